Context: an optimization exercise on an open-source flow, tuned for small area, a short achievable clock period and few clock cycles per item. The choices shown serve that exercise and are no tape-out recipe. In this exercise RTL edits were held to simulation tests only and were not proved equivalent to the original. The runs stand in the order in which they began. Some may have run side by side, so a run need not build on the results above it, and the first need not be the original design. Not every run is shown, and edits may drop behaviour that the tests do not exercise.

File: flow/config.mk
export PLATFORM = sky130hd
export DESIGN_NAME = rtpmix_slot
export DESIGN_NICKNAME = rtpmix_slot
export VERILOG_FILES = /design/flow/design.v
export SDC_FILE = /design/flow/constraint.sdc
export NUM_CORES = 4
export LEC_CHECK = 0
export CAP_MARGIN = 20
export CORE_MARGIN = 2
export CORE_UTILIZATION = 40
export SLEW_MARGIN = 20
File: flow/constraint.sdc
create_clock -name core_clock -period 400.0 [get_ports {clk}]
set_input_delay 80.0000 -clock core_clock [delete_from_list [all_inputs] [get_ports {clk}]]
set_output_delay 80.0000 -clock core_clock [all_outputs]
set_load 0.01 [all_outputs]
File: flow/design.v
module rtpmix_slot (
    input  wire         clk,
    input  wire         rst,           
    input  wire         in_valid,
    output wire         in_ready,
    input  wire [7:0]   in_mask,       
    input  wire [127:0] in_samples,    
    output reg          out_valid,
    input  wire         out_ready,
    output reg          out_present,
    output reg  [15:0]  out_data
);
    localparam N_LANES = 8;
    function [15:0] mix;
        input [15:0] a;
        input [15:0] b;
        reg signed [31:0] p;
        reg signed [31:0] q;
        reg signed [31:0] r;
        begin
            p = $signed(a) * $signed(b);
            q = p / 32'sd32767;                  
            if (a[15] && b[15])
                r = $signed(a) + $signed(b) + q;   
            else
                r = $signed(a) + $signed(b) - q;
            if (r > 32'sd32767)
                mix = 16'h7FFF;
            else if (r < -32'sd32768)
                mix = 16'h8000;
            else
                mix = r[15:0];
        end
    endfunction
    reg        acc_present;
    reg [15:0] acc;
    reg [15:0] lane_s;
    integer    l;
    always @(*) begin
        acc_present = 1'b0;
        acc         = 16'd0;
        for (l = 0; l < N_LANES; l = l + 1) begin
            lane_s = in_samples[16*l +: 16];
            if (in_mask[l]) begin
                if (acc_present)
                    acc = mix(acc, lane_s);
                else
                    acc = lane_s;
                acc_present = 1'b1;
            end
        end
    end
    assign in_ready = !out_valid || out_ready;
    always @(posedge clk) begin
        if (rst) begin
            out_valid <= 1'b0;
        end else if (in_ready) begin
            out_valid <= in_valid;
        end
    end
    always @(posedge clk) begin
        if (in_valid && in_ready) begin
            out_present <= acc_present;
            out_data    <= acc;
        end
    end
endmodule
File: flow/run.sh
#!/bin/bash
# synth_recipe.tcl (not shown) runs the flow's synth.tcl, then flattens the netlist and writes it again
# the make line also repeats each setting of config.mk as NAME=value (left out here)
make -C /OpenROAD-flow-scripts/flow DESIGN_CONFIG=/design/flow/config.mk WORK_HOME=/design/flow/orfs CLKGATE_MAP_FILE= SYNTH_SCRIPT=/design/flow/synth_recipe.tcl finish
==> results.tsv, run 1 <==
metric	value	unit
syn_area_per_cell	8.05	um^2
holdPathStages	2	
hold_violations	0	
synth_area	0.173	mm^2
rows	241	
synthDistinctLibCells	250	
cts.sinks	18	
vias	160000	
outcome	finished clean	
cts_tree	done	
antenna_left	0	
grt-ovfl-total	0	
synth_commonest_cells	inv_1 (2847), fa_1 (1848), nand2_1 (1815), nor2_1 (1533), xnor2_1 (1098)	
min_from	out_valid$_SDFFE_PP0N_	
antenna_found_initial	58	
yosysMostFrequentCell	inv_1	
io_pins	159	
max_stage_delay	0.91	ns
crit_fanout	93	
fin_crit	340.71	ns
whs_endpoint	out_valid$_SDFFE_PP0N_	
first_pass_iters	6	
crit_family	compound AO/OA/AOI/OAI gates	
slew_violations	0	
synth-edff-count	17	
fin_skew	0.00338	ns
syn_nets	24500	
synth_top_area_cell	fa_1	
dp.final_hpwl	462000	um
arrival	340.66	ns
globalplace.congestion	0.945	
grt_setup_unrepaired	false	
start_kind	input port	
area_growth	2.76	%
grt_pass1_vias	157000	
syn_inst	21500	
cts_buffers	3	
async_flop_share	0	%
setup_viol	0	
worst_hold_path_type	reg2reg	
rr_endpoint	out_data[15]$_DFFE_PP_	
drc	0	
met3WireLength	31400	um
cp-startpoint	in_mask[0]	
htree_levels	1	
r2r_start	out_valid$_SDFFE_PP0N_	
crit_end	out_data[12]$_DFFE_PP_	
wl_per_cell	20.8	um
yosysSeqAreaShare	0.306	%
fp.coreArea	0.431	mm^2
clock_latency	0.26	ns
cpMostUsedCell	a21oi_1	
path_class	in2reg	
fin_crit_sh	85.2	%
grt_max_degree	94	
first_iter_violations	13100	
top_layer_used	met5	
start_util	40.2	%
dr_wl_met2	258000	um
grt_usage	24.8	%
r2r_cells	2	
routed_wl	559000	um
grt_pass1_wl	892000	um
cts_resized	0	
die_area	0.439	mm^2
synth_ff_type	edfxtp_1	
synth_seq_cells	18	
die_w	662	um
nets	24100	
cpMaxStageDelayCell	a222oi_1	
setup_tns	0	ns
io_buffers	158	
cts_root_buf	clkbuf_16	
die_y	662	um
crit_cells	1141	
postCtsSetupBuffers	0	
rrSetupSlack	398.50	ns
relSlewSlack	19.7	%
maxCapViolations	0	
max_slew.worst_pin.slew	1.20	ns
worstSetupEndpointType	register	
critPathBufInv	78	
fmax	0.00294	GHz
synth_top_area_share	21.3	%
cts_max_path_buffers	2	
avgViaCountPerCell	5.93	
yosys_warnings	1	
cts.reportedPaths.clkPinSlew	0.06	ns
final_layout_size_suffix_gt1_share	15.0	%
wl_met1	254000	um
synth.area.top_cells	fa_1 (21%), ha_1 (6.8%), inv_1 (6.2%)	
required	399.95	ns
ctsHoldBuffers	0	
[metrics by stage]
stage | utilization, % | cell area, um^2 | hold slack [ns] | worst slack, ns | cells
detailed placement | 41.3 | 178000 | 0.519 | 61.92 | 26900
CTS | 41.3 | 178000 | 0.527 | 61.30 | 26900
finish | 41.3 | 178000 | 0.524 | 59.29 | 26900
global route | 41.3 | 178000 | 0.555 | 40.29 | 26900
global placement | 41.3 | 178000 | 0.511 | 65.96 | 26900
floorplan | - | 173000 | 0.593 | 101.88 | 21500
[placed cells by master (no fill, tap or decap), drive strengths merged, types with 153 or more instances in the layout]
cell,count
o211ai,236
mux2i,180
clkdlybuf4s50,153
nand3,548
or3,239
xor2,439
fa,1848
o31ai,167
o21bai,303
nor2,1666
buf,251
xnor2,1163
a211oi,189
a21o,275
and3,388
ha,938
o21ai,959
nand4,211
a31oi,305
or2,208
and2,842
o21a,230
inv,2852
a21oi,1145
nor4,301
nor3,610
nand2,1887
[sequential cells by signal, summed over array words and instances (netlist names)]
register     flops
out_data        16
out_present      1
out_valid        1
[routing by layer]
| metal | vias up | GRT usage (%) |
|---|---|---|
| met5 | - | 0 |
| met4 | 28 | 6.46 |
| met3 | 802 | 2.47 |
| met2 | 4983 | 41.1 |
| met1 | 79000 | 34.4 |
| li1 | 75100 | - |
[layout make-up]
class / instances / area, um^2
Inverter: 2876 / 10900
Multi-Input combinational cell: 17900 / 156000
Tap cell: 5710 / 7140
Antenna cell: 27 / 67.6
Sequential cell: 18 / 531
Fill cell: 44300 / 253000
Timing Repair Buffer: 404 / 3400
Clock inverter: 1 / 3.75
Clock buffer: 3 / 75.1
[kinds of logic after synthesis]
logic type,synth area share [%]
AO/OA/AOI/OAI,25.1
XOR/XNOR,8.70
adder cells (fa/ha/maj),28.2
buffers and inverters,9.83
flip-flops,0.306
multiplexers,1.82
AND/OR/NAND/NOR,26.0
Testbench counts, summed over its fixed seeds: cycles 32,008, items 32,000.
Power of run 1 is not shown: the default activity estimate is doubtful for this run.
==> run 2, diff against run 1 <==
==> flow/design.v (replaced) <==
module rtpmix_slot (
    input  wire         clk,
    input  wire         rst,           
    input  wire         in_valid,
    output wire         in_ready,
    input  wire [7:0]   in_mask,       
    input  wire [127:0] in_samples,    
    output wire         out_valid,
    input  wire         out_ready,
    output wire         out_present,
    output wire [15:0]  out_data
);
    reg [127:0] rs;
    reg         rp;
    reg         v1;
    integer     l;
    always @(posedge clk) begin
        for (l = 0; l < 8; l = l + 1)
            rs[16*l +: 16] <= in_samples[16*l +: 16] & {16{in_mask[l]}};
        rp <= |in_mask;
    end
    wire [15:0] m1, m2, m3, m4;
    rtpmix_mix u1 (.a(rs[15:0]), .b(rs[31:16]),  .r(m1));
    rtpmix_mix u2 (.a(m1),       .b(rs[47:32]),  .r(m2));
    rtpmix_mix u3 (.a(m2),       .b(rs[63:48]),  .r(m3));
    rtpmix_mix u4 (.a(m3),       .b(rs[79:64]),  .r(m4));
    reg [15:0] ma;
    reg [47:0] ms;
    reg        mp;
    reg        v2;
    always @(posedge clk) begin
        ma <= m4;
        ms <= rs[127:80];
        mp <= rp;
    end
    wire [15:0] m5, m6, m7;
    rtpmix_mix u5 (.a(ma), .b(ms[15:0]),  .r(m5));
    rtpmix_mix u6 (.a(m5), .b(ms[31:16]), .r(m6));
    rtpmix_mix u7 (.a(m6), .b(ms[47:32]), .r(m7));
    wire [16:0] w = {mp, m7};
    reg [16:0] e0, e1, e2, e3;
    reg        f0, f1, f2, f3;         
    wire       pop  = f0 && out_ready;
    wire       push = v2;
    assign in_ready    = !f3 && !(f2 && (v1 || v2)) && !(f1 && v1 && v2);
    assign out_valid   = f0;
    assign out_present = e0[16];
    assign out_data    = e0[15:0];
    wire g0 = pop ? f1 : f0;
    wire g1 = pop ? f2 : f1;
    wire g2 = pop ? f3 : f2;
    always @(posedge clk) begin
        if (push && !g0)          e0 <= w;
        else if (pop)             e0 <= e1;
        if (push && g0 && !g1)    e1 <= w;
        else if (pop)             e1 <= e2;
        if (push && g1 && !g2)    e2 <= w;
        else if (pop)             e2 <= e3;
        if (push && g2)           e3 <= w;
    end
    always @(posedge clk) begin
        if (rst) begin
            v1 <= 1'b0;
            v2 <= 1'b0;
            f0 <= 1'b0;
            f1 <= 1'b0;
            f2 <= 1'b0;
            f3 <= 1'b0;
        end else begin
            v1 <= in_valid && in_ready;
            v2 <= v1;
            if (push && !pop) begin
                f0 <= 1'b1;
                f1 <= f0;
                f2 <= f1;
                f3 <= f2;
            end else if (pop && !push) begin
                f0 <= f1;
                f1 <= f2;
                f2 <= f3;
                f3 <= 1'b0;
            end
        end
    end
endmodule
module rtpmix_mix (
    input  wire [15:0] a,
    input  wire [15:0] b,
    output wire [15:0] r
);
    wire sa = a[15];
    wire sb = b[15];
    wire [14:0] a1 = a[14:0] ^ {15{sa}};
    wire [14:0] b1 = b[14:0] ^ {15{sb}};
    wire n1 = ~(a1[0] & b1[0]);
    wire n2 = ~(a1[0] & b1[1]);
    wire n3 = ~(a1[0] & b1[2]);
    wire n4 = ~(a1[0] & b1[3]);
    wire n5 = ~(a1[0] & b1[4]);
    wire n6 = ~(a1[0] & b1[5]);
    wire n7 = ~(a1[0] & b1[6]);
    wire n8 = ~(a1[0] & b1[7]);
    wire n9 = ~(a1[0] & b1[8]);
    wire n10 = ~(a1[0] & b1[9]);
    wire n11 = ~(a1[0] & b1[10]);
    wire n12 = ~(a1[0] & b1[11]);
    wire n13 = ~(a1[0] & b1[12]);
    wire n14 = ~(a1[0] & b1[13]);
    wire n15 = ~(a1[0] & b1[14]);
    wire n16 = ~(a1[1] & b1[0]);
    wire n17 = ~(a1[1] & b1[1]);
    wire n18 = ~(a1[1] & b1[2]);
    wire n19 = ~(a1[1] & b1[3]);
    wire n20 = ~(a1[1] & b1[4]);
    wire n21 = ~(a1[1] & b1[5]);
    wire n22 = ~(a1[1] & b1[6]);
    wire n23 = ~(a1[1] & b1[7]);
    wire n24 = ~(a1[1] & b1[8]);
    wire n25 = ~(a1[1] & b1[9]);
    wire n26 = ~(a1[1] & b1[10]);
    wire n27 = ~(a1[1] & b1[11]);
    wire n28 = ~(a1[1] & b1[12]);
    wire n29 = ~(a1[1] & b1[13]);
    wire n30 = ~(a1[1] & b1[14]);
    wire n31 = ~(a1[2] & b1[0]);
    wire n32 = ~(a1[2] & b1[1]);
    wire n33 = ~(a1[2] & b1[2]);
    wire n34 = ~(a1[2] & b1[3]);
    wire n35 = ~(a1[2] & b1[4]);
    wire n36 = ~(a1[2] & b1[5]);
    wire n37 = ~(a1[2] & b1[6]);
    wire n38 = ~(a1[2] & b1[7]);
    wire n39 = ~(a1[2] & b1[8]);
    wire n40 = ~(a1[2] & b1[9]);
    wire n41 = ~(a1[2] & b1[10]);
    wire n42 = ~(a1[2] & b1[11]);
    wire n43 = ~(a1[2] & b1[12]);
    wire n44 = ~(a1[2] & b1[13]);
    wire n45 = ~(a1[2] & b1[14]);
    wire n46 = ~(a1[3] & b1[0]);
    wire n47 = ~(a1[3] & b1[1]);
    wire n48 = ~(a1[3] & b1[2]);
    wire n49 = ~(a1[3] & b1[3]);
    wire n50 = ~(a1[3] & b1[4]);
    wire n51 = ~(a1[3] & b1[5]);
    wire n52 = ~(a1[3] & b1[6]);
    wire n53 = ~(a1[3] & b1[7]);
    wire n54 = ~(a1[3] & b1[8]);
    wire n55 = ~(a1[3] & b1[9]);
    wire n56 = ~(a1[3] & b1[10]);
    wire n57 = ~(a1[3] & b1[11]);
    wire n58 = ~(a1[3] & b1[12]);
    wire n59 = ~(a1[3] & b1[13]);
    wire n60 = ~(a1[3] & b1[14]);
    wire n61 = ~(a1[4] & b1[0]);
    wire n62 = ~(a1[4] & b1[1]);
    wire n63 = ~(a1[4] & b1[2]);
    wire n64 = ~(a1[4] & b1[3]);
    wire n65 = ~(a1[4] & b1[4]);
    wire n66 = ~(a1[4] & b1[5]);
    wire n67 = ~(a1[4] & b1[6]);
    wire n68 = ~(a1[4] & b1[7]);
    wire n69 = ~(a1[4] & b1[8]);
    wire n70 = ~(a1[4] & b1[9]);
    wire n71 = ~(a1[4] & b1[10]);
    wire n72 = ~(a1[4] & b1[11]);
    wire n73 = ~(a1[4] & b1[12]);
    wire n74 = ~(a1[4] & b1[13]);
    wire n75 = ~(a1[4] & b1[14]);
    wire n76 = ~(a1[5] & b1[0]);
    wire n77 = ~(a1[5] & b1[1]);
    wire n78 = ~(a1[5] & b1[2]);
    wire n79 = ~(a1[5] & b1[3]);
    wire n80 = ~(a1[5] & b1[4]);
    wire n81 = ~(a1[5] & b1[5]);
    wire n82 = ~(a1[5] & b1[6]);
    wire n83 = ~(a1[5] & b1[7]);
    wire n84 = ~(a1[5] & b1[8]);
    wire n85 = ~(a1[5] & b1[9]);
    wire n86 = ~(a1[5] & b1[10]);
    wire n87 = ~(a1[5] & b1[11]);
    wire n88 = ~(a1[5] & b1[12]);
    wire n89 = ~(a1[5] & b1[13]);
    wire n90 = ~(a1[5] & b1[14]);
    wire n91 = ~(a1[6] & b1[0]);
    wire n92 = ~(a1[6] & b1[1]);
    wire n93 = ~(a1[6] & b1[2]);
    wire n94 = ~(a1[6] & b1[3]);
    wire n95 = ~(a1[6] & b1[4]);
    wire n96 = ~(a1[6] & b1[5]);
    wire n97 = ~(a1[6] & b1[6]);
    wire n98 = ~(a1[6] & b1[7]);
    wire n99 = ~(a1[6] & b1[8]);
    wire n100 = ~(a1[6] & b1[9]);
    wire n101 = ~(a1[6] & b1[10]);
    wire n102 = ~(a1[6] & b1[11]);
    wire n103 = ~(a1[6] & b1[12]);
    wire n104 = ~(a1[6] & b1[13]);
    wire n105 = ~(a1[6] & b1[14]);
    wire n106 = ~(a1[7] & b1[0]);
    wire n107 = ~(a1[7] & b1[1]);
    wire n108 = ~(a1[7] & b1[2]);
    wire n109 = ~(a1[7] & b1[3]);
    wire n110 = ~(a1[7] & b1[4]);
    wire n111 = ~(a1[7] & b1[5]);
    wire n112 = ~(a1[7] & b1[6]);
    wire n113 = ~(a1[7] & b1[7]);
    wire n114 = ~(a1[7] & b1[8]);
    wire n115 = ~(a1[7] & b1[9]);
    wire n116 = ~(a1[7] & b1[10]);
    wire n117 = ~(a1[7] & b1[11]);
    wire n118 = ~(a1[7] & b1[12]);
    wire n119 = ~(a1[7] & b1[13]);
    wire n120 = ~(a1[7] & b1[14]);
    wire n121 = ~(a1[8] & b1[0]);
    wire n122 = ~(a1[8] & b1[1]);
    wire n123 = ~(a1[8] & b1[2]);
    wire n124 = ~(a1[8] & b1[3]);
    wire n125 = ~(a1[8] & b1[4]);
    wire n126 = ~(a1[8] & b1[5]);
    wire n127 = ~(a1[8] & b1[6]);
    wire n128 = ~(a1[8] & b1[7]);
    wire n129 = ~(a1[8] & b1[8]);
    wire n130 = ~(a1[8] & b1[9]);
    wire n131 = ~(a1[8] & b1[10]);
    wire n132 = ~(a1[8] & b1[11]);
    wire n133 = ~(a1[8] & b1[12]);
    wire n134 = ~(a1[8] & b1[13]);
    wire n135 = ~(a1[8] & b1[14]);
    wire n136 = ~(a1[9] & b1[0]);
    wire n137 = ~(a1[9] & b1[1]);
    wire n138 = ~(a1[9] & b1[2]);
    wire n139 = ~(a1[9] & b1[3]);
    wire n140 = ~(a1[9] & b1[4]);
    wire n141 = ~(a1[9] & b1[5]);
    wire n142 = ~(a1[9] & b1[6]);
    wire n143 = ~(a1[9] & b1[7]);
    wire n144 = ~(a1[9] & b1[8]);
    wire n145 = ~(a1[9] & b1[9]);
    wire n146 = ~(a1[9] & b1[10]);
    wire n147 = ~(a1[9] & b1[11]);
    wire n148 = ~(a1[9] & b1[12]);
    wire n149 = ~(a1[9] & b1[13]);
    wire n150 = ~(a1[9] & b1[14]);
    wire n151 = ~(a1[10] & b1[0]);
    wire n152 = ~(a1[10] & b1[1]);
    wire n153 = ~(a1[10] & b1[2]);
    wire n154 = ~(a1[10] & b1[3]);
    wire n155 = ~(a1[10] & b1[4]);
    wire n156 = ~(a1[10] & b1[5]);
    wire n157 = ~(a1[10] & b1[6]);
    wire n158 = ~(a1[10] & b1[7]);
    wire n159 = ~(a1[10] & b1[8]);
    wire n160 = ~(a1[10] & b1[9]);
    wire n161 = ~(a1[10] & b1[10]);
    wire n162 = ~(a1[10] & b1[11]);
    wire n163 = ~(a1[10] & b1[12]);
    wire n164 = ~(a1[10] & b1[13]);
    wire n165 = ~(a1[10] & b1[14]);
    wire n166 = ~(a1[11] & b1[0]);
    wire n167 = ~(a1[11] & b1[1]);
    wire n168 = ~(a1[11] & b1[2]);
    wire n169 = ~(a1[11] & b1[3]);
    wire n170 = ~(a1[11] & b1[4]);
    wire n171 = ~(a1[11] & b1[5]);
    wire n172 = ~(a1[11] & b1[6]);
    wire n173 = ~(a1[11] & b1[7]);
    wire n174 = ~(a1[11] & b1[8]);
    wire n175 = ~(a1[11] & b1[9]);
    wire n176 = ~(a1[11] & b1[10]);
    wire n177 = ~(a1[11] & b1[11]);
    wire n178 = ~(a1[11] & b1[12]);
    wire n179 = ~(a1[11] & b1[13]);
    wire n180 = ~(a1[11] & b1[14]);
    wire n181 = ~(a1[12] & b1[0]);
    wire n182 = ~(a1[12] & b1[1]);
    wire n183 = ~(a1[12] & b1[2]);
    wire n184 = ~(a1[12] & b1[3]);
    wire n185 = ~(a1[12] & b1[4]);
    wire n186 = ~(a1[12] & b1[5]);
    wire n187 = ~(a1[12] & b1[6]);
    wire n188 = ~(a1[12] & b1[7]);
    wire n189 = ~(a1[12] & b1[8]);
    wire n190 = ~(a1[12] & b1[9]);
    wire n191 = ~(a1[12] & b1[10]);
    wire n192 = ~(a1[12] & b1[11]);
    wire n193 = ~(a1[12] & b1[12]);
    wire n194 = ~(a1[12] & b1[13]);
    wire n195 = ~(a1[12] & b1[14]);
    wire n196 = ~(a1[13] & b1[0]);
    wire n197 = ~(a1[13] & b1[1]);
    wire n198 = ~(a1[13] & b1[2]);
    wire n199 = ~(a1[13] & b1[3]);
    wire n200 = ~(a1[13] & b1[4]);
    wire n201 = ~(a1[13] & b1[5]);
    wire n202 = ~(a1[13] & b1[6]);
    wire n203 = ~(a1[13] & b1[7]);
    wire n204 = ~(a1[13] & b1[8]);
    wire n205 = ~(a1[13] & b1[9]);
    wire n206 = ~(a1[13] & b1[10]);
    wire n207 = ~(a1[13] & b1[11]);
    wire n208 = ~(a1[13] & b1[12]);
    wire n209 = ~(a1[13] & b1[13]);
    wire n210 = ~(a1[13] & b1[14]);
    wire n211 = ~(a1[14] & b1[0]);
    wire n212 = ~(a1[14] & b1[1]);
    wire n213 = ~(a1[14] & b1[2]);
    wire n214 = ~(a1[14] & b1[3]);
    wire n215 = ~(a1[14] & b1[4]);
    wire n216 = ~(a1[14] & b1[5]);
    wire n217 = ~(a1[14] & b1[6]);
    wire n218 = ~(a1[14] & b1[7]);
    wire n219 = ~(a1[14] & b1[8]);
    wire n220 = ~(a1[14] & b1[9]);
    wire n221 = ~(a1[14] & b1[10]);
    wire n222 = ~(a1[14] & b1[11]);
    wire n223 = ~(a1[14] & b1[12]);
    wire n224 = ~(a1[14] & b1[13]);
    wire n225 = ~(a1[14] & b1[14]);
    wire n226 = ~(sa & b1[0]);
    wire n227 = ~(sb & a1[0]);
    wire n228 = ~(sa & b1[1]);
    wire n229 = ~(sb & a1[1]);
    wire n230 = ~(sa & b1[2]);
    wire n231 = ~(sb & a1[2]);
    wire n232 = ~(sa & b1[3]);
    wire n233 = ~(sb & a1[3]);
    wire n234 = ~(sa & b1[4]);
    wire n235 = ~(sb & a1[4]);
    wire n236 = ~(sa & b1[5]);
    wire n237 = ~(sb & a1[5]);
    wire n238 = ~(sa & b1[6]);
    wire n239 = ~(sb & a1[6]);
    wire n240 = ~(sa & b1[7]);
    wire n241 = ~(sb & a1[7]);
    wire n242 = ~(sa & b1[8]);
    wire n243 = ~(sb & a1[8]);
    wire n244 = ~(sa & b1[9]);
    wire n245 = ~(sb & a1[9]);
    wire n246 = ~(sa & b1[10]);
    wire n247 = ~(sb & a1[10]);
    wire n248 = ~(sa & b1[11]);
    wire n249 = ~(sb & a1[11]);
    wire n250 = ~(sa & b1[12]);
    wire n251 = ~(sb & a1[12]);
    wire n252 = ~(sa & b1[13]);
    wire n253 = ~(sb & a1[13]);
    wire n254 = ~(sa & b1[14]);
    wire n255 = ~(sb & a1[14]);
    wire n256 = ~(sa & sb);
    wire n257 = n1 ^ n226 ^ n227;
    wire n258 = (n1 & n226) | (n1 & n227) | (n226 & n227);
    wire n259 = n16 ^ n2 ^ n228;
    wire n260 = (n16 & n2) | (n16 & n228) | (n2 & n228);
    wire n261 = n229 ^ n258 ^ n259;
    wire n262 = (n229 & n258) | (n229 & n259) | (n258 & n259);
    wire n263 = n17 ^ n230 ^ n231;
    wire n264 = (n17 & n230) | (n17 & n231) | (n230 & n231);
    wire n265 = n3 ^ n31 ^ n260;
    wire n266 = (n3 & n31) | (n3 & n260) | (n31 & n260);
    wire n267 = n263 ^ n262 ^ n265;
    wire n268 = (n263 & n262) | (n263 & n265) | (n262 & n265);
    wire n269 = n18 ^ n232 ^ n233;
    wire n270 = (n18 & n232) | (n18 & n233) | (n232 & n233);
    wire n271 = n32 ^ n4 ^ n46;
    wire n272 = (n32 & n4) | (n32 & n46) | (n4 & n46);
    wire n273 = n264 ^ n269 ^ n271;
    wire n274 = (n264 & n269) | (n264 & n271) | (n269 & n271);
    wire n275 = n266 ^ n273 ^ n268;
    wire n276 = (n266 & n273) | (n266 & n268) | (n273 & n268);
    wire n277 = n19 ^ n234 ^ n235;
    wire n278 = (n19 & n234) | (n19 & n235) | (n234 & n235);
    wire n279 = n33 ^ n47 ^ n5;
    wire n280 = (n33 & n47) | (n33 & n5) | (n47 & n5);
    wire n281 = n61 ^ n270 ^ n272;
    wire n282 = (n61 & n270) | (n61 & n272) | (n270 & n272);
    wire n283 = n277 ^ n279 ^ n274;
    wire n284 = (n277 & n279) | (n277 & n274) | (n279 & n274);
    wire n285 = n281 ^ n283 ^ n276;
    wire n286 = (n281 & n283) | (n281 & n276) | (n283 & n276);
    wire n287 = n20 ^ n236 ^ n237;
    wire n288 = (n20 & n236) | (n20 & n237) | (n236 & n237);
    wire n289 = n34 ^ n48 ^ n6;
    wire n290 = (n34 & n48) | (n34 & n6) | (n48 & n6);
    wire n291 = n62 ^ n76 ^ n278;
    wire n292 = (n62 & n76) | (n62 & n278) | (n76 & n278);
    wire n293 = n280 ^ n287 ^ n289;
    wire n294 = (n280 & n287) | (n280 & n289) | (n287 & n289);
    wire n295 = n282 ^ n291 ^ n293;
    wire n296 = (n282 & n291) | (n282 & n293) | (n291 & n293);
    wire n297 = n284 ^ n295 ^ n286;
    wire n298 = (n284 & n295) | (n284 & n286) | (n295 & n286);
    wire n299 = n21 ^ n238 ^ n239;
    wire n300 = (n21 & n238) | (n21 & n239) | (n238 & n239);
    wire n301 = n35 ^ n49 ^ n63;
    wire n302 = (n35 & n49) | (n35 & n63) | (n49 & n63);
    wire n303 = n7 ^ n77 ^ n91;
    wire n304 = (n7 & n77) | (n7 & n91) | (n77 & n91);
    wire n305 = n288 ^ n290 ^ n299;
    wire n306 = (n288 & n290) | (n288 & n299) | (n290 & n299);
    wire n307 = n301 ^ n303 ^ n292;
    wire n308 = (n301 & n303) | (n301 & n292) | (n303 & n292);
    wire n309 = n294 ^ n305 ^ n307;
    wire n310 = (n294 & n305) | (n294 & n307) | (n305 & n307);
    wire n311 = n296 ^ n309 ^ n298;
    wire n312 = (n296 & n309) | (n296 & n298) | (n309 & n298);
    wire n313 = n106 ^ n22 ^ n240;
    wire n314 = (n106 & n22) | (n106 & n240) | (n22 & n240);
    wire n315 = n241 ^ n36 ^ n50;
    wire n316 = (n241 & n36) | (n241 & n50) | (n36 & n50);
    wire n317 = n64 ^ n78 ^ n8;
    wire n318 = (n64 & n78) | (n64 & n8) | (n78 & n8);
    wire n319 = n92 ^ n300 ^ n302;
    wire n320 = (n92 & n300) | (n92 & n302) | (n300 & n302);
    wire n321 = n304 ^ n313 ^ n315;
    wire n322 = (n304 & n313) | (n304 & n315) | (n313 & n315);
    wire n323 = n317 ^ n306 ^ n319;
    wire n324 = (n317 & n306) | (n317 & n319) | (n306 & n319);
    wire n325 = n321 ^ n308 ^ n323;
    wire n326 = (n321 & n308) | (n321 & n323) | (n308 & n323);
    wire n327 = n310 ^ n325 ^ n312;
    wire n328 = (n310 & n325) | (n310 & n312) | (n325 & n312);
    wire n329 = n107 ^ n121 ^ n23;
    wire n330 = (n107 & n121) | (n107 & n23) | (n121 & n23);
    wire n331 = n242 ^ n243 ^ n37;
    wire n332 = (n242 & n243) | (n242 & n37) | (n243 & n37);
    wire n333 = n51 ^ n65 ^ n79;
    wire n334 = (n51 & n65) | (n51 & n79) | (n65 & n79);
    wire n335 = n9 ^ n93 ^ n314;
    wire n336 = (n9 & n93) | (n9 & n314) | (n93 & n314);
    wire n337 = n316 ^ n318 ^ n329;
    wire n338 = (n316 & n318) | (n316 & n329) | (n318 & n329);
    wire n339 = n331 ^ n333 ^ n320;
    wire n340 = (n331 & n333) | (n331 & n320) | (n333 & n320);
    wire n341 = n322 ^ n335 ^ n337;
    wire n342 = (n322 & n335) | (n322 & n337) | (n335 & n337);
    wire n343 = n324 ^ n339 ^ n341;
    wire n344 = (n324 & n339) | (n324 & n341) | (n339 & n341);
    wire n345 = n326 ^ n343 ^ n328;
    wire n346 = (n326 & n343) | (n326 & n328) | (n343 & n328);
    wire n347 = n10 ^ n108 ^ n122;
    wire n348 = (n10 & n108) | (n10 & n122) | (n108 & n122);
    wire n349 = n136 ^ n24 ^ n244;
    wire n350 = (n136 & n24) | (n136 & n244) | (n24 & n244);
    wire n351 = n245 ^ n38 ^ n52;
    wire n352 = (n245 & n38) | (n245 & n52) | (n38 & n52);
    wire n353 = n66 ^ n80 ^ n94;
    wire n354 = (n66 & n80) | (n66 & n94) | (n80 & n94);
    wire n355 = n330 ^ n332 ^ n334;
    wire n356 = (n330 & n332) | (n330 & n334) | (n332 & n334);
    wire n357 = n347 ^ n349 ^ n351;
    wire n358 = (n347 & n349) | (n347 & n351) | (n349 & n351);
    wire n359 = n353 ^ n336 ^ n338;
    wire n360 = (n353 & n336) | (n353 & n338) | (n336 & n338);
    wire n361 = n355 ^ n357 ^ n340;
    wire n362 = (n355 & n357) | (n355 & n340) | (n357 & n340);
    wire n363 = n342 ^ n359 ^ n361;
    wire n364 = (n342 & n359) | (n342 & n361) | (n359 & n361);
    wire n365 = n344 ^ n363 ^ n346;
    wire n366 = (n344 & n363) | (n344 & n346) | (n363 & n346);
    wire n367 = n109 ^ n11 ^ n123;
    wire n368 = (n109 & n11) | (n109 & n123) | (n11 & n123);
    wire n369 = n137 ^ n151 ^ n246;
    wire n370 = (n137 & n151) | (n137 & n246) | (n151 & n246);
    wire n371 = n247 ^ n25 ^ n39;
    wire n372 = (n247 & n25) | (n247 & n39) | (n25 & n39);
    wire n373 = n53 ^ n67 ^ n81;
    wire n374 = (n53 & n67) | (n53 & n81) | (n67 & n81);
    wire n375 = n95 ^ n348 ^ n350;
    wire n376 = (n95 & n348) | (n95 & n350) | (n348 & n350);
    wire n377 = n352 ^ n354 ^ n367;
    wire n378 = (n352 & n354) | (n352 & n367) | (n354 & n367);
    wire n379 = n369 ^ n371 ^ n373;
    wire n380 = (n369 & n371) | (n369 & n373) | (n371 & n373);
    wire n381 = n356 ^ n358 ^ n375;
    wire n382 = (n356 & n358) | (n356 & n375) | (n358 & n375);
    wire n383 = n377 ^ n379 ^ n360;
    wire n384 = (n377 & n379) | (n377 & n360) | (n379 & n360);
    wire n385 = n381 ^ n362 ^ n383;
    wire n386 = (n381 & n362) | (n381 & n383) | (n362 & n383);
    wire n387 = n364 ^ n385 ^ n366;
    wire n388 = (n364 & n385) | (n364 & n366) | (n385 & n366);
    wire n389 = n110 ^ n12 ^ n124;
    wire n390 = (n110 & n12) | (n110 & n124) | (n12 & n124);
    wire n391 = n138 ^ n152 ^ n166;
    wire n392 = (n138 & n152) | (n138 & n166) | (n152 & n166);
    wire n393 = n248 ^ n249 ^ n26;
    wire n394 = (n248 & n249) | (n248 & n26) | (n249 & n26);
    wire n395 = n40 ^ n54 ^ n68;
    wire n396 = (n40 & n54) | (n40 & n68) | (n54 & n68);
    wire n397 = n82 ^ n96 ^ n368;
    wire n398 = (n82 & n96) | (n82 & n368) | (n96 & n368);
    wire n399 = n370 ^ n372 ^ n374;
    wire n400 = (n370 & n372) | (n370 & n374) | (n372 & n374);
    wire n401 = n389 ^ n391 ^ n393;
    wire n402 = (n389 & n391) | (n389 & n393) | (n391 & n393);
    wire n403 = n395 ^ n376 ^ n378;
    wire n404 = (n395 & n376) | (n395 & n378) | (n376 & n378);
    wire n405 = n380 ^ n397 ^ n399;
    wire n406 = (n380 & n397) | (n380 & n399) | (n397 & n399);
    wire n407 = n401 ^ n382 ^ n403;
    wire n408 = (n401 & n382) | (n401 & n403) | (n382 & n403);
    wire n409 = n405 ^ n384 ^ n407;
    wire n410 = (n405 & n384) | (n405 & n407) | (n384 & n407);
    wire n411 = n386 ^ n409 ^ n388;
    wire n412 = (n386 & n409) | (n386 & n388) | (n409 & n388);
    wire n413 = n111 ^ n125 ^ n13;
    wire n414 = (n111 & n125) | (n111 & n13) | (n125 & n13);
    wire n415 = n139 ^ n153 ^ n167;
    wire n416 = (n139 & n153) | (n139 & n167) | (n153 & n167);
    wire n417 = n181 ^ n250 ^ n251;
    wire n418 = (n181 & n250) | (n181 & n251) | (n250 & n251);
    wire n419 = n27 ^ n41 ^ n55;
    wire n420 = (n27 & n41) | (n27 & n55) | (n41 & n55);
    wire n421 = n69 ^ n83 ^ n97;
    wire n422 = (n69 & n83) | (n69 & n97) | (n83 & n97);
    wire n423 = n390 ^ n392 ^ n394;
    wire n424 = (n390 & n392) | (n390 & n394) | (n392 & n394);
    wire n425 = n396 ^ n413 ^ n415;
    wire n426 = (n396 & n413) | (n396 & n415) | (n413 & n415);
    wire n427 = n417 ^ n419 ^ n421;
    wire n428 = (n417 & n419) | (n417 & n421) | (n419 & n421);
    wire n429 = n398 ^ n400 ^ n402;
    wire n430 = (n398 & n400) | (n398 & n402) | (n400 & n402);
    wire n431 = n423 ^ n425 ^ n427;
    wire n432 = (n423 & n425) | (n423 & n427) | (n425 & n427);
    wire n433 = n404 ^ n406 ^ n429;
    wire n434 = (n404 & n406) | (n404 & n429) | (n406 & n429);
    wire n435 = n431 ^ n408 ^ n433;
    wire n436 = (n431 & n408) | (n431 & n433) | (n408 & n433);
    wire n437 = n410 ^ n435 ^ n412;
    wire n438 = (n410 & n435) | (n410 & n412) | (n435 & n412);
    wire n439 = n112 ^ n126 ^ n14;
    wire n440 = (n112 & n126) | (n112 & n14) | (n126 & n14);
    wire n441 = n140 ^ n154 ^ n168;
    wire n442 = (n140 & n154) | (n140 & n168) | (n154 & n168);
    wire n443 = n182 ^ n196 ^ n252;
    wire n444 = (n182 & n196) | (n182 & n252) | (n196 & n252);
    wire n445 = n253 ^ n28 ^ n42;
    wire n446 = (n253 & n28) | (n253 & n42) | (n28 & n42);
    wire n447 = n56 ^ n70 ^ n84;
    wire n448 = (n56 & n70) | (n56 & n84) | (n70 & n84);
    wire n449 = n98 ^ n414 ^ n416;
    wire n450 = (n98 & n414) | (n98 & n416) | (n414 & n416);
    wire n451 = n418 ^ n420 ^ n422;
    wire n452 = (n418 & n420) | (n418 & n422) | (n420 & n422);
    wire n453 = n439 ^ n441 ^ n443;
    wire n454 = (n439 & n441) | (n439 & n443) | (n441 & n443);
    wire n455 = n445 ^ n447 ^ n424;
    wire n456 = (n445 & n447) | (n445 & n424) | (n447 & n424);
    wire n457 = n426 ^ n428 ^ n449;
    wire n458 = (n426 & n428) | (n426 & n449) | (n428 & n449);
    wire n459 = n451 ^ n453 ^ n430;
    wire n460 = (n451 & n453) | (n451 & n430) | (n453 & n430);
    wire n461 = n455 ^ n432 ^ n457;
    wire n462 = (n455 & n432) | (n455 & n457) | (n432 & n457);
    wire n463 = n434 ^ n459 ^ n461;
    wire n464 = (n434 & n459) | (n434 & n461) | (n459 & n461);
    wire n465 = n436 ^ n463 ^ n438;
    wire n466 = (n436 & n463) | (n436 & n438) | (n463 & n438);
    wire n467 = n113 ^ n127 ^ n141;
    wire n468 = (n113 & n127) | (n113 & n141) | (n127 & n141);
    wire n469 = n15 ^ n155 ^ n169;
    wire n470 = (n15 & n155) | (n15 & n169) | (n155 & n169);
    wire n471 = n183 ^ n197 ^ n211;
    wire n472 = (n183 & n197) | (n183 & n211) | (n197 & n211);
    wire n473 = n254 ^ n255 ^ n29;
    wire n474 = (n254 & n255) | (n254 & n29) | (n255 & n29);
    wire n475 = n43 ^ n57 ^ n71;
    wire n476 = (n43 & n57) | (n43 & n71) | (n57 & n71);
    wire n477 = n85 ^ n99 ^ n440;
    wire n478 = (n85 & n99) | (n85 & n440) | (n99 & n440);
    wire n479 = n442 ^ n444 ^ n446;
    wire n480 = (n442 & n444) | (n442 & n446) | (n444 & n446);
    wire n481 = n448 ^ n467 ^ n469;
    wire n482 = (n448 & n467) | (n448 & n469) | (n467 & n469);
    wire n483 = n471 ^ n473 ^ n475;
    wire n484 = (n471 & n473) | (n471 & n475) | (n473 & n475);
    wire n485 = n450 ^ n452 ^ n454;
    wire n486 = (n450 & n452) | (n450 & n454) | (n452 & n454);
    wire n487 = n477 ^ n479 ^ n481;
    wire n488 = (n477 & n479) | (n477 & n481) | (n479 & n481);
    wire n489 = n483 ^ n456 ^ n458;
    wire n490 = (n483 & n456) | (n483 & n458) | (n456 & n458);
    wire n491 = n485 ^ n487 ^ n460;
    wire n492 = (n485 & n487) | (n485 & n460) | (n487 & n460);
    wire n493 = n462 ^ n489 ^ n491;
    wire n494 = (n462 & n489) | (n462 & n491) | (n489 & n491);
    wire n495 = n464 ^ n493 ^ n466;
    wire n496 = (n464 & n493) | (n464 & n466) | (n493 & n466);
    wire n497 = n100 ^ n114 ^ n128;
    wire n498 = (n100 & n114) | (n100 & n128) | (n114 & n128);
    wire n499 = n142 ^ n156 ^ n170;
    wire n500 = (n142 & n156) | (n142 & n170) | (n156 & n170);
    wire n501 = n184 ^ n198 ^ n212;
    wire n502 = (n184 & n198) | (n184 & n212) | (n198 & n212);
    wire n503 = n30 ^ n44 ^ n58;
    wire n504 = (n30 & n44) | (n30 & n58) | (n44 & n58);
    wire n505 = n72 ^ n86 ^ n468;
    wire n506 = (n72 & n86) | (n72 & n468) | (n86 & n468);
    wire n507 = n470 ^ n472 ^ n474;
    wire n508 = (n470 & n472) | (n470 & n474) | (n472 & n474);
    wire n509 = n476 ^ n497 ^ n499;
    wire n510 = (n476 & n497) | (n476 & n499) | (n497 & n499);
    wire n511 = n501 ^ n503 ^ n478;
    wire n512 = (n501 & n503) | (n501 & n478) | (n503 & n478);
    wire n513 = n480 ^ n482 ^ n484;
    wire n514 = (n480 & n482) | (n480 & n484) | (n482 & n484);
    wire n515 = n505 ^ n507 ^ n509;
    wire n516 = (n505 & n507) | (n505 & n509) | (n507 & n509);
    wire n517 = n486 ^ n511 ^ n488;
    wire n518 = (n486 & n511) | (n486 & n488) | (n511 & n488);
    wire n519 = n513 ^ n515 ^ n490;
    wire n520 = (n513 & n515) | (n513 & n490) | (n515 & n490);
    wire n521 = n517 ^ n492 ^ n519;
    wire n522 = (n517 & n492) | (n517 & n519) | (n492 & n519);
    wire n523 = n494 ^ n521 ^ n496;
    wire n524 = (n494 & n521) | (n494 & n496) | (n521 & n496);
    wire n525 = n101 ^ n115 ^ n129;
    wire n526 = (n101 & n115) | (n101 & n129) | (n115 & n129);
    wire n527 = n143 ^ n157 ^ n171;
    wire n528 = (n143 & n157) | (n143 & n171) | (n157 & n171);
    wire n529 = n185 ^ n199 ^ n213;
    wire n530 = (n185 & n199) | (n185 & n213) | (n199 & n213);
    wire n531 = n45 ^ n59 ^ n73;
    wire n532 = (n45 & n59) | (n45 & n73) | (n59 & n73);
    wire n533 = n87 ^ n498 ^ n500;
    wire n534 = (n87 & n498) | (n87 & n500) | (n498 & n500);
    wire n535 = n502 ^ n504 ^ n525;
    wire n536 = (n502 & n504) | (n502 & n525) | (n504 & n525);
    wire n537 = n527 ^ n529 ^ n531;
    wire n538 = (n527 & n529) | (n527 & n531) | (n529 & n531);
    wire n539 = n506 ^ n508 ^ n510;
    wire n540 = (n506 & n508) | (n506 & n510) | (n508 & n510);
    wire n541 = n533 ^ n535 ^ n537;
    wire n542 = (n533 & n535) | (n533 & n537) | (n535 & n537);
    wire n543 = n512 ^ n514 ^ n516;
    wire n544 = (n512 & n514) | (n512 & n516) | (n514 & n516);
    wire n545 = n539 ^ n541 ^ n518;
    wire n546 = (n539 & n541) | (n539 & n518) | (n541 & n518);
    wire n547 = n543 ^ n520 ^ n545;
    wire n548 = (n543 & n520) | (n543 & n545) | (n520 & n545);
    wire n549 = n522 ^ n547 ^ n524;
    wire n550 = (n522 & n547) | (n522 & n524) | (n547 & n524);
    wire n551 = n102 ^ n116 ^ n130;
    wire n552 = (n102 & n116) | (n102 & n130) | (n116 & n130);
    wire n553 = n144 ^ n158 ^ n172;
    wire n554 = (n144 & n158) | (n144 & n172) | (n158 & n172);
    wire n555 = n186 ^ n200 ^ n214;
    wire n556 = (n186 & n200) | (n186 & n214) | (n200 & n214);
    wire n557 = n60 ^ n74 ^ n88;
    wire n558 = (n60 & n74) | (n60 & n88) | (n74 & n88);
    wire n559 = n526 ^ n528 ^ n530;
    wire n560 = (n526 & n528) | (n526 & n530) | (n528 & n530);
    wire n561 = n532 ^ n551 ^ n553;
    wire n562 = (n532 & n551) | (n532 & n553) | (n551 & n553);
    wire n563 = n555 ^ n557 ^ n534;
    wire n564 = (n555 & n557) | (n555 & n534) | (n557 & n534);
    wire n565 = n536 ^ n538 ^ n559;
    wire n566 = (n536 & n538) | (n536 & n559) | (n538 & n559);
    wire n567 = n561 ^ n540 ^ n563;
    wire n568 = (n561 & n540) | (n561 & n563) | (n540 & n563);
    wire n569 = n542 ^ n565 ^ n544;
    wire n570 = (n542 & n565) | (n542 & n544) | (n565 & n544);
    wire n571 = n567 ^ n546 ^ n569;
    wire n572 = (n567 & n546) | (n567 & n569) | (n546 & n569);
    wire n573 = n548 ^ n571 ^ n550;
    wire n574 = (n548 & n571) | (n548 & n550) | (n571 & n550);
    wire n575 = n103 ^ n117 ^ n131;
    wire n576 = (n103 & n117) | (n103 & n131) | (n117 & n131);
    wire n577 = n145 ^ n159 ^ n173;
    wire n578 = (n145 & n159) | (n145 & n173) | (n159 & n173);
    wire n579 = n187 ^ n201 ^ n215;
    wire n580 = (n187 & n201) | (n187 & n215) | (n201 & n215);
    wire n581 = n75 ^ n89 ^ n552;
    wire n582 = (n75 & n89) | (n75 & n552) | (n89 & n552);
    wire n583 = n554 ^ n556 ^ n558;
    wire n584 = (n554 & n556) | (n554 & n558) | (n556 & n558);
    wire n585 = n575 ^ n577 ^ n579;
    wire n586 = (n575 & n577) | (n575 & n579) | (n577 & n579);
    wire n587 = n560 ^ n562 ^ n581;
    wire n588 = (n560 & n562) | (n560 & n581) | (n562 & n581);
    wire n589 = n583 ^ n585 ^ n564;
    wire n590 = (n583 & n585) | (n583 & n564) | (n585 & n564);
    wire n591 = n566 ^ n587 ^ n568;
    wire n592 = (n566 & n587) | (n566 & n568) | (n587 & n568);
    wire n593 = n589 ^ n570 ^ n591;
    wire n594 = (n589 & n570) | (n589 & n591) | (n570 & n591);
    wire n595 = n572 ^ n593 ^ n574;
    wire n596 = (n572 & n593) | (n572 & n574) | (n593 & n574);
    wire n597 = n104 ^ n118 ^ n132;
    wire n598 = (n104 & n118) | (n104 & n132) | (n118 & n132);
    wire n599 = n146 ^ n160 ^ n174;
    wire n600 = (n146 & n160) | (n146 & n174) | (n160 & n174);
    wire n601 = n188 ^ n202 ^ n216;
    wire n602 = (n188 & n202) | (n188 & n216) | (n202 & n216);
    wire n603 = n90 ^ n576 ^ n578;
    wire n604 = (n90 & n576) | (n90 & n578) | (n576 & n578);
    wire n605 = n580 ^ n597 ^ n599;
    wire n606 = (n580 & n597) | (n580 & n599) | (n597 & n599);
    wire n607 = n601 ^ n582 ^ n584;
    wire n608 = (n601 & n582) | (n601 & n584) | (n582 & n584);
    wire n609 = n586 ^ n603 ^ n605;
    wire n610 = (n586 & n603) | (n586 & n605) | (n603 & n605);
    wire n611 = n588 ^ n607 ^ n590;
    wire n612 = (n588 & n607) | (n588 & n590) | (n607 & n590);
    wire n613 = n609 ^ n592 ^ n611;
    wire n614 = (n609 & n592) | (n609 & n611) | (n592 & n611);
    wire n615 = n594 ^ n613 ^ n596;
    wire n616 = (n594 & n613) | (n594 & n596) | (n613 & n596);
    wire n617 = n105 ^ n119 ^ n133;
    wire n618 = (n105 & n119) | (n105 & n133) | (n119 & n133);
    wire n619 = n147 ^ n161 ^ n175;
    wire n620 = (n147 & n161) | (n147 & n175) | (n161 & n175);
    wire n621 = n189 ^ n203 ^ n217;
    wire n622 = (n189 & n203) | (n189 & n217) | (n203 & n217);
    wire n623 = n598 ^ n600 ^ n602;
    wire n624 = (n598 & n600) | (n598 & n602) | (n600 & n602);
    wire n625 = n617 ^ n619 ^ n621;
    wire n626 = (n617 & n619) | (n617 & n621) | (n619 & n621);
    wire n627 = n604 ^ n606 ^ n623;
    wire n628 = (n604 & n606) | (n604 & n623) | (n606 & n623);
    wire n629 = n625 ^ n608 ^ n610;
    wire n630 = (n625 & n608) | (n625 & n610) | (n608 & n610);
    wire n631 = n627 ^ n612 ^ n629;
    wire n632 = (n627 & n612) | (n627 & n629) | (n612 & n629);
    wire n633 = n614 ^ n631 ^ n616;
    wire n634 = (n614 & n631) | (n614 & n616) | (n631 & n616);
    wire n635 = n120 ^ n134 ^ n148;
    wire n636 = (n120 & n134) | (n120 & n148) | (n134 & n148);
    wire n637 = n162 ^ n176 ^ n190;
    wire n638 = (n162 & n176) | (n162 & n190) | (n176 & n190);
    wire n639 = n204 ^ n218 ^ n618;
    wire n640 = (n204 & n218) | (n204 & n618) | (n218 & n618);
    wire n641 = n620 ^ n622 ^ n635;
    wire n642 = (n620 & n622) | (n620 & n635) | (n622 & n635);
    wire n643 = n637 ^ n624 ^ n626;
    wire n644 = (n637 & n624) | (n637 & n626) | (n624 & n626);
    wire n645 = n639 ^ n641 ^ n628;
    wire n646 = (n639 & n641) | (n639 & n628) | (n641 & n628);
    wire n647 = n643 ^ n630 ^ n645;
    wire n648 = (n643 & n630) | (n643 & n645) | (n630 & n645);
    wire n649 = n632 ^ n647 ^ n634;
    wire n650 = (n632 & n647) | (n632 & n634) | (n647 & n634);
    wire n651 = n135 ^ n149 ^ n163;
    wire n652 = (n135 & n149) | (n135 & n163) | (n149 & n163);
    wire n653 = n177 ^ n191 ^ n205;
    wire n654 = (n177 & n191) | (n177 & n205) | (n191 & n205);
    wire n655 = n219 ^ n636 ^ n638;
    wire n656 = (n219 & n636) | (n219 & n638) | (n636 & n638);
    wire n657 = n651 ^ n653 ^ n640;
    wire n658 = (n651 & n653) | (n651 & n640) | (n653 & n640);
    wire n659 = n642 ^ n655 ^ n644;
    wire n660 = (n642 & n655) | (n642 & n644) | (n655 & n644);
    wire n661 = n657 ^ n646 ^ n659;
    wire n662 = (n657 & n646) | (n657 & n659) | (n646 & n659);
    wire n663 = n648 ^ n661 ^ n650;
    wire n664 = (n648 & n661) | (n648 & n650) | (n661 & n650);
    wire n665 = n150 ^ n164 ^ n178;
    wire n666 = (n150 & n164) | (n150 & n178) | (n164 & n178);
    wire n667 = n192 ^ n206 ^ n220;
    wire n668 = (n192 & n206) | (n192 & n220) | (n206 & n220);
    wire n669 = n652 ^ n654 ^ n665;
    wire n670 = (n652 & n654) | (n652 & n665) | (n654 & n665);
    wire n671 = n667 ^ n656 ^ n669;
    wire n672 = (n667 & n656) | (n667 & n669) | (n656 & n669);
    wire n673 = n658 ^ n671 ^ n660;
    wire n674 = (n658 & n671) | (n658 & n660) | (n671 & n660);
    wire n675 = n662 ^ n673 ^ n664;
    wire n676 = (n662 & n673) | (n662 & n664) | (n673 & n664);
    wire n677 = n165 ^ n179 ^ n193;
    wire n678 = (n165 & n179) | (n165 & n193) | (n179 & n193);
    wire n679 = n207 ^ n221 ^ n666;
    wire n680 = (n207 & n221) | (n207 & n666) | (n221 & n666);
    wire n681 = n668 ^ n677 ^ n670;
    wire n682 = (n668 & n677) | (n668 & n670) | (n677 & n670);
    wire n683 = n679 ^ n672 ^ n681;
    wire n684 = (n679 & n672) | (n679 & n681) | (n672 & n681);
    wire n685 = n683 ^ n674 ^ n676;
    wire n686 = (n683 & n674) | (n683 & n676) | (n674 & n676);
    wire n687 = n180 ^ n194 ^ n208;
    wire n688 = (n180 & n194) | (n180 & n208) | (n194 & n208);
    wire n689 = n222 ^ n678 ^ n687;
    wire n690 = (n222 & n678) | (n222 & n687) | (n678 & n687);
    wire n691 = n680 ^ n689 ^ n682;
    wire n692 = (n680 & n689) | (n680 & n682) | (n689 & n682);
    wire n693 = n684 ^ n691 ^ n686;
    wire n694 = (n684 & n691) | (n684 & n686) | (n691 & n686);
    wire n695 = n195 ^ n209 ^ n223;
    wire n696 = (n195 & n209) | (n195 & n223) | (n209 & n223);
    wire n697 = n688 ^ n695 ^ n690;
    wire n698 = (n688 & n695) | (n688 & n690) | (n695 & n690);
    wire n699 = n697 ^ n692 ^ n694;
    wire n700 = (n697 & n692) | (n697 & n694) | (n692 & n694);
    wire n701 = n210 ^ n224 ^ n696;
    wire n702 = (n210 & n224) | (n210 & n696) | (n224 & n696);
    wire n703 = n701 ^ n698 ^ n700;
    wire n704 = (n701 & n698) | (n701 & n700) | (n698 & n700);
    wire n705 = n225 ^ n702 ^ n704;
    wire n706 = (n225 & n702) | (n225 & n704) | (n702 & n704);
    wire n707 = ~(n256 ^ n257);
    wire n708 = n256 | n257;
    wire n709 = ~(n261 ^ n708);
    wire n710 = n261 | n708;
    wire n711 = ~(n267 ^ n710);
    wire n712 = n267 | n710;
    wire n713 = ~(n275 ^ n712);
    wire n714 = n275 | n712;
    wire n715 = ~(n285 ^ n714);
    wire n716 = n285 | n714;
    wire n717 = ~(n297 ^ n716);
    wire n718 = n297 | n716;
    wire n719 = ~(n311 ^ n718);
    wire n720 = n311 | n718;
    wire n721 = ~(n327 ^ n720);
    wire n722 = n327 | n720;
    wire n723 = ~(n345 ^ n722);
    wire n724 = n345 | n722;
    wire n725 = ~(n365 ^ n724);
    wire n726 = n365 | n724;
    wire n727 = ~(n387 ^ n726);
    wire n728 = n387 | n726;
    wire n729 = ~(n411 ^ n728);
    wire n730 = n411 | n728;
    wire n731 = ~(n437 ^ n730);
    wire n732 = n437 | n730;
    wire n733 = ~(n465 ^ n732);
    wire n734 = n465 | n732;
    wire n735 = ~(n495 ^ n734);
    wire n736 = n495 | n734;
    wire n737 = ~(n523 ^ n736);
    wire n738 = n523 | n736;
    wire n739 = ~(n549 ^ n738);
    wire n740 = n549 | n738;
    wire n741 = ~(n573 ^ n740);
    wire n742 = n573 | n740;
    wire n743 = ~(n595 ^ n742);
    wire n744 = n595 | n742;
    wire n745 = ~(n615 ^ n744);
    wire n746 = n615 | n744;
    wire n747 = ~(n633 ^ n746);
    wire n748 = n633 | n746;
    wire n749 = ~(n649 ^ n748);
    wire n750 = n649 | n748;
    wire n751 = ~(n663 ^ n750);
    wire n752 = n663 | n750;
    wire n753 = ~(n675 ^ n752);
    wire n754 = n675 | n752;
    wire n755 = ~(n685 ^ n754);
    wire n756 = n685 | n754;
    wire n757 = ~(n693 ^ n756);
    wire n758 = n693 | n756;
    wire n759 = ~(n699 ^ n758);
    wire n760 = n699 | n758;
    wire n761 = ~(n703 ^ n760);
    wire n762 = n703 | n760;
    wire n763 = ~(n705 ^ n762);
    wire n764 = n705 | n762;
    wire n765 = ~(n706 ^ n764);
    wire n766 = n706 | n764;
    wire [30:0] nx = {n766, n765, n763, n761, n759, n757, n755, n753, n751, n749, n747, n745, n743, n741, n739, n737, n735, n733, n731, n729, n727, n725, n723, n721, n719, n717, n715, n713, n711, n709, n707};
    wire [15:0] nh = nx[30:15];
    wire [14:0] nl = nx[14:0];
    wire [15:0] nk;
    assign nk[0] = 1'b0;
    genvar i;
    generate for (i = 0; i < 15; i = i + 1) begin : cmp
        assign nk[i+1] = (nl[i] & nh[i]) | (nl[i] & nk[i]) | (nh[i] & nk[i]);
    end endgenerate
    wire c   = ~(nk[15] & nh[15]);
    wire neg = ~sa & ~sb;                  
    wire [15:0] hq = ~nh ^ {16{neg}};
    wire cin = c ^ neg;
    wire [16:0] cab;
    wire [15:0] sab;
    assign cab[0] = 1'b0;
    generate for (i = 0; i < 16; i = i + 1) begin : ab
        assign sab[i]   = a[i] ^ b[i] ^ cab[i];
        assign cab[i+1] = (a[i] & b[i]) | (a[i] & cab[i]) | (b[i] & cab[i]);
    end endgenerate
    wire [16:0] cr;
    wire [15:0] rp;
    assign cr[0] = 1'b0;
    generate for (i = 0; i < 16; i = i + 1) begin : rr
        assign rp[i]   = sab[i] ^ hq[i] ^ cr[i];
        assign cr[i+1] = (sab[i] & hq[i]) | (sab[i] & cr[i]) | (hq[i] & cr[i]);
    end endgenerate
    wire [16:0] pa;
    assign pa[0] = cin;
    generate for (i = 0; i < 16; i = i + 1) begin : inc
        assign r[i]    = rp[i] ^ pa[i];
        assign pa[i+1] = pa[i] & rp[i];
    end endgenerate
endmodule
==> results.tsv, run 2 <==
metric	value	unit	change
place_area	0.0727	mm^2	-59%
synth_mux_area_share	0.865	%	-0.95 points
cts.sinks	268		+250
io_pins	159		unchanged
grt_max_degree	41		-56%
fin_area	0.0739	mm^2	-59%
synth-simple-area-share	12.9	%	-13 points
synth-xor-area-share	5.64	%	-3.1 points
nFillCells	16000		-64%
synth_top_area_share	52.6	%	+31 points
r2r_start	rs[15]$_DFF_P_		
nets	9426		-61%
cpMaxStageDelayCell	clkdlybuf4s50_1		
syn_nets	9279		-62%
synth_area	0.0674	mm^2	-61%
synth-edff-count	68		+51
globalplace.congestion	0.904		-4.4%
start_kind	register		
grt_setup_unrepaired	false		
rr_endpoint	ma[15]$_DFF_P_		
rows	150		-38%
required	320.00	ns	-79.95 ns
cts_max_path_buffers	3		+1
seqCellArea	0.00605	mm^2	+1000%
avgViaCountPerCell	4.98		-16%
hold_violations	0		unchanged
dp.final_hpwl	149000	um	-68%
r2r_cells	241		+239
synth_compound_gate_area_share	1.54	%	-24 points
crit_fanout	7		-92%
fin_skew	0.0596	ns	+0.0562 ns
yosysMostFrequentCell	fa_1		
yosys_warnings	1		unchanged
regMostFlops	rs		
postCtsSetupBuffers	0		unchanged
final_cell_mix	fa_1 (1771), inv_1 (1712), nor2_1 (1404)		
antenna_found_initial	3		-95%
syn_inst	7027		-67%
final_layout_size_suffix_gt1_share	7.18	%	-7.8 points
cts.reportedPaths.clkPinSlew	0.05	ns	about the same
vias	46900		-71%
grt_usage	22.5	%	-2.3 points
async_flop_share	0	%	unchanged
synth-adder-area-share	59.0	%	+31 points
yosysSeqAreaShare	8.97	%	+8.7 points
synth_seq_cells	268		+250
worstSetupEndpointType	output pin		
cts_resized	0		unchanged
largest_reg_flops	128		+112
first_iter_violations	3140		-76%
grt-ovfl-total	0		unchanged
io_buffers	158		unchanged
layout_commonest_cell	fa_1		
start_util	40.3	%	+0.11 points
htree_levels	2		+1
synth_top_area_cell	fa_1		
largestRegisters	rs (128), ms (48)		
max_slew.worst_pin.slew	1.20	ns	-0.000824 ns
setup_tns	0	ns	unchanged
ctsHoldBuffers	0		unchanged
antenna_left	0		unchanged
setup_viol	0		unchanged
grt_pass1_vias	52800		-66%
clock_latency	0.66	ns	+0.40 ns
relSlewSlack	20.2	%	+0.53 points
cts_tree	done		
cts_buffers	36		+33
synth_ff_type	dfxtp_1		
worstPathCellList	a21o_1 -> a221oi_1 -> clkdlybuf4s50_1		
worst_hold_path_type	reg2reg		
slew_violations	0		unchanged
fin_crit_sh	20.5	%	-65 points
path_class	reg2out		
outcome	finished clean		
fmax	0.0122	GHz	+320%
arrival	2.10	ns	-338.56 ns
synth_commonest_cells	fa_1 (1771), inv_1 (1712), nor2_1 (1404), ha_1 (341), xnor2_1 (300)		
grt_pass1_wl	298000	um	-67%
synthDistinctLibCells	61		-76%
area_growth	9.59	%	
cts_root_buf	clkbuf_16		
max_stage_delay	0.61	ns	-0.30 ns
syn_area_per_cell	9.59	um^2	+19%
fp.coreArea	0.167	mm^2	-61%
synth_comb_area_leader	adder cells		
cp-startpoint	v2$_SDFF_PP0_		
maxCapViolations	0		unchanged
first_pass_iters	5		-1
synth.area.top_cells	fa_1 (53%), inv_1 (9.5%), nor2_1 (7.8%)		
multi_input_comb_area	0.0542	mm^2	-65%
die_y	415	um	-37%
fin_crit	82.10	ns	-258.61 ns
die_area	0.172	mm^2	-61%
crit_end	in_ready		
die_w	415	um	-37%
routed_wl	189000	um	-66%
drc	0		unchanged
wl_per_cell	20.1	um	-3.4%
rrSetupSlack	334.09	ns	-64.41 ns
[run 2: changes by cell type after synthesis, sizes merged, moves of 597 or more]
cell   change
nand2   -1714
ha       -597
nor3     -604
and2     -706
inv     -1138
o21ai    -928
a21oi   -1123
xnor2    -860
[run 2: worst max-delay path, delay by kind of cell, from the launching register on]
kind | cells | cell delay (ns)
buffers and inverters | 1 | 0.61
AOI/OAI and AO/OA | 2 | 0.52
DFF | 1 | 0.37
[run 2: how the worst min path moves through the flow]
stage	startpoint	to	slack, ns	depth (start not counted)
2_1_floorplan	rp$_DFF_P_	mp$_DFF_P_	0.31	0
3_3_place_gp	rs[120]$_DFF_P_	ms[40]$_DFF_P_	0.31	0
3_5_place_dp	rs[100]$_DFF_P_	ms[20]$_DFF_P_	0.31	0
4_1_cts	rs[113]$_DFF_P_	ms[33]$_DFF_P_	0.33	0
5_1_grt	rs[113]$_DFF_P_	ms[33]$_DFF_P_	0.33	0
6_report	rs[120]$_DFF_P_	ms[40]$_DFF_P_	0.33	0
[run 2: stage by stage]
stage                     util [%]  hold WS, ns  instances  setup WS [ns]
final                         44.2        0.326       9405         317.90
after global routing          44.2        0.328       9404         317.83
after CTS                     44.2        0.326       9403         317.87
after detailed placement      43.5        0.312       9339         317.49
after global placement        43.5        0.313       9339         317.59
after floorplan                  -        0.310       7027         318.04
[run 2: metal layers]
layer	global-route usage, %	wire (um)
met5	0	0
met4	10.5	9880
met3	3.36	13100
met2	38.3	92000
met1	28.2	73600
[run 2: kinds of logic after synthesis]
group | Yosys count
flip-flops | 268
buffers and inverters | 1983
AO/OA/AOI/OAI | 156
XOR/XNOR | 430
multiplexers | 52
AND/OR/NAND/NOR | 2018
adder cells (fa/ha/maj) | 2120
[run 2: final cells by class]
| cell class | instances | area share (%) |
|---|---|---|
| clock buffers | 44 | 1.31 |
| inverters | 1714 | 8.71 |
| well taps | 2204 | 3.73 |
| multi-input cells | 4776 | 73.4 |
| repair buffers | 378 | 4.39 |
| clock inverters | 20 | 0.295 |
| flip-flops and latches | 268 | 8.19 |
| diodes | 1 | 0.00339 |
Testbench counts for the RTL of run 2, summed over its fixed seeds: cycles 32,024, items 32,000.
Power of run 2 is left out: the tool's default activity adds up to more than one toggle a clock period on the data nets, which glitch-free logic cannot reach.
--- run 3: outline of the changes from run 2 ---
flow/design.v: 894 -> 4068 lines; modules unchanged: 0
  rtpmix_slot: edited, 85 -> 4058 lines, shown in part
  rtpmix_fa: new, 10 lines
  removed: rtpmix_mix
==> module rtpmix_slot, changes in run 3, first 42 of 4100 lines <==
@@ -11,75 +11,4048 @@
     output wire [15:0]  out_data
 );
     reg [127:0] rs;
-    reg         rp;
-    reg         v1;
-    integer     l;
+    reg [7:0]   rm;
     always @(posedge clk) begin
-        for (l = 0; l < 8; l = l + 1)
-            rs[16*l +: 16] <= in_samples[16*l +: 16] & {16{in_mask[l]}};
-        rp <= |in_mask;
+        rs <= in_samples;
+        rm <= in_mask;
     end
-    wire [15:0] m1, m2, m3, m4;
-    rtpmix_mix u1 (.a(rs[15:0]), .b(rs[31:16]),  .r(m1));
-    rtpmix_mix u2 (.a(m1),       .b(rs[47:32]),  .r(m2));
-    rtpmix_mix u3 (.a(m2),       .b(rs[63:48]),  .r(m3));
-    rtpmix_mix u4 (.a(m3),       .b(rs[79:64]),  .r(m4));
+    wire [15:0] lane0 = rs[ 15:  0] & {16{rm[0]}};
+    wire [15:0] lane1 = rs[ 31: 16] & {16{rm[1]}};
+    wire [15:0] lane2 = rs[ 47: 32] & {16{rm[2]}};
+    wire [15:0] lane3 = rs[ 63: 48] & {16{rm[3]}};
+    wire [15:0] lane4 = rs[ 79: 64] & {16{rm[4]}};
+    wire [15:0] lane5 = rs[ 95: 80] & {16{rm[5]}};
+    wire [15:0] lane6 = rs[111: 96] & {16{rm[6]}};
+    wire [15:0] lane7 = rs[127:112] & {16{rm[7]}};
+    wire m1_t = lane0[15] ^ lane1[15];
+    wire n1 = lane1[0] ^ 1'b0;
+    wire n2 = lane1[1] & ~lane1[0];
+    wire n3 = lane1[1] ^ m1_t;
+    wire n4 = (n1 & lane0[0]) ^ n3;
+    wire n5 = ((n1 & lane0[1]) | (n2 & lane0[0])) ^ n3;
+    wire n6 = ((n1 & lane0[2]) | (n2 & lane0[1])) ^ n3;
+    wire n7 = ((n1 & lane0[3]) | (n2 & lane0[2])) ^ n3;
+    wire n8 = ((n1 & lane0[4]) | (n2 & lane0[3])) ^ n3;
+    wire n9 = ((n1 & lane0[5]) | (n2 & lane0[4])) ^ n3;
+    wire n10 = ((n1 & lane0[6]) | (n2 & lane0[5])) ^ n3;
+    wire n11 = ((n1 & lane0[7]) | (n2 & lane0[6])) ^ n3;
+    wire n12 = ((n1 & lane0[8]) | (n2 & lane0[7])) ^ n3;
+    wire n13 = ((n1 & lane0[9]) | (n2 & lane0[8])) ^ n3;
==> module rtpmix_fa as of run 3 <==
module rtpmix_fa (
    input  wire x,
    input  wire y,
    input  wire z,
    output wire s,
    output wire c
);
    assign s = x ^ y ^ z;
    assign c = (x & y) | (x & z) | (y & z);
endmodule
--- a/flow/config.mk
+++ b/flow/config.mk
@@ -9,3 +9,5 @@
 export CORE_MARGIN = 2
 export CORE_UTILIZATION = 40
 export SLEW_MARGIN = 20
+export SYNTH_HIERARCHICAL = 1
+export SYNTH_MINIMUM_KEEP_SIZE = 0
==> results.tsv, run 3 <==
metric	value	unit	change
seqCellArea	0.00577	mm^2	-4.7%
rows	146		-2.7%
setup_viol	0		unchanged
synth_ff_type	dfxtp_1		
yosysMostFrequentCell	fa_1		
synthDistinctLibCells	69		+13%
htree_levels	2		unchanged
hold_violations	0		unchanged
drc	0		unchanged
largestRegisters	rs (128), ms (48)		
syn_nets	8206		-12%
async_flop_share	0	%	unchanged
synth-edff-count	17		-75%
grt_setup_unrepaired	false		
yosysSeqAreaShare	9.00	%	+0.029 points
first_iter_violations	5376		+71%
cts.reportedPaths.clkPinSlew	0.06	ns	about the same
cts_buffers	35		-2.8%
globalplace.congestion	0.897		-0.73%
cpMaxStageDelayCell	o21ai_1		
ctsHoldBuffers	0		unchanged
relSlewSlack	21.6	%	+1.4 points
synth_top_area_share	31.1	%	-21 points
worst_hold_path_type	reg2reg		
cts_resized	0		unchanged
cts_root_buf	clkbuf_16		
maxCapViolations	0		unchanged
antenna_found_initial	2		-1
vias	50200		+7.1%
synth.area.top_cells	fa_1 (31%), xnor2_1 (9.3%), dfxtp_1 (8.2%)		
final_cell_mix	fa_1 (994), xnor2_1 (676), xor2_1 (573)		
synth_top_area_cell	fa_1		
grt_usage	22.3	%	-0.18 points
setup_tns	0	ns	unchanged
fp.coreArea	0.159	mm^2	-5.2%
antenna_left	0		unchanged
place_area	0.0666	mm^2	-8.4%
grt_pass1_vias	51000		-3.4%
first_pass_iters	10		+5
fin_skew	0.0488	ns	-0.0107 ns
slew_violations	0		unchanged
clock_latency	0.62	ns	-0.04 ns
regMostFlops	rs		
required	400.52	ns	+80.52 ns
path_class	in2reg		
fin_crit_sh	20.5	%	-0.061 points
cts_tree	done		
fin_area	0.0678	mm^2	-8.2%
start_util	40.3	%	about the same
crit_family	compound AO/OA/AOI/OAI gates		
synth_commonest_cells	fa_1 (994), xnor2_1 (676), xor2_1 (580), a21oi_1 (447), clkbuf_1 (395)		
grt-ovfl-total	0		unchanged
syn_inst	6733		-4.2%
synth_seq_cells	279		+4.1%
io_pins	159		unchanged
crit_fanout	16		+9
die_w	404	um	-2.6%
fin_crit	81.86	ns	-0.243 ns
avgViaCountPerCell	5.90		+18%
final_layout_size_suffix_gt1_share	8.64	%	+1.5 points
nets	7883		-16%
die_area	0.163	mm^2	-5.1%
routed_wl	184000	um	-2.5%
grt_pass1_wl	294000	um	-1.6%
multi_input_comb_area	0.0544	mm^2	+0.24%
io_buffers	158		unchanged
cts.sinks	279		+4.1%
fin_util	42.8	%	-1.4 points
synth_area	0.0640	mm^2	-5.1%
yosys_warnings	7		+6
die_y	404	um	-2.6%
grt_max_degree	83		+100%
hold-worst-slack	0.433	ns	+0.107 ns
largest_reg_flops	128		unchanged
nFillCells	15400		-4.2%
outcome	finished clean		
arrival	82.38	ns	+80.28 ns
layout_commonest_cell	fa_1		
max_slew.worst_pin.slew	1.17	ns	-0.0237 ns
syn_area_per_cell	9.50	um^2	-0.96%
worstPathCellList	clkdlybuf4s50_1 -> nand2_1 -> inv_1 -> o21ai_1 -> o22ai_1 -> nor2_1		
critPathBufInv	2		+1
worstSetupEndpointType	register		
start_kind	input port		
dp.final_hpwl	132000	um	-11%
fmax	0.0122	GHz	+0.30%
postCtsSetupBuffers	0		unchanged
area_growth	5.99	%	
wl_per_cell	21.6	um	+7.8%
cts_max_path_buffers	3		unchanged
max_stage_delay	0.68	ns	+0.07 ns
antenna_cells	0		-1
-- run 3: cell types whose count changed after synthesis, sizes merged, moves of 184 or more --
cell / before / now
nor2: 1404 / 203
buf: 33 / 309
fa: 1771 / 994
a22oi: 19 / 371
a221oi: 2 / 186
a21oi: 22 / 447
o22ai: 27 / 292
xnor2: 303 / 676
xor2: 126 / 580
inv: 1714 / 215
-- run 3: area by class of cell --
type / count / share of cell area, %
clock buffers: 44 / 1.46
inverters: 217 / 1.20
flip-flops and latches: 279 / 8.50
repair buffers: 358 / 4.55
well taps: 2072 / 3.82
clock inverters: 17 / 0.303
multi-input cells: 5519 / 80.2
-- run 3: kinds of logic (layout without fill, tap and decap cells) --
logic type	count (synthesis)	count (layout)	synth area share (%)
compound gates	1709	1709	17.7
xor+xnor	1256	1256	17.2
fa+ha+maj	1412	1412	39.0
buf+inv	935	636	6.22
flops	279	279	9.00
mux	208	208	3.63
simple gates	934	934	7.31
-- run 3: path summary, 6_finish.rpt --
kind	start	endpoint	slack [ns]	cells after the start
max	out_ready	e0[8]$_DFF_P_	318.15	6
min	rs[85]$_DFF_P_	ms[5]$_DFF_P_	0.43	1
max reg2reg	rm[0]$_DFF_P_	ma[15]$_DFF_P_	331.45	226
min reg2reg	rs[85]$_DFF_P_	ms[5]$_DFF_P_	0.43	1
-- run 3: metrics by stage --
stage | std cells | worst slack (ns)
global placement | 8445 | 317.53
global route | 8506 | 318.02
detailed placement | 8445 | 317.42
CTS | 8506 | 318.03
floorplan | 6733 | 318.79
finish | 8506 | 318.15
-- run 3: per-layer routing --
metal / share of wire [%] / global-route usage [%] / wire length (um) / vias up
met3: 7.6 / 2.93 / 14000 / 314
met5: 0.015 / 0 / 27 / -
li1: - / - / - / 22600
met4: 2.8 / 6.47 / 5110 / 4
met1: 43 / 31.1 / 78900 / 25200
met2: 47 / 36.2 / 85900 / 2167
-- run 3: worst reg2reg max path, delay by kind of cell (launching register included) --
kind | cells | cell delay (ns)
fa+ha+maj | 184 | 56.90
simple gates | 6 | 1.49
compound gates | 7 | 1.66
buf+inv | 14 | 4.61
mux | 2 | 0.29
xor+xnor | 13 | 3.22
flops | 1 | 0.30
-- run 3: Yosys stat by module (local to each module, per instance) --
module       copies in the design  cells  area, um^2
rtpmix_slot                     1   5739       44100
rtpmix_fa                     994      1        20.0
Testbench counts for the RTL of run 3, summed over its fixed seeds: cycles 32,024, items 32,000.
Power of run 3 is left out for the same reason.
==> run 4, diff against run 3 <==
--- a/flow/config.mk
+++ b/flow/config.mk
@@ -7,7 +7,8 @@
 export LEC_CHECK = 0
 export CAP_MARGIN = 20
 export CORE_MARGIN = 2
-export CORE_UTILIZATION = 40
+export CORE_UTILIZATION = 65
+export PLACE_DENSITY = 0.75
 export SLEW_MARGIN = 20
 export SYNTH_HIERARCHICAL = 1
 export SYNTH_MINIMUM_KEEP_SIZE = 0
==> results.tsv, run 4 <==
metric	value	unit	change
outcome	finished clean		
synth_area	0.0640	mm^2	unchanged
max_stage_delay	0.56	ns	-0.12 ns
required	400.17	ns	-0.35 ns
synthDistinctLibCells	69		unchanged
area_growth	4.23	%	
cts_root_buf	clkbuf_16		
start_util	65.3	%	+25 points
nFillCells	7650		-50%
crit_fanout	17		+1
final_cell_mix	fa_1 (994), xnor2_1 (676), xor2_1 (572)		
die_area	0.101	mm^2	-38%
grt_usage	34.3	%	+12 points
antenna_left	0		unchanged
first_iter_violations	6100		+13%
critPathBufInv	2		unchanged
die_y	318	um	-21%
io_buffers	158		unchanged
grt_pass1_wl	281000	um	-4.3%
largestRegisters	rs (128), ms (48)		
cpMostUsedCell	nand2_1		
grt_pass1_vias	50900		-0.23%
multi_input_comb_area	0.0544	mm^2	about the same
nets	7867		-0.20%
setup_tns	0	ns	unchanged
fin_crit_sh	20.4	%	-0.033 points
largest_reg_flops	128		unchanged
fp.coreArea	0.0980	mm^2	-38%
fin_skew	0.0408	ns	-0.00803 ns
synth_top_area_share	31.1	%	unchanged
seqCellArea	0.00576	mm^2	about the same
yosys_warnings	7		unchanged
grt-ovfl-total	0		unchanged
syn_inst	6733		unchanged
async_flop_share	0	%	unchanged
grt_setup_unrepaired	false		
start_kind	input port		
yosysSeqAreaShare	9.00	%	unchanged
drc	0		unchanged
rows	115		-21%
clock_latency	0.62	ns	about the same
synth-edff-count	17		unchanged
dp.final_hpwl	124000	um	-6.0%
synth_top_area_cell	fa_1		
vias	50900		+1.3%
fmax	0.0122	GHz	+0.16%
antenna_found_initial	0		-2
worstPathCellList	clkdlybuf4s50_1 -> nand2_1 -> inv_1 -> nand2_1		
path_class	in2reg		
syn_nets	8206		unchanged
cts_buffers	35		unchanged
final_layout_size_suffix_gt1_share	8.43	%	-0.21 points
cpMaxStageDelayCell	nand2_1		
crit_family	buffers and inverters		
synth.area.top_cells	fa_1 (31%), xnor2_1 (9.3%), dfxtp_1 (8.2%)		
htree_levels	2		unchanged
slew_violations	0		unchanged
worstSetupEndpointType	register		
cts.sinks	279		unchanged
cts_max_path_buffers	3		unchanged
cts_tree	done		
die_w	318	um	-21%
yosysMostFrequentCell	fa_1		
synth_commonest_cells	fa_1 (994), xnor2_1 (676), xor2_1 (580), a21oi_1 (447), clkbuf_1 (395)		
regMostFlops	rs		
hold_violations	0		unchanged
setup_viol	0		unchanged
layout_commonest_cell	fa_1		
synth_ff_type	dfxtp_1		
grt_max_degree	83		unchanged
max_slew.worst_pin.slew	1.11	ns	-0.0615 ns
globalplace.congestion	0.934		+4.1%
wl_per_cell	22.5	um	+4.2%
synth_seq_cells	279		unchanged
io_pins	159		unchanged
postCtsSetupBuffers	0		unchanged
routed_wl	174000	um	-5.6%
fin_crit	81.72	ns	-0.132 ns
syn_area_per_cell	9.50	um^2	unchanged
worst_hold_path_type	reg2reg		
avgViaCountPerCell	6.60		+12%
arrival	81.89	ns	-0.49 ns
cts_resized	0		unchanged
relSlewSlack	25.9	%	+4.3 points
cts.reportedPaths.clkPinSlew	0.06	ns	about the same
ctsHoldBuffers	0		unchanged
first_pass_iters	8		-2
maxCapViolations	0		unchanged
[run 4: cell count changes in the layout (fill, tap and decap cells not counted), sizes merged]
cell	delta
buf	-16
inv	-2
clkinv	+3
bufinv	-2
diode	+1
clkbuf	+1
[run 4: cell families after synthesis]
family / after synthesis / share of synthesized area, %
adder cells (fa/ha/maj): 1412 / 39.0
XOR/XNOR: 1256 / 17.2
AND/OR/NAND/NOR: 934 / 7.31
multiplexers: 208 / 3.63
buffers and inverters: 935 / 6.22
AO/OA/AOI/OAI: 1709 / 17.7
flip-flops: 279 / 9.00
[run 4: per-module statistics from Yosys, one instance, submodules excluded]
| module | copies in the design | flops+latches | cells |
|---|---|---|---|
| rtpmix_slot | 1 | 279 | 5739 |
| rtpmix_fa | 994 | 0 | 1 |
[run 4: layout make-up]
cell class	instances	area share, %
Antenna cell	1	0.00375
Clock buffer	45	1.49
Clock inverter	16	0.244
Inverter	217	1.22
Multi-Input combinational cell	5519	81.5
Sequential cell	279	8.64
Tap cell	1287	2.41
Timing Repair Buffer	342	4.44
[run 4: worst register-to-register path, delay by kind of cell, from the launching register on]
family	cells	cell delay [ns]
simple gates	7	1.98
fa+ha+maj	182	56.81
compound gates	8	1.51
xor+xnor	13	4.53
buf+inv	14	4.63
flops	1	0.32
mux	2	0.29
[run 4: final timing paths]
| path | endpoint | depth (start not counted) | slack (ns) | from |
|---|---|---|---|---|
| hold / removal | ms[11]$_DFF_P_ | 1 | 0.40 | rs[91]$_DFF_P_ |
| setup reg to reg | ma[15]$_DFF_P_ | 226 | 329.86 | rm[0]$_DFF_P_ |
| hold reg to reg | ms[11]$_DFF_P_ | 1 | 0.40 | rs[91]$_DFF_P_ |
| setup / recovery | e3[12]$_DFFE_PP_ | 4 | 318.28 | out_ready |
[run 4: per-layer routing]
metal	GRT usage [%]	share of wire, %
met5	0	0
met3	5.09	9.5
met2	54.6	46
met4	13.6	4.1
met1	47.3	40
[run 4: stage by stage]
stage	setup WS, ns	instances	utilization, %	instance area, um^2	hold slack, ns
after global routing	318.08	7705	68.0	66700	0.441
after floorplan	318.79	6733	-	64000	0.406
after detailed placement	317.41	7644	66.9	65500	0.414
after CTS	318.02	7705	68.0	66700	0.390
final	318.28	7706	68.1	66700	0.400
after global placement	317.50	7644	66.9	65500	0.418
Power of run 4 is left out for the same reason.
==> run 5, diff against run 4 <==
--- a/flow/config.mk
+++ b/flow/config.mk
@@ -5,6 +5,7 @@
 export SDC_FILE = /design/flow/constraint.sdc
 export NUM_CORES = 4
 export LEC_CHECK = 0
+export ABC_AREA = 1
 export CAP_MARGIN = 20
 export CORE_MARGIN = 2
 export CORE_UTILIZATION = 65
==> results.tsv, run 5 <==
metric	value	unit	change
grt_max_degree	103		+24%
seqCellArea	0.00576	mm^2	-0.15%
fin_skew	0.0316	ns	-0.00924 ns
syn_area_per_cell	9.50	um^2	about the same
max_slew.worst_pin.slew	1.06	ns	-0.0506 ns
arrival	82.26	ns	+0.37 ns
clock_latency	0.66	ns	+0.04 ns
critPathBufInv	3		+1
antenna_found_initial	3		+3
start_util	65.3	%	about the same
postCtsSetupBuffers	0		unchanged
async_flop_share	0	%	unchanged
first_pass_iters	9		+1
setup_tns	0	ns	unchanged
grt-ovfl-total	0		unchanged
dp.final_hpwl	111000	um	-10%
path_class	in2reg		
fin_util	69.0	%	+0.94 points
slew_violations	0		unchanged
start_kind	input port		
first_iter_violations	4380		-28%
cts.sinks	279		unchanged
final_cell_mix	xor2_1 (1049), fa_1 (994), o22ai_1 (889)		
fin_crit	81.93	ns	+0.208 ns
setup_viol	0		unchanged
rows	106		-7.8%
min_from	v1$_SDFF_PP0_		
wl_met1	57300	um	-18%
multi_input_comb_area	0.0441	mm^2	-19%
cts_buffers	31		-11%
yosysMostFrequentCell	xor2_1		
cts_tree	done		
nFillCells	6398		-16%
synth_commonest_cells	xor2_1 (1049), fa_1 (994), o22ai_1 (889), inv_1 (676), nand2_1 (538)		
grt_pass1_vias	44600		-12%
synth_seq_cells	279		unchanged
worstSetupEndpointType	register		
layout_commonest_cell	xor2_1		
r2r_start	rm[0]$_DFF_P_		
die_area	0.0859	mm^2	-15%
grt_setup_unrepaired	false		
syn_nets	7189		-12%
fin_crit_sh	20.5	%	+0.052 points
r2r_cells	215		-4.9%
avgViaCountPerCell	6.35		-3.9%
rrSetupSlack	333.89	ns	+4.03 ns
yosys_warnings	7		unchanged
drc	0		unchanged
worst_hold_path_type	reg2reg		
maxCapViolations	0		unchanged
cts_max_path_buffers	3		unchanged
rr_endpoint	ma[15]$_DFF_P_		
required	400.33	ns	+0.16 ns
holdPathStages	2		+1
antenna_left	0		unchanged
die_y	293	um	-7.8%
cpMaxStageDelayCell	buf_4		
fmax	0.0122	GHz	-0.25%
routed_wl	149000	um	-14%
synth_area	0.0543	mm^2	-15%
synth-edff-count	17		unchanged
grt_usage	34.9	%	+0.61 points
synth_top_area_share	36.6	%	+5.5 points
crit_family	buffers and inverters		
syn_inst	5716		-15%
synth.area.top_cells	fa_1 (37%), xor2_1 (17%), o22ai_1 (10%)		
ctsHoldBuffers	0		unchanged
synth_ff_type	dfxtp_1		
cts.reportedPaths.clkPinSlew	0.06	ns	about the same
htree_levels	1		-1
cts_root_buf	clkbuf_16		
wl_per_cell	22.0	um	-2.2%
met3WireLength	15400	um	-6.8%
crit_fanout	102		+85
nets	7131		-9.4%
dr_wl_met2	68800	um	-15%
cp-startpoint	out_ready		
fp.coreArea	0.0832	mm^2	-15%
top_layer_used	met5		
vias	42900		-16%
hold_violations	0		unchanged
io_buffers	158		unchanged
area_growth	5.60	%	
io_pins	159		unchanged
largestRegisters	rs (128), ms (48)		
synthDistinctLibCells	38		-45%
largest_reg_flops	128		unchanged
outcome	finished clean		
relSlewSlack	28.7	%	+2.8 points
cts_resized	0		unchanged
die_w	293	um	-7.8%
final_layout_size_suffix_gt1_share	4.44	%	-4.0 points
yosysSeqAreaShare	10.6	%	+1.6 points
max_stage_delay	0.80	ns	+0.24 ns
worstPathCellList	clkdlybuf4s50_1 -> nand2_1 -> clkinv_2 -> buf_4 -> o21ai_0		
regMostFlops	rs		
synth_top_area_cell	fa_1		
whs_endpoint	v2$_SDFF_PP0_		
grt_pass1_wl	240000	um	-15%
globalplace.congestion	0.952		+1.9%
[run 5: cell types whose count changed in the layout (fill, tap and decap cells not counted), moves of 78 or more]
cell      change
maj3_1       -78
nor2b_1      -99
inv_1       +481
o21ai_0      -79
o22ai_1     +597
mux2_2      -192
xnor2_1     -627
a21oi_1     -361
and2_1      -110
a221oi_1    -185
buf_4        -88
a22oi_1     -336
nand2_1     +239
xor2_1      +477
[run 5: worst register-to-register path: cells and delay by family, from the launching register on]
kind                       cells  cell delay, ns
AOI/OAI and AO/OA              1            0.20
xor gates and xnor gates       8            3.16
adders and majority gates    184           58.48
buffers and inverters          9            2.77
DFF                            1            0.32
and+or+nand+nor               13            1.01
[run 5: stage by stage]
step / hold WS (ns) / setup WS [ns] / std cells / cell area [um^2]
6_report: 0.407 / 318.07 / 6763 / 57400
3_5_place_dp: 0.399 / 317.52 / 6705 / 56200
4_1_cts: 0.411 / 318.13 / 6761 / 57400
5_1_grt: 0.421 / 317.84 / 6761 / 57400
2_1_floorplan: 0.386 / 318.30 / 5716 / 54300
3_3_place_gp: 0.396 / 317.60 / 6705 / 56200
[run 5: cell type report]
class | instances | area share [%]
diodes | 2 | 0.00872
clock buffers | 44 | 1.73
clock inverters | 12 | 0.225
inverters | 741 | 4.85
multi-input cells | 4351 | 76.8
flip-flops and latches | 279 | 10.0
well taps | 1080 | 2.36
repair buffers | 254 | 4.01
[run 5: worst max-delay path by stage]
stage	endpoint	slack, ns	cells past startpoint
2_1_floorplan	e3[0]$_DFFE_PP_	318.30	5
3_3_place_gp	e3[10]$_DFFE_PP_	317.60	5
3_5_place_dp	e3[10]$_DFFE_PP_	317.52	5
4_1_cts	e3[9]$_DFFE_PP_	318.13	5
5_1_grt	e3[3]$_DFFE_PP_	317.84	5
6_report	e3[10]$_DFFE_PP_	318.07	5
[run 5: logic make-up (layout without fill, tap and decap cells)]
logic type      count (synthesis)  count (layout)  synth area share (%)
compound gates               1156            1156                  13.2
xor+xnor                     1101            1101                  17.8
fa+ha+maj                    1333            1333                  44.4
buf+inv                      1086            1051                  8.34
flops                         279             279                  10.6
mux                            17              17                 0.313
other cells                     0               2                     0
simple gates                  744             744                  5.34
[run 5: per-module statistics from Yosys, one instance, submodules excluded]
module | cells inside | copies in the design
rtpmix_slot | 4722 | 1
rtpmix_fa | 1 | 994
[run 5: metal layers]
| metal | global-route usage, % | up-vias |
|---|---|---|
| met4 | 15.4 | 2 |
| met3 | 6.48 | 530 |
| met5 | 0 | - |
| met1 | 47.4 | 21100 |
| li1 | - | 18600 |
| met2 | 55.0 | 2666 |
Power of run 5 is left out for the same reason.
==> run 6, diff against run 5 <==
==> flow/flow/run.sh (new file) <==
#!/bin/bash
# The standard layout, with plain buffers (instead of the automatically
# chosen delay buffer) on the input and output ports.
set -euo pipefail
bash standard.sh "BUFFER_PORTS_ARGS=-buffer_cell sky130_fd_sc_hd__buf_2" finish > standard_flow.log 2>&1
==> flow/standard.sh (new file) <==
#!/bin/bash
# synth_recipe.tcl (not shown) runs the flow's synth.tcl, then flattens the netlist and writes it again
# the make line also repeats each setting of config.mk as NAME=value (left out here)
make -C /OpenROAD-flow-scripts/flow DESIGN_CONFIG=/design/flow/config.mk WORK_HOME=/design/flow/orfs CLKGATE_MAP_FILE= SYNTH_SCRIPT=/design/flow/synth_recipe.tcl "${@:-finish}"
removed: flow/run.sh
==> results.tsv, run 6 <==
metric	value	unit	change
io_pins	159		unchanged
fp.coreArea	0.0832	mm^2	unchanged
cts_root_buf	clkbuf_16		
r2r_cells	215		unchanged
grt_max_degree	68		-34%
die_area	0.0859	mm^2	unchanged
grt_usage	35.2	%	+0.23 points
holdPathStages	2		unchanged
cts_resized	0		unchanged
area_growth	4.08	%	
nets	7133		+0.028%
fin_crit	81.98	ns	+0.0460 ns
fin_ws	318.02	ns	-0.0460 ns
antenna_cells	0		-2
dp.final_hpwl	112000	um	about the same
synth_top_area_cell	fa_1		
async_flop_share	0	%	unchanged
postCtsSetupBuffers	0		unchanged
final_layout_size_suffix_gt1_share	7.25	%	+2.8 points
globalplace.congestion	0.949		-0.25%
pre_cts_slack	317.40	ns	-0.122 ns
synth_seq_cells	279		unchanged
maxCapViolations	0		unchanged
routed_wl	149000	um	+0.22%
io_buffers	158		unchanged
setup_tns	0	ns	unchanged
cts.reportedPaths.clkPinSlew	0.06	ns	about the same
relSlewSlack	27.5	%	-1.2 points
wl_per_cell	22.1	um	+0.19%
synth_commonest_cells	xor2_1 (1049), fa_1 (994), o22ai_1 (889), inv_1 (676), nand2_1 (538)		
htree_levels	1		unchanged
cts_tree	done		
antenna_found_initial	2		-1
start_kind	input port		
dpl.cell_count	6706		+0.015%
hold_violations	0		unchanged
antenna_left	0		unchanged
synth_ff_type	dfxtp_1		
whs_endpoint	ms[45]$_DFF_P_		
outcome	finished clean		
place_area	0.0555	mm^2	-1.4%
syn_inst	5716		unchanged
synth.area.top_cells	fa_1 (37%), xor2_1 (17%), o22ai_1 (10%)		
ctsHoldBuffers	0		unchanged
r2r_start	rm[0]$_DFF_P_		
largestRegisters	rs (128), ms (48)		
rr_endpoint	ma[15]$_DFF_P_		
avgViaCountPerCell	6.36		+0.22%
worst_hold_path_type	reg2reg		
synth-edff-count	17		unchanged
max_slew.worst_pin.slew	1.09	ns	+0.0259 ns
grt-ovfl-total	0		unchanged
layout_commonest_cell	xor2_1		
cts.sinks	279		unchanged
syn_area_per_cell	9.50	um^2	unchanged
setup_viol	0		unchanged
synth_area	0.0543	mm^2	unchanged
crit_fanout	67		-34%
yosysSeqAreaShare	10.6	%	unchanged
die_y	293	um	unchanged
rows	106		unchanged
arrival	82.31	ns	+0.05 ns
syn_nets	7189		unchanged
first_pass_iters	6		-3
drc	0		unchanged
fmax	0.0122	GHz	about the same
min_from	rs[125]$_DFF_P_		
die_w	293	um	unchanged
largest_reg_flops	128		unchanged
fin_crit_sh	20.5	%	about the same
vias	43000		+0.25%
grt_pass1_wl	240000	um	+0.28%
first_iter_violations	4600		+5.0%
required	400.33	ns	about the same
synth_top_area_share	36.6	%	unchanged
final_cell_mix	xor2_1 (1049), fa_1 (994), o22ai_1 (889)		
regMostFlops	rs		
layout.cells.non_filler	6765		+0.030%
synthDistinctLibCells	38		unchanged
worstSetupEndpointType	register		
grt_pass1_vias	44800		+0.45%
path_class	in2reg		
grt_setup_unrepaired	false		
fin_area	0.0565	mm^2	-1.4%
start_util	65.3	%	unchanged
clock_latency	0.64	ns	-0.02 ns
slew_violations	0		unchanged
cts_max_path_buffers	3		unchanged
yosys_warnings	7		unchanged
rrSetupSlack	334.07	ns	+0.18 ns
cts_buffers	31		unchanged
fin_skew	0.0190	ns	-0.0126 ns
yosysMostFrequentCell	xor2_1		
## run 6: final cells by class
| type | instances | area (um^2) |
|---|---|---|
| Clock buffer | 37 | 828 |
| Tap cell | 1080 | 1350 |
| Sequential cell | 279 | 5760 |
| Multi-Input combinational cell | 4351 | 44100 |
| Inverter | 741 | 2780 |
| Clock inverter | 21 | 225 |
| Fill cell | 6512 | 26600 |
| Timing Repair Buffer | 256 | 1540 |
## run 6: worst max path at each step
stage	start	to	slack (ns)	cells past startpoint
2_1_floorplan	out_ready	e3[0]$_DFFE_PP_	318.30	5
3_3_place_gp	out_ready	e3[10]$_DFFE_PP_	317.45	6
3_5_place_dp	out_ready	e3[10]$_DFFE_PP_	317.40	6
4_1_cts	out_ready	e3[10]$_DFFE_PP_	318.05	6
5_1_grt	out_ready	e3[10]$_DFFE_PP_	317.79	6
6_report	out_ready	e3[10]$_DFFE_PP_	318.02	6
## run 6: metal layers
metal  track usage, %  share of wire (%)
met5                0              0.013
met4             14.5                5.0
met3             7.69                 11
met2             56.1                 46
met1             46.8                 38
## run 6: cell families after synthesis
kind of cell,after synthesis,share of synthesized area [%]
AO/OA/AOI/OAI,1156,13.2
multiplexers,17,0.313
buffers and inverters,1086,8.34
XOR/XNOR,1101,17.8
AND/OR/NAND/NOR,744,5.34
flip-flops,279,10.6
adder cells (fa/ha/maj),1333,44.4
## run 6: per-module statistics from Yosys, one instance, submodules excluded
module	flip-flops and latches	cell area [um^2]
rtpmix_fa	0	20.0
rtpmix_slot	279	34400
## run 6: critical path, cell delays in order
cell and delay (ns):
buf_2 0.10, nand2_1 0.46, clkinv_2 0.67, buf_4 0.54, o21ai_1 0.21, buf_4 0.30
## run 6: per-stage QoR
| step | util [%] | hold WS (ns) |
|---|---|---|
| after floorplan | - | 0.386 |
| after global placement | 66.7 | 0.392 |
| after detailed placement | 66.7 | 0.398 |
| after CTS | 68.0 | 0.395 |
| after global routing | 68.0 | 0.417 |
| final | 68.0 | 0.402 |
Power of run 6 is left out for the same reason.
==> run 7, diff against run 6 <==
--- a/flow/design.v
+++ b/flow/design.v
@@ -4008,54 +4008,85 @@
     wire [15:0] acc2 = m7_r;
     wire [16:0] w = {mp, acc2};
     reg v1, v2;                        
-    reg f0, f1, f2, f3;                
+    reg ov;                            
+    reg c1, c2, c3;                    
+    reg [2:0] rp, wp;                  
     reg t1, t2, t3;                    
     reg ir;                            
-    reg [16:0] e0, e1, e2, e3;         
+    reg [16:0] o, s0, s1, s2;
     wire acc  = in_valid && ir;
     wire push = v2;
+    wire sw   = push && ov;            
     assign in_ready    = ir;
-    assign out_valid   = f0;
-    assign out_present = e0[16];
-    assign out_data    = e0[15:0];
-    wire [16:0] e0_n = (push && !f0) ? w : e0;
-    wire [16:0] e1_n = (push && f0 && !f1) ? w : e1;
-    wire [16:0] e2_n = (push && f1 && !f2) ? w : e2;
-    wire [16:0] e3_n = (push && f2 && !f3) ? w : e3;
-    wire [16:0] e0_p = !f0 ? e0_n : (push && !f1) ? w : e1;
-    wire [16:0] e1_p = !f0 ? e1_n : (push && f1 && !f2) ? w : e2;
-    wire [16:0] e2_p = !f0 ? e2_n : (push && f2 && !f3) ? w : e3;
-    wire [16:0] e3_p = !f0 ? e3_n : (push && f3) ? w : e3;
-    wire [3:0] f_n = push ? {f2, f1, f0, 1'b1} : {f3, f2, f1, f0};
-    wire [3:0] f_p = !f0 ? f_n : push ? {f3, f2, f1, f0} : {1'b0, f3, f2, f1};
+    assign out_valid   = ov;
+    assign out_present = o[16];
+    assign out_data    = o[15:0];
+    wire [16:0] shead = ({17{rp[0]}} & s0) | ({17{rp[1]}} & s1) | ({17{rp[2]}} & s2);
+    wire [16:0] o_n  = ov ? o : w;
+    wire [16:0] o_p  = (ov && c1) ? shead : w;
+    wire        ov_n = ov || push;
+    wire        ov_p = ov ? (c1 || push) : push;
+    wire [2:0]  wp_a = {wp[1:0], wp[2]};
+    wire [2:0]  rp_a = {rp[1:0], rp[2]};
+    wire [2:0]  wp_n = sw ? wp_a : wp;
+    wire [2:0]  wp_p = (sw && (!ov || c1)) ? wp_a : wp;
+    wire [2:0]  rp_p = (ov && c1) ? rp_a : rp;
+    wire [2:0]  c_up = {c2, c1, 1'b1};
+    wire [2:0]  c_dn = {1'b0, c3, c2};
+    wire [2:0]  c_0  = {c3, c2, c1};
+    wire [2:0]  c_n  = sw ? c_up : c_0;
+    wire [2:0]  c_p  = !ov ? c_0 : !c1 ? c_0 : sw ? c_0 : c_dn;
     wire [3:0] t_up = {t3, t2, t1, 1'b1};        
     wire [3:0] t_dn = {1'b0, !ir, t3, t2};
     wire [3:0] t_0  = {!ir, t3, t2, t1};
-    wire [3:0] t_a  = out_ready && f0 ? t_0 : t_up;    
-    wire [3:0] t_b  = out_ready && f0 ? t_dn : t_0;    
-    wire [3:0] t_nx = acc ? t_a : t_b;
+    wire [3:0] t_n  = acc ? t_up : t_0;
+    wire [3:0] t_p  = !ov ? t_n : acc ? t_0 : t_dn;
+    wire [16:0] o_d;
+    wire        ov_d;
+    wire [2:0]  wp_d, rp_d, c_d;
+    wire [3:0]  t_d;
+    rtpmix_mux mo[16:0] (.s(out_ready), .a(o_p),  .b(o_n),  .y(o_d));
+    rtpmix_mux mov      (.s(out_ready), .a(ov_p), .b(ov_n), .y(ov_d));
+    rtpmix_mux mwp[2:0] (.s(out_ready), .a(wp_p), .b(wp_n), .y(wp_d));
+    rtpmix_mux mrp[2:0] (.s(out_ready), .a(rp_p), .b(rp),   .y(rp_d));
+    rtpmix_mux mc[2:0]  (.s(out_ready), .a(c_p),  .b(c_n),  .y(c_d));
+    rtpmix_mux mt[3:0]  (.s(out_ready), .a(t_p),  .b(t_n),  .y(t_d));
     always @(posedge clk) begin
-        e0 <= out_ready ? e0_p : e0_n;
-        e1 <= out_ready ? e1_p : e1_n;
-        e2 <= out_ready ? e2_p : e2_n;
-        e3 <= out_ready ? e3_p : e3_n;
+        o <= o_d;
+        if (sw && wp[0]) s0 <= w;
+        if (sw && wp[1]) s1 <= w;
+        if (sw && wp[2]) s2 <= w;
     end
     always @(posedge clk) begin
         if (rst) begin
             v1 <= 1'b0;
             v2 <= 1'b0;
-            {f3, f2, f1, f0} <= 4'b0000;
+            ov <= 1'b0;
+            {c3, c2, c1} <= 3'b000;
+            rp <= 3'b001;
+            wp <= 3'b001;
             {t3, t2, t1} <= 3'b000;
             ir <= 1'b1;
         end else begin
             v1 <= acc;
             v2 <= v1;
-            {f3, f2, f1, f0} <= out_ready ? f_p : f_n;
-            {t3, t2, t1} <= t_nx[2:0];
-            ir <= !t_nx[3];
+            ov <= ov_d;
+            {c3, c2, c1} <= c_d;
+            rp <= rp_d;
+            wp <= wp_d;
+            {t3, t2, t1} <= t_d[2:0];
+            ir <= !t_d[3];
         end
     end
 endmodule
+module rtpmix_mux (
+    input  wire s,
+    input  wire a,
+    input  wire b,
+    output wire y
+);
+    assign y = s ? a : b;
+endmodule
 module rtpmix_fa (
     input  wire x,
     input  wire y,
==> flow/run.sh (new file) <==
#!/bin/bash
# synth_recipe.tcl (not shown) runs the flow's synth.tcl, then flattens the netlist and writes it again
# the make line also repeats each setting of config.mk as NAME=value (left out here)
make -C /OpenROAD-flow-scripts/flow DESIGN_CONFIG=/design/flow/config.mk WORK_HOME=/design/flow/orfs CLKGATE_MAP_FILE= SYNTH_SCRIPT=/design/flow/synth_recipe.tcl finish
removed: flow/flow/run.sh
removed: flow/standard.sh
==> results.tsv, run 7 <==
metric	value	unit	change
regMostFlops	rs		
cts.reportedPaths.clkPinSlew	0.07	ns	about the same
yosys_warnings	7		unchanged
maxCapViolations	0		unchanged
globalplace.congestion	0.972		+2.3%
synth_area	0.0544	mm^2	+0.15%
arrival	1.51	ns	-80.80 ns
crit_family	buffers and inverters		
cts_buffers	37		+19%
synth_ff_type	dfxtp_1		
grt_pass1_wl	241000	um	+0.39%
fp.coreArea	0.0833	mm^2	+0.16%
final_cell_mix	xor2_1 (1043), fa_1 (994), o22ai_1 (900)		
synth.area.top_cells	fa_1 (37%), xor2_1 (17%), o22ai_1 (10%)		
cts.sinks	285		+2.2%
fin_skew	0.0234	ns	+0.00440 ns
cts_max_path_buffers	3		unchanged
die_y	293	um	about the same
htree_levels	2		+1
worstSetupEndpointType	output pin		
syn_area_per_cell	9.54	um^2	+0.43%
start_kind	register		
worstPathCellList	clkdlybuf4s50_1		
hold_violations	0		unchanged
max_slew.worst_pin.slew	1.07	ns	-0.0149 ns
ctsHoldBuffers	0		unchanged
drc	0		unchanged
slew_violations	0		unchanged
first_pass_iters	6		unchanged
yosysMostFrequentCell	xor2_1		
yosysSeqAreaShare	11.4	%	+0.83 points
antenna_left	0		unchanged
grt_setup_unrepaired	false		
cts_root_buf	clkbuf_16		
antenna_cells	0		unchanged
cts_tree	done		
setup_viol	0		unchanged
fmax	0.0123	GHz	+0.57%
path_class	reg2out		
grt_usage	35.6	%	+0.42 points
area_growth	5.78	%	
crit_fanout	2		-97%
grt_pass1_vias	44100		-1.5%
final_layout_size_suffix_gt1_share	4.21	%	-3.0 points
syn_nets	7172		-0.24%
routed_wl	150000	um	+0.61%
fin_crit_sh	20.4	%	-0.12 points
layout_commonest_cell	xor2_1		
cts_resized	0		unchanged
clock_latency	0.62	ns	-0.02 ns
synth_top_area_share	36.6	%	-0.053 points
cpMaxStageDelayCell	clkdlybuf4s50_1		
synth-edff-count	51		+34
required	320.00	ns	-80.33 ns
io_pins	159		unchanged
dp.final_hpwl	112000	um	+0.54%
die_area	0.0860	mm^2	+0.14%
setup_tns	0	ns	unchanged
wl_per_cell	22.3	um	+0.82%
synth_top_area_cell	fa_1		
largest_reg_flops	128		unchanged
io_buffers	158		unchanged
max_stage_delay	0.55	ns	-0.12 ns
synthDistinctLibCells	32		-16%
die_w	293	um	about the same
worst_hold_path_type	reg2reg		
grt-ovfl-total	0		unchanged
synth_seq_cells	285		+2.2%
vias	42500		-1.3%
avgViaCountPerCell	6.29		-1.1%
antenna_found_initial	0		-2
first_iter_violations	5064		+10%
rows	106		unchanged
postCtsSetupBuffers	0		unchanged
fin_crit	81.51	ns	-0.465 ns
largestRegisters	rs (128), ms (48)		
critPathBufInv	1		-3
grt_max_degree	63		-7.4%
nets	7114		-0.27%
outcome	finished clean		
start_util	65.3	%	about the same
async_flop_share	0	%	unchanged
relSlewSlack	28.5	%	+0.99 points
synth_commonest_cells	xor2_1 (1043), fa_1 (994), o22ai_1 (900), inv_1 (710), nand2_1 (597)		
syn_inst	5700		-0.28%
[run 7: cell count changes after synthesis, sizes merged, moves of 17 or more]
| cell | before | now |
|---|---|---|
| nand2 | 554 | 612 |
| a211oi | 17 | 0 |
| mux2i | 17 | 0 |
| dfxtp | 262 | 234 |
| nor2 | 163 | 144 |
| inv | 738 | 777 |
| o21ai | 93 | 46 |
| edfxtp | 17 | 51 |
[run 7: per-module statistics from Yosys, one instance, submodules excluded]
module	copies in the design	cell area (um^2)	cells inside	flip-flops and latches
rtpmix_fa	994	20.0	1	0
rtpmix_mux	31	15.0	4	0
rtpmix_slot	1	34000	4582	285
[run 7: final timing paths]
kind                                       from             end  cells after the start  slack [ns]
worst min register to register  rs[123]$_DFF_P_  ms[43]$_DFF_P_                      2        0.40
worst min-delay path            rs[123]$_DFF_P_  ms[43]$_DFF_P_                      2        0.40
worst max-delay path               o[9]$_DFF_P_     out_data[9]                      1      318.49
worst max register to register    rm[0]$_DFF_P_  ma[15]$_DFF_P_                    215      333.36
[run 7: area by class of cell]
type	count	area, um^2
clock inverter	23	294
tap	1080	1350
clock buffer	45	997
sequential	285	6220
inverter	780	2930
multi-input combinational	4303	43600
fill	6528	25700
timing repair buffer	235	2150
[run 7: cells by family after synthesis]
| logic type | after synthesis | share of synthesized area [%] |
|---|---|---|
| simple gates | 782 | 5.55 |
| fa+ha+maj | 1332 | 44.3 |
| xor+xnor | 1101 | 17.8 |
| buf+inv | 1112 | 8.43 |
| compound gates | 1088 | 12.4 |
| flops | 285 | 11.4 |
[run 7: worst register-to-register path: cells and delay by family (launching register included)]
family	cells	cell delay, ns
buf+inv	8	2.37
fa+ha+maj	184	59.05
flops	1	0.30
simple gates	13	1.53
compound gates	1	0.20
xor+xnor	9	3.13
[run 7: per-stage QoR]
stage / setup WS, ns / utilization (%) / hold WS, ns / area [um^2] / cells
6_report: 318.49 / 69.1 / 0.401 / 57500 / 6751
5_1_grt: 318.45 / 69.1 / 0.425 / 57500 / 6751
4_1_cts: 318.47 / 69.1 / 0.404 / 57500 / 6751
3_5_place_dp: 318.59 / 67.5 / 0.395 / 56300 / 6683
3_3_place_gp: 318.60 / 67.5 / 0.393 / 56300 / 6683
2_1_floorplan: 319.23 / - / 0.386 / 54400 / 5700
[run 7: layer usage]
metal / wire length, um / track usage (%) / vias up
met2: 69600 / 56.2 / 2533
li1: - / - / 18500
met1: 57200 / 47.1 / 20900
met5: 0 / 0 / -
met3: 15500 / 7.88 / 543
met4: 8040 / 16.6 / 0
Testbench counts for the RTL of run 7, summed over its fixed seeds: cycles 32,024, items 32,000.
Power of run 7 is left out for the same reason.
==> run 8, diff against run 7 <==
==> flow/flow/run.sh (new file) <==
#!/bin/bash
# The standard layout, with plain buffers (instead of the automatically
# chosen delay buffer) on the input and output ports.
set -euo pipefail
bash standard.sh "BUFFER_PORTS_ARGS=-buffer_cell sky130_fd_sc_hd__buf_2" finish > standard_flow.log 2>&1
==> flow/standard.sh (new file) <==
#!/bin/bash
# synth_recipe.tcl (not shown) runs the flow's synth.tcl, then flattens the netlist and writes it again
# the make line also repeats each setting of config.mk as NAME=value (left out here)
make -C /OpenROAD-flow-scripts/flow DESIGN_CONFIG=/design/flow/config.mk WORK_HOME=/design/flow/orfs CLKGATE_MAP_FILE= SYNTH_SCRIPT=/design/flow/synth_recipe.tcl "${@:-finish}"
removed: flow/run.sh
==> results.tsv, run 8 <==
metric	value	unit	change
outcome	finished clean		
synth_ff_type	dfxtp_1		
io_buffers	158		unchanged
first_pass_iters	6		unchanged
largestRegisters	rs (128), ms (48)		
die_y	293	um	unchanged
antenna_left	0		unchanged
htree_levels	2		unchanged
cts_max_path_buffers	3		unchanged
ctsHoldBuffers	0		unchanged
fmax	0.0123	GHz	+0.52%
setup_viol	0		unchanged
cts_resized	0		unchanged
layout_commonest_cell	xor2_1		
grt_usage	35.5	%	-0.13 points
cpMaxStageDelayCell	dfxtp_1		
postCtsSetupBuffers	0		unchanged
start_util	65.3	%	unchanged
fin_skew	0.0275	ns	+0.00414 ns
yosys_warnings	7		unchanged
cts_tree	done		
die_area	0.0860	mm^2	unchanged
required	320.00	ns	about the same
syn_nets	7172		unchanged
start_kind	register		
maxCapViolations	0		unchanged
hold-worst-slack	0.404	ns	+0.00353 ns
synth_top_area_share	36.6	%	unchanged
antenna_cells	0		unchanged
pre_cts_slack	318.62	ns	+0.0260 ns
drc	0		unchanged
fin_crit_sh	20.3	%	-0.11 points
grt_setup_unrepaired	false		
synthDistinctLibCells	32		unchanged
syn_area_per_cell	9.54	um^2	unchanged
fin_crit	81.09	ns	-0.421 ns
cts_buffers	34		-8.1%
globalplace.congestion	0.985		+1.4%
syn_inst	5700		unchanged
io_pins	159		unchanged
relSlewSlack	20.6	%	-7.9 points
largest_reg_flops	128		unchanged
grt-ovfl-total	0		unchanged
vias	42800		+0.83%
first_iter_violations	4942		-2.4%
max_stage_delay	0.35	ns	-0.20 ns
synth_commonest_cells	xor2_1 (1043), fa_1 (994), o22ai_1 (900), inv_1 (710), nand2_1 (597)		
place_area	0.0555	mm^2	-1.4%
final_cell_mix	xor2_1 (1043), fa_1 (994), o22ai_1 (900)		
async_flop_share	0	%	unchanged
fin_ws	318.91	ns	+0.421 ns
max_slew.worst_pin.slew	1.18	ns	+0.109 ns
worst_hold_path_type	reg2reg		
grt_max_degree	63		unchanged
nets	7114		unchanged
cts.sinks	285		unchanged
cts.reportedPaths.clkPinSlew	0.06	ns	about the same
synth_area	0.0544	mm^2	unchanged
grt_pass1_wl	241000	um	-0.12%
synth_top_area_cell	fa_1		
crit_fanout	2		unchanged
hold_violations	0		unchanged
routed_wl	150000	um	-0.27%
cts_root_buf	clkbuf_16		
wl_per_cell	22.2	um	-0.18%
avgViaCountPerCell	6.35		+0.92%
fp.coreArea	0.0833	mm^2	unchanged
slew_violations	0		unchanged
yosysMostFrequentCell	xor2_1		
critPathBufInv	1		unchanged
worstSetupEndpointType	output pin		
synth-edff-count	51		unchanged
worstPathCellList	buf_2		
dp.final_hpwl	112000	um	-0.22%
die_w	293	um	unchanged
arrival	1.09	ns	-0.42 ns
path_class	reg2out		
rows	106		unchanged
yosysSeqAreaShare	11.4	%	unchanged
synth.area.top_cells	fa_1 (37%), xor2_1 (17%), o22ai_1 (10%)		
setup_tns	0	ns	unchanged
grt_pass1_vias	44100		-0.016%
regMostFlops	rs		
synth_seq_cells	285		unchanged
clock_latency	0.61	ns	about the same
antenna_found_initial	0		unchanged
fin_area	0.0567	mm^2	-1.5%
nFillCells	6653		+1.9%
crit_family	flip-flops		
area_growth	4.19	%	
final_layout_size_suffix_gt1_share	6.94	%	+2.7 points
[run 8: tightest hold or removal path, stage by stage, from the launching register on]
cell and delay [ns]:
dfxtp_1 0.30, inv_1 0.04, nor2_1 0.03
[run 8: path summary, 6_finish.rpt]
| kind | startpoint | cells past startpoint | slack [ns] | end |
|---|---|---|---|---|
| worst min register to register | v1$_SDFF_PP0_ | 2 | 0.40 | v2$_SDFF_PP0_ |
| worst max-delay path | o[9]$_DFF_P_ | 1 | 318.91 | out_data[9] |
| worst min-delay path | v1$_SDFF_PP0_ | 2 | 0.40 | v2$_SDFF_PP0_ |
| worst max register to register | rm[0]$_DFF_P_ | 216 | 333.74 | ma[15]$_DFF_P_ |
[run 8: final cells by class]
class	count	area [um^2]	share of cell area (%)
multi-input combinational	4303	43600	76.9
clock inverter	18	254	0.448
timing repair buffer	238	1390	2.45
sequential	285	6220	11.0
inverter	780	2930	5.16
tap	1080	1350	2.38
clock buffer	41	943	1.66
[run 8: per-module statistics from Yosys, one instance, submodules excluded]
module	area (um^2)	copies in the design
rtpmix_fa	20.0	994
rtpmix_mux	15.0	31
rtpmix_slot	34000	1
[run 8: cell families after synthesis]
family	count (synthesis)	synth area share, %
AO/OA/AOI/OAI	1088	12.4
XOR/XNOR	1101	17.8
adder cells (fa/ha/maj)	1332	44.3
buffers and inverters	1112	8.43
flip-flops	285	11.4
AND/OR/NAND/NOR	782	5.55
[run 8: metrics by stage]
stage          util, %  cells
3_5_place_dp      66.6   6686
4_1_cts           68.1   6745
6_report          68.1   6745
5_1_grt           68.1   6745
2_1_floorplan        -   5700
3_3_place_gp      66.6   6686
[run 8: per-layer routing]
metal	wire [um]	up-vias	part of all wire, %	track usage [%]
met5	0	-	0	0
met4	8530	0	5.7	17.1
met3	15900	623	11	6.78
met2	68500	2692	46	55.6
met1	56900	21000	38	47.7
li1	-	18500	-	-
Power of run 8 is left out for the same reason.
==> run 9, diff against run 8 <==
--- a/flow/config.mk
+++ b/flow/config.mk
@@ -9,6 +9,8 @@
 export CAP_MARGIN = 20
 export CORE_MARGIN = 2
 export CORE_UTILIZATION = 65
+export CTS_BUF_LIST = sky130_fd_sc_hd__clkbuf_8
+export CTS_CLUSTER_SIZE = 40
 export PLACE_DENSITY = 0.75
 export SLEW_MARGIN = 20
 export SYNTH_HIERARCHICAL = 1
==> results.tsv, run 9 <==
metric	value	unit	change
fin_crit	81.20	ns	+0.106 ns
synth_top_area_cell	fa_1		
synth.area.top_cells	fa_1 (37%), xor2_1 (17%), o22ai_1 (10%)		
regMostFlops	rs		
die_w	293	um	unchanged
grt_usage	35.5	%	+0.040 points
max_stage_delay	0.35	ns	about the same
yosys_warnings	7		unchanged
ctsHoldBuffers	0		unchanged
dr_wl_met2	69000	um	+0.60%
wl_per_cell	22.2	um	-0.13%
synthDistinctLibCells	32		unchanged
synth-simple-area-share	5.55	%	unchanged
arrival	1.20	ns	+0.11 ns
first_pass_iters	6		unchanged
cpMaxStageDelayCell	dfxtp_1		
yosysSeqAreaShare	11.4	%	unchanged
grt-ovfl-total	0		unchanged
syn_inst	5700		unchanged
largest_reg_flops	128		unchanged
die_y	293	um	unchanged
dp.final_hpwl	112000	um	unchanged
synth_seq_cells	285		unchanged
synth_compound_gate_area_share	12.4	%	unchanged
max_slew.worst_pin.slew	1.12	ns	-0.0577 ns
slew_violations	0		unchanged
crit_family	flip-flops		
avgViaCountPerCell	6.32		-0.39%
cts.reportedPaths.clkPinSlew	0.06	ns	about the same
pre_cts_slack	318.62	ns	unchanged
grt_pass1_wl	241000	um	about the same
htree_levels	2		unchanged
final_layout_size_suffix_gt1_share	7.22	%	+0.28 points
synth-adder-area-share	44.3	%	unchanged
io_pins	159		unchanged
globalplace.congestion	0.985		unchanged
antenna_found_initial	2		+2
routed_wl	150000	um	+0.32%
cts_buffers	48		+41%
rows	106		unchanged
top_layer_used	met4		
fin_crit_sh	20.3	%	+0.026 points
worstPathCellList	buf_2		
synth_ff_type	dfxtp_1		
final_cell_mix	xor2_1 (1043), fa_1 (994), o22ai_1 (900)		
met3WireLength	15900	um	+0.30%
synth_commonest_cells	xor2_1 (1043), fa_1 (994), o22ai_1 (900), inv_1 (710), nand2_1 (597)		
start_util	65.3	%	unchanged
first_iter_violations	4982		+0.81%
required	320.00	ns	about the same
wl_met1	57300	um	+0.64%
grt_pass1_vias	44100		+0.079%
worst_hold_path_type	reg2reg		
synth-edff-count	51		unchanged
crit_fanout	2		unchanged
clock_latency	0.75	ns	+0.14 ns
maxCapViolations	0		unchanged
cts.sinks	285		unchanged
setup_viol	0		unchanged
fin_skew	0.0440	ns	+0.0164 ns
async_flop_share	0	%	unchanged
synth_mux_area_share	0	%	unchanged
yosysMostFrequentCell	xor2_1		
holdPathStages	2		unchanged
fmax	0.0123	GHz	-0.13%
worstSetupEndpointType	output pin		
synth_comb_area_leader	adder cells		
nets	7128		+0.20%
start_kind	register		
postCtsSetupBuffers	0		unchanged
drc	0		unchanged
cts_max_path_buffers	3		unchanged
layout.cells.non_filler	6776		+0.46%
cts_root_buf	clkbuf_8		
r2r_cells	216		unchanged
largestRegisters	rs (128), ms (48)		
cts_resized	0		unchanged
hold_violations	0		unchanged
outcome	finished clean		
critPathBufInv	1		unchanged
layout_commonest_cell	xor2_1		
fp.coreArea	0.0833	mm^2	unchanged
crit_cells	1		unchanged
syn_area_per_cell	9.54	um^2	unchanged
synth_top_area_share	36.6	%	unchanged
cts_tree	done		
dpl.cell_count	6686		unchanged
relSlewSlack	25.0	%	+4.5 points
syn_nets	7172		unchanged
synth_area	0.0544	mm^2	unchanged
grt_setup_unrepaired	false		
setup_tns	0	ns	unchanged
io_buffers	158		unchanged
path_class	reg2out		
die_area	0.0860	mm^2	unchanged
antenna_left	0		unchanged
grt_max_degree	63		unchanged
synth-xor-area-share	17.8	%	unchanged
fin_ws	318.80	ns	-0.106 ns
vias	42800		+0.072%
area_growth	3.97	%	
run 9: per-stage QoR:
step                util [%]  area [um^2]  hold slack [ns]
finish                  67.9        56600            0.393
global route            67.9        56600            0.410
CTS                     67.9        56600            0.383
detailed placement      66.6        55500            0.398
global placement        66.6        55500            0.395
floorplan                  -        54400            0.386
run 9: cells by family (layout without fill, tap and decap cells):
| group | count (synthesis) | after routing |
|---|---|---|
| adder cells (fa/ha/maj) | 1332 | 1332 |
| other | 0 | 2 |
| buffers and inverters | 1112 | 1106 |
| XOR/XNOR | 1101 | 1101 |
| AO/OA/AOI/OAI | 1088 | 1088 |
| AND/OR/NAND/NOR | 782 | 782 |
| flip-flops | 285 | 285 |
run 9: per-module statistics from Yosys (local to each module, per instance):
module       cells inside  area (um^2)
rtpmix_slot          4582        34000
rtpmix_mux              4         15.0
rtpmix_fa               1         20.0
run 9: layer usage:
metal / vias to the layer above / global-route usage (%)
met5: - / 0
met4: 0 / 17.3
met1: 21000 / 47.5
met3: 580 / 7.06
li1: 18500 / -
met2: 2718 / 55.7
run 9: cell type report:
cell class                 count  area (um^2)
antenna                        2         5.00
clock buffer                  59          812
clock inverter                29          254
fill                        6670        26700
inverter                     780         2930
multi-input combinational   4303        43600
sequential                   285         6220
tap                         1080         1350
timing repair buffer         238         1390
run 9: path summary, 6_finish.rpt:
kind,from,to,slack [ns]
setup reg to reg,rm[0]$_DFF_P_,ma[15]$_DFF_P_,333.68
setup / recovery,o[9]$_DFF_P_,out_data[9],318.80
hold reg to reg,rs[91]$_DFF_P_,ms[11]$_DFF_P_,0.39
hold / removal,rs[91]$_DFF_P_,ms[11]$_DFF_P_,0.39
Power of run 9 is left out for the same reason.

-- port drivers added, routing unchanged --
Ports are ideal in the flow. The routed layouts listed here were re-timed in OpenROAD.
Step 1 (the two cells are an assumption about what drives the block):
set clk [get_ports {clk}]
set_driving_cell -lib_cell sky130_fd_sc_hd__clkbuf_16 $clk
set_driving_cell -lib_cell sky130_fd_sc_hd__buf_2 [delete_from_list [all_inputs] $clk]
Step 2 times the ports against the registers' clock, not the clock port: input delays grow and output delays shrink by t, the midpoint of the rising clock arrivals with the driver on.
Three values: ideal, step 1, step 2; two values: the first two.
run	t, ns	setup slack, ns	clock arrival spread, ns	worst register clock-pin slew, ns
run 1	0.287	59.293 / 59.293 / 59.005	0.003 / 0.003	0.06 / 0.06
run 2	0.705	317.902 / 317.823 / 317.485	0.060 / 0.060	0.06 / 0.06
run 3	0.658	318.145 / 318.177 / 317.519	0.054 / 0.054	0.06 / 0.06
run 4	0.672	318.277 / 318.322 / 317.649	0.049 / 0.049	0.07 / 0.07
run 5	0.714	318.069 / 318.116 / 317.403	0.040 / 0.039	0.07 / 0.07
run 6	0.706	318.023 / 318.072 / 317.367	0.021 / 0.021	0.07 / 0.07
run 7	0.682	318.488 / 318.417 / 318.554	0.025 / 0.024	0.08 / 0.08
run 8	0.665	318.909 / 318.839 / 318.606	0.033 / 0.034	0.08 / 0.08
run 9	0.794	318.803 / 318.730 / 318.584	0.062 / 0.061	0.09 / 0.09
After both steps setup and hold are still met in every run listed. For run 5, which loses most, drivers alone change the setup slack by +0.047 ns; drivers and shift together by -0.666 ns.
